Source: an optimization exercise on an open RTL-to-GDS flow (aim: small area, a short achievable clock period and few clock cycles per item). Production flows keep margins and buffers that such runs may drop. Function was checked by simulation only, so behaviour that the tests miss may differ from the original. Runs are listed by start time; runs that overlapped did not see each other's results, and the first one shown may already differ from the original design. Some runs may be left out. An edit can pass the tests and still lose a function that they never use. Power is estimated from default activity; no workload was simulated.

<file path="design/flow/run.sh">
#!/bin/bash
# synth_recipe.tcl (not shown) runs the flow's synth.tcl, then flattens the netlist and writes it again
# the make line also repeats each setting of config.mk as NAME=value (left out here)
make -C /OpenROAD-flow-scripts/flow DESIGN_CONFIG=/design/flow/config.mk WORK_HOME=/design/flow/orfs CLKGATE_MAP_FILE= SYNTH_SCRIPT=/design/flow/synth_recipe.tcl finish
</file>
<file path="design/flow/config.mk">
export PLATFORM = sky130hd
export DESIGN_NAME = dct8x8
export DESIGN_NICKNAME = dct8x8
export VERILOG_FILES = /design/flow/design.v
export SDC_FILE = /design/flow/constraint.sdc
export NUM_CORES = 4
export LEC_CHECK = 0
export CAP_MARGIN = 20
export CORE_MARGIN = 2
export CORE_UTILIZATION = 40
export PLACE_DENSITY = 0.6
export SLEW_MARGIN = 20
</file>
<file path="design/flow/constraint.sdc">
create_clock -name core_clock -period 14.0 [get_ports {clk}]
set_input_delay 2.8000 -clock core_clock [delete_from_list [all_inputs] [get_ports {clk}]]
set_output_delay 2.8000 -clock core_clock [all_outputs]
set_load 0.01 [all_outputs]
</file>
<file path="design/flow/design.v">
module dct8x8 (
    input  wire        clk,
    input  wire        rst,
    input  wire        in_valid,
    output wire        in_ready,
    input  wire [15:0] in_data,
    input  wire        in_inv,
    output wire        out_valid,
    input  wire        out_ready,
    output wire [15:0] out_data
);
    localparam S_LOAD = 2'd0;
    localparam S_P1   = 2'd1;
    localparam S_P2   = 2'd2;
    reg  [1:0]  state;
    reg  [5:0]  cnt;
    reg         inv;
    reg         issued;
    reg         out_valid_r;
    reg  [15:0] out_data_r;
    reg  signed [15:0] xbuf [0:63];    
    reg  signed [20:0] tbuf [0:63];    
    function automatic signed [11:0] acoef(input [2:0] k, input [2:0] n);
        case ({k, n})
            6'o00: acoef = 12'sd1448;
            6'o01: acoef = 12'sd1448;
            6'o02: acoef = 12'sd1448;
            6'o03: acoef = 12'sd1448;
            6'o04: acoef = 12'sd1448;
            6'o05: acoef = 12'sd1448;
            6'o06: acoef = 12'sd1448;
            6'o07: acoef = 12'sd1448;
            6'o10: acoef = 12'sd2009;
            6'o11: acoef = 12'sd1703;
            6'o12: acoef = 12'sd1138;
            6'o13: acoef = 12'sd400;
            6'o14: acoef = -12'sd400;
            6'o15: acoef = -12'sd1138;
            6'o16: acoef = -12'sd1703;
            6'o17: acoef = -12'sd2009;
            6'o20: acoef = 12'sd1892;
            6'o21: acoef = 12'sd784;
            6'o22: acoef = -12'sd784;
            6'o23: acoef = -12'sd1892;
            6'o24: acoef = -12'sd1892;
            6'o25: acoef = -12'sd784;
            6'o26: acoef = 12'sd784;
            6'o27: acoef = 12'sd1892;
            6'o30: acoef = 12'sd1703;
            6'o31: acoef = -12'sd400;
            6'o32: acoef = -12'sd2009;
            6'o33: acoef = -12'sd1138;
            6'o34: acoef = 12'sd1138;
            6'o35: acoef = 12'sd2009;
            6'o36: acoef = 12'sd400;
            6'o37: acoef = -12'sd1703;
            6'o40: acoef = 12'sd1448;
            6'o41: acoef = -12'sd1448;
            6'o42: acoef = -12'sd1448;
            6'o43: acoef = 12'sd1448;
            6'o44: acoef = 12'sd1448;
            6'o45: acoef = -12'sd1448;
            6'o46: acoef = -12'sd1448;
            6'o47: acoef = 12'sd1448;
            6'o50: acoef = 12'sd1138;
            6'o51: acoef = -12'sd2009;
            6'o52: acoef = 12'sd400;
            6'o53: acoef = 12'sd1703;
            6'o54: acoef = -12'sd1703;
            6'o55: acoef = -12'sd400;
            6'o56: acoef = 12'sd2009;
            6'o57: acoef = -12'sd1138;
            6'o60: acoef = 12'sd784;
            6'o61: acoef = -12'sd1892;
            6'o62: acoef = 12'sd1892;
            6'o63: acoef = -12'sd784;
            6'o64: acoef = -12'sd784;
            6'o65: acoef = 12'sd1892;
            6'o66: acoef = -12'sd1892;
            6'o67: acoef = 12'sd784;
            6'o70: acoef = 12'sd400;
            6'o71: acoef = -12'sd1138;
            6'o72: acoef = 12'sd1703;
            6'o73: acoef = -12'sd2009;
            6'o74: acoef = 12'sd2009;
            6'o75: acoef = -12'sd1703;
            6'o76: acoef = 12'sd1138;
            6'o77: acoef = -12'sd400;
            default: acoef = 12'sd0;
        endcase
    endfunction
    wire [2:0] hi = cnt[5:3];
    wire [2:0] lo = cnt[2:0];
    reg signed [20:0] opnd [0:7];
    reg signed [11:0] coef [0:7];
    integer j;
    always @* begin
        for (j = 0; j < 8; j = j + 1) begin
            if (state == S_P1) begin
                if (!inv) begin
                    opnd[j] = {{5{xbuf[{hi, j[2:0]}][15]}}, xbuf[{hi, j[2:0]}]};
                    coef[j] = acoef(lo, j[2:0]);
                end else begin
                    opnd[j] = {{5{xbuf[{j[2:0], lo}][15]}}, xbuf[{j[2:0], lo}]};
                    coef[j] = acoef(j[2:0], hi);
                end
            end else begin
                if (!inv) begin
                    opnd[j] = tbuf[{j[2:0], lo}];
                    coef[j] = acoef(hi, j[2:0]);
                end else begin
                    opnd[j] = tbuf[{hi, j[2:0]}];
                    coef[j] = acoef(j[2:0], lo);
                end
            end
        end
    end
    reg signed [35:0] sum;
    always @* begin
        sum = 36'sd0;
        for (j = 0; j < 8; j = j + 1)
            sum = sum + opnd[j] * coef[j];
    end
    wire signed [35:0] rnd1 = sum + 36'sd256;
    wire signed [35:0] rnd2 = sum + 36'sd16384;
    wire signed [20:0] p1_res = rnd1[29:9];
    wire signed [15:0] p2_res = rnd2[30:15];
    assign in_ready  = (state == S_LOAD);
    assign out_valid = out_valid_r;
    assign out_data  = out_data_r;
    always @(posedge clk) begin
        if (rst) begin
            state       <= S_LOAD;
            cnt         <= 6'd0;
            inv         <= 1'b0;
            issued      <= 1'b0;
            out_valid_r <= 1'b0;
        end else begin
            case (state)
                S_LOAD: begin
                    if (in_valid) begin
                        xbuf[cnt] <= in_data;
                        if (cnt == 6'd0)
                            inv <= in_inv;
                        cnt <= cnt + 6'd1;
                        if (cnt == 6'd63)
                            state <= S_P1;
                    end
                end
                S_P1: begin
                    tbuf[cnt] <= p1_res;
                    cnt <= cnt + 6'd1;
                    if (cnt == 6'd63)
                        state <= S_P2;
                end
                S_P2: begin
                    if (!out_valid_r || out_ready) begin
                        if (issued) begin
                            out_valid_r <= 1'b0;
                            issued      <= 1'b0;
                            state       <= S_LOAD;
                        end else begin
                            out_valid_r <= 1'b1;
                            out_data_r  <= p2_res;
                            cnt         <= cnt + 6'd1;
                            if (cnt == 6'd63)
                                issued <= 1'b1;
                        end
                    end
                end
                default: state <= S_LOAD;
            endcase
        end
    end
endmodule
</file>
==> results of run 1 <==
## synth_stat cells (all sizes together) (7+ instances only)
cell type,n
a211oi,40
a21o,30
a21oi,128
a221oi,12
a311oi,7
a31oi,13
and2,289
and3,8
buf,496
clkbuf,286
dfxtp,17
edfxtp,2384
fa,2084
ha,330
inv,2149
mux2,23
mux2i,561
mux4,1188
nand2,1254
nand2b,71
nand3,53
nand4,13
nor2,700
nor2b,165
nor3,61
nor4,18
o211ai,12
o21a,10
o21ai,132
o221a,10
o221ai,51
o22a,15
o22ai,185
o311ai,10
o31a,7
o31ai,12
or2,87
or3,9
or4,9
xnor2,139
xor2,33
## per-layer routing
layer  vias up  track usage [%]  wire, um  share of wire (%)
met1     64300             39.5    254000                 34
met2      9456             46.3    316000                 43
li1      46100                -         -                  -
met5         -            0.719       500              0.067
met3      1924             10.9     99400                 13
met4         8             25.0     72600                9.8
## through the flow
step	area (um2)	util [%]	hold slack [ns]	std cells	setup WS, ns
2_1_floorplan	181000	-	0.532	13200	0.0907
3_3_place_gp	193000	42.8	0.523	19200	0.162
3_5_place_dp	194000	42.9	0.526	19200	0.0710
4_1_cts	201000	44.6	0.541	19600	0.0637
5_1_grt	202000	44.7	0.559	19700	0.0360
6_report	202000	44.7	0.532	19700	0.391
## flip-flops by register name, summed over array words and instances (netlist names), named ones only
signal,cells
tbuf,1344
out_data_r,16
out_valid_r,1
xbuf,1024
cnt,6
issued,1
inv,1
state,2
## placed cells by master, fill, tap and decap left out, types with 51 or more instances in the layout
cell	count
nor2_1	565
buf_12	79
o21ai_0	96
mux2i_1	559
nand2b_1	70
nand3_1	51
inv_1	2148
diode_2	60
mux4_2	1188
xnor2_1	125
a21oi_1	115
nand2_1	1243
nor3_1	58
or2_2	86
and2_1	289
clkbuf_16	238
nor2b_1	164
nor2_4	129
o22ai_1	178
edfxtp_1	2384
buf_4	692
fa_1	2084
ha_1	329
## cell families after synthesis
family	Yosys count	synth area share, %
compound gates	737	2.74
xor+xnor	175	0.869
fa+ha+maj	2414	25.3
buf+inv	2934	6.58
flops	2401	39.7
mux	1772	18.0
simple gates	2749	6.76
## final timing paths
check                      startpoint                  endpoint  slack, ns  cells after the start
max                              flop     tbuf[3][19]$_DFFE_PP_       0.39                     34
min          out_valid_r$_SDFFE_PP0P_  out_valid_r$_SDFFE_PP0P_       0.53                      2
max reg2reg                      flop     tbuf[3][19]$_DFFE_PP_       0.39                     34
min reg2reg  out_valid_r$_SDFFE_PP0P_  out_valid_r$_SDFFE_PP0P_       0.53                      2
## layout make-up
type                    count  area [um2]  area share [%]
diodes                     60         150          0.0743
clock buffers             265        6060            3.00
clock inverters           166        1750           0.867
inverters                2152        8080            4.00
multi-input cells        7847       99100            49.0
flip-flops and latches   2401       72000            35.6
well taps                5976        7480            3.70
repair buffers            824        7460            3.69
## worst max-delay path: cells and delay by family, from the launching register on
family / cells / cell delay, ns
AOI/OAI and AO/OA: 3 / 0.90
buffers and inverters: 6 / 0.97
DFF: 1 / 0.63
xor gates and xnor gates: 2 / 0.53
adders and majority gates: 13 / 6.28
muxes: 2 / 1.25
and+or+nand+nor: 8 / 2.74
## repair_timing
action | 4_1_cts | 5_1_grt
endpoints found under the setup margin | 0 | 771
setup buffers | 0 | 9
resized for setup | 0 | 5
==> flow_metrics.py, run 1 <==
metrics = {
    "worst_setup_path": {
        "category_of_the_worst_setup_path_launch_point": "flop",
        "worstSetupPathType": "flop to flop",
        "worst_path_largest_cell_delay_ns": 1.10,
        "path_max_fanout": 64,
        "required_ns": 14.73,
        "critical-path-slowest-cell": "or4_1",
        "crit_top_cell": "fa_1",
        "worst_ep_arrival_time_ns": 14.33,
        "endpoint_kind": "flop",
    },
    "synth": {
        "ys_warn_count": 3,
        "avgSynthCellArea_um2": 13.7,
        "yosysSeqAreaShare_pct": 39.7,
        "yosysUniqueCellTypes": 89,
        "netlist_instances": 13200,
        "yosysTopAreaCellShare_pct": 39.5,
        "asyncSetResetFlopFracSynth_pct": 0,
        "yosys_register_bits": 2401,
        "dominant_cell_type_by_area_after_synthesis": "edfxtp_1",
        "synth_enable_flop_cells": 2384,
        "yosys_most_used_dff": "edfxtp_1",
        "synth.cell_area_um2": 181000,
        "synth_nets": 15600,
        "synth.area.top_cells": "edfxtp_1 40%, fa_1 23%, mux4_2 15%",
    },
    "cells_and_area": {
        "fillers": 40400,
        "nNetsFinal": 15900,
        "synthToLayoutAreaGrowth_pct": 11.5,
        "drive_above_1_share_pct": 20.2,
    },
    "timing": {
        "final.min_clock_period_ns": 13.61,
        "endpoints_failing_setup": 0,
        "skew_ns": 0.102,
        "tightest_slew_ns": 1.31,
        "hold_viol_final": 0,
        "setup-tns-final_ns": 0,
        "maxSlewHeadroom_pct": 10.2,
        "timing.final.crit_share_pct": 97.2,
        "timing_max_transition_violations_final": 0,
        "fmax_ghz": 0.0735,
        "grt_setup_unrepaired": "no",
    },
    "route": {
        "vias": 122000,
        "drt_pass1_iterations": 9,
        "dr.first_iter.drc_count": 19300,
        "drc": 0,
        "route.detailed.wl_per_inst_um": 37.7,
        "wl_mm": 742,
        "drt.antenna.violating_nets": 0,
        "routed_via_density": 6.19,
    },
    "global_route": {
        "grt_remaining_overflow": 0,
        "maximum_number_of_pins_on_one_net_before_global_route_repair": 96,
        "via_count_of_the_first_global_routing_pass": 121000,
        "wire_length_of_the_first_global_routing_pass_mm": 1000,
        "number_of_antenna_violations_at_the_first_check_in_global_routing": 43,
        "gr-usage-all-layers_pct": 32.1,
    },
    "clocking": {
        "htree_depth": 4,
        "clk_root_buffer_cell": "clkbuf_16",
        "clock_tree.buffer_depth": 4,
        "clkLatencyLatePin_ns": 0.95,
        "clk_transition_reported_paths_ns": 0.06,
        "cts.sinks": 2401,
        "cts-hold-fix-buffers": 0,
        "numCtsBuffers": 236,
        "cts_tree": "built",
    },
    "floorplanning": {
        "die_area_um2": 458000,
        "num_rows": 247,
        "die_h_um": 677,
        "initial_core_util_pct": 40.1,
        "width_of_the_chip_um": 677,
        "core-area_um2": 452000,
        "design.portCount": 39,
    },
    "job": {
        "drv_cap": 0,
    },
    "min_path": {
        "min-delay-path-class": "flop to flop",
    },
    "status": {
        "run_status": "timing/DRC/antenna clean",
    },
    "place": {
        "detail_placement_hpwl_mm": 562,
        "io_buf_count": 38,
        "finalWeightedCongestion": 1.09,
    },
}
Testbench counts, summed over its fixed seeds: cycles 98,816, blocks 512.
Power of run 1 is not shown: default switching activity piles up to over one toggle a cycle in this logic, so the estimate is an artifact.
==> run 2, diff against run 1 <==
==> design/flow/design.v (replaced) <==
module dct8x8 (
    input  wire        clk,
    input  wire        rst,
    input  wire        in_valid,
    output wire        in_ready,
    input  wire [15:0] in_data,
    input  wire        in_inv,
    output wire        out_valid,
    input  wire        out_ready,
    output wire [15:0] out_data
);
    function automatic [3:0] acode(input [2:0] k, input [2:0] n);
        case ({k, n})
            6'o00, 6'o01, 6'o02, 6'o03, 6'o04, 6'o05, 6'o06, 6'o07: acode = 4'h0;
            6'o10: acode = 4'h1; 6'o11: acode = 4'h3; 6'o12: acode = 4'h4; 6'o13: acode = 4'h6;
            6'o14: acode = 4'he; 6'o15: acode = 4'hc; 6'o16: acode = 4'hb; 6'o17: acode = 4'h9;
            6'o20: acode = 4'h2; 6'o21: acode = 4'h5; 6'o22: acode = 4'hd; 6'o23: acode = 4'ha;
            6'o24: acode = 4'ha; 6'o25: acode = 4'hd; 6'o26: acode = 4'h5; 6'o27: acode = 4'h2;
            6'o30: acode = 4'h3; 6'o31: acode = 4'he; 6'o32: acode = 4'h9; 6'o33: acode = 4'hc;
            6'o34: acode = 4'h4; 6'o35: acode = 4'h1; 6'o36: acode = 4'h6; 6'o37: acode = 4'hb;
            6'o40: acode = 4'h0; 6'o41: acode = 4'h8; 6'o42: acode = 4'h8; 6'o43: acode = 4'h0;
            6'o44: acode = 4'h0; 6'o45: acode = 4'h8; 6'o46: acode = 4'h8; 6'o47: acode = 4'h0;
            6'o50: acode = 4'h4; 6'o51: acode = 4'h9; 6'o52: acode = 4'h6; 6'o53: acode = 4'h3;
            6'o54: acode = 4'hb; 6'o55: acode = 4'he; 6'o56: acode = 4'h1; 6'o57: acode = 4'hc;
            6'o60: acode = 4'h5; 6'o61: acode = 4'ha; 6'o62: acode = 4'h2; 6'o63: acode = 4'hd;
            6'o64: acode = 4'hd; 6'o65: acode = 4'h2; 6'o66: acode = 4'ha; 6'o67: acode = 4'h5;
            6'o70: acode = 4'h6; 6'o71: acode = 4'hc; 6'o72: acode = 4'h3; 6'o73: acode = 4'h9;
            6'o74: acode = 4'h1; 6'o75: acode = 4'hb; 6'o76: acode = 4'h4; 6'o77: acode = 4'he;
            default: acode = 4'h0;
        endcase
    endfunction
    reg  [1:0]  fc;
    reg  [15:0] f0, f1;
    wire        oen = (fc != 2'd2);
    reg  [5:0]  in_cnt;
    reg         ib;
    reg         xv;
    reg  [15:0] xd;
    reg         xinv;
    reg  [5:0]  xidx;
    reg         xbank;
    reg  [3:0]  tx_cnt;
    reg  [2:0]  tx_row;
    reg         tx_bank;
    reg         tx_inv;
    reg  [1:0]  full;
    reg  [1:0]  binv;
    wire tx_ok = (tx_cnt == 4'd0) | ((tx_cnt <= 4'd2) & ~full[tx_bank]);
    assign in_ready = ~((in_cnt[2:0] == 3'd7) & ~tx_ok);
    wire in_acc = in_valid & in_ready;
    always @(posedge clk) begin
        xd    <= in_data;
        xinv  <= in_inv;
        xidx  <= in_cnt;
        xbank <= ib;
        if (rst) begin
            in_cnt <= 6'd0;
            ib     <= 1'b0;
            xv     <= 1'b0;
        end else begin
            xv <= in_acc;
            if (in_acc) begin
                in_cnt <= in_cnt + 6'd1;
                if (in_cnt == 6'd63)
                    ib <= ~ib;
            end
        end
    end
    wire [30:0] xp [0:6];
    mcm #(.W(16)) u_mcm1 (.x(xd),
        .p0(xp[0]), .p1(xp[1]), .p2(xp[2]), .p3(xp[3]), .p4(xp[4]), .p5(xp[5]), .p6(xp[6]));
    wire [2:0]  xn = xidx[2:0];
    reg  [29:0] acc     [0:7];
    reg  [29:0] acc_nxt [0:7];
    reg  [3:0]  cd;
    reg  [29:0] pr;
    reg  [29:0] base;
    integer v;
    always @* begin
        for (v = 0; v < 8; v = v + 1) begin
            cd   = acode(v[2:0], xn);
            pr   = xp[cd[2:0]][29:0];
            base = (xn == 3'd0) ? 30'd256 : acc[v];
            if (xinv)
                acc_nxt[v] = (xn == v[2:0]) ? {{5{xd[15]}}, xd, 9'd0} : acc[v];
            else
                acc_nxt[v] = base + (pr ^ {30{cd[3]}}) + {29'd0, cd[3]};
        end
    end
    always @(posedge clk)
        if (xv)
            for (v = 0; v < 8; v = v + 1)
                acc[v] <= acc_nxt[v];
    reg  [20:0] tx [0:7];
    wire tx_load  = xv & (xn == 3'd7);
    wire tx_drain = (tx_cnt != 4'd0) & ~full[tx_bank];
    wire tx_fin   = tx_drain & (tx_cnt == 4'd1) & (tx_row == 3'd7);
    integer ti;
    always @(posedge clk) begin
        if (tx_load) begin
            for (ti = 0; ti < 8; ti = ti + 1)
                tx[ti] <= acc_nxt[ti][29:9];
            tx_row  <= xidx[5:3];
            tx_bank <= xbank;
            tx_inv  <= xinv;
        end else if (tx_drain) begin
            for (ti = 0; ti < 7; ti = ti + 1)
                tx[ti] <= tx[ti+1];
        end
        if (rst)
            tx_cnt <= 4'd0;
        else if (tx_load)
            tx_cnt <= 4'd8;
        else if (tx_drain)
            tx_cnt <= tx_cnt - 4'd1;
    end
    reg         c_busy;
    reg  [5:0]  c_cnt;
    reg         rb;
    wire        c_adv  = oen & c_busy;
    wire        c_last = c_adv & (c_cnt == 6'd63);
    always @(posedge clk) begin
        if (tx_fin)
            binv[tx_bank] <= tx_inv;
        if (rst) begin
            full   <= 2'b00;
            c_busy <= 1'b0;
            c_cnt  <= 6'd0;
            rb     <= 1'b0;
        end else begin
            if (tx_fin)
                full[tx_bank] <= 1'b1;
            if (c_last)
                full[rb] <= 1'b0;
            if (oen) begin
                if (c_busy) begin
                    c_cnt <= c_cnt + 6'd1;
                    if (c_cnt == 6'd63) begin
                        rb     <= ~rb;
                        c_busy <= full[~rb] | (tx_fin & (tx_bank == ~rb));
                    end
                end else begin
                    c_busy <= full[rb] | (tx_fin & (tx_bank == rb));
                    c_cnt  <= 6'd0;
                end
            end
        end
    end
    wire [20:0] hd0 [0:7];
    wire [20:0] hd1 [0:7];
    genvar gr;
    generate
        for (gr = 0; gr < 8; gr = gr + 1) begin : g_row
            reg  [167:0] q0, q1;
            wire tx0 = tx_drain & (tx_bank == 1'b0) & (tx_row == gr);
            wire tx1 = tx_drain & (tx_bank == 1'b1) & (tx_row == gr);
            wire rd0 = c_adv & (rb == 1'b0);
            wire rd1 = c_adv & (rb == 1'b1);
            always @(posedge clk) begin
                if (tx0 | rd0)
                    q0 <= {(tx0 ? tx[0] : q0[20:0]), q0[167:21]};
                if (tx1 | rd1)
                    q1 <= {(tx1 ? tx[0] : q1[20:0]), q1[167:21]};
            end
            assign hd0[gr] = q0[20:0];
            assign hd1[gr] = q1[20:0];
        end
    endgenerate
    wire        cinv = binv[rb];
    wire [2:0]  co   = c_cnt[5:3];
    wire signed [20:0] h [0:7];
    genvar gh;
    generate
        for (gh = 0; gh < 8; gh = gh + 1) begin : g_h
            assign h[gh] = rb ? hd1[gh] : hd0[gh];
        end
    endgenerate
    wire signed [21:0] fe0 = h[0] + h[7];
    wire signed [21:0] fe1 = h[1] + h[6];
    wire signed [21:0] fe2 = h[2] + h[5];
    wire signed [21:0] fe3 = h[3] + h[4];
    wire signed [21:0] fo0 = h[0] - h[7];
    wire signed [21:0] fo1 = h[1] - h[6];
    wire signed [21:0] fo2 = h[2] - h[5];
    wire signed [21:0] fo3 = h[3] - h[4];
    wire signed [22:0] z0 = cinv ? h[0] : fe0 + fe3;
    wire signed [22:0] z1 = cinv ? h[4] : fe1 + fe2;
    wire signed [22:0] wa = cinv ? h[2] : fe0 - fe3;
    wire signed [22:0] wb = cinv ? h[6] : fe1 - fe2;
    wire signed [21:0] w0 = cinv ? h[1] : fo0;
    wire signed [21:0] w1 = cinv ? h[3] : fo1;
    wire signed [21:0] w2 = cinv ? h[5] : fo2;
    wire signed [21:0] w3 = cinv ? h[7] : fo3;
    wire        e1448 = cinv | (co == 3'd0) | (co == 3'd4);
    wire        s4    = cinv ? (co == 3'd1 || co == 3'd2 || co == 3'd5 || co == 3'd6) : (co == 3'd4);
    wire signed [23:0] mz  = s4 ? z0 - z1 : z0 + z1;
    wire signed [23:0] mA  = e1448 ? mz : 24'sd0;
    wire        epat = cinv | (co == 3'd2) | (co == 3'd6);
    wire        pat1 = cinv ? (co == 3'd1 || co == 3'd2 || co == 3'd5 || co == 3'd6) : (co == 3'd6);
    wire        npat = cinv & (co == 3'd2 || co == 3'd3 || co == 3'd4 || co == 3'd5);
    wire signed [22:0] pp  = pat1 ? wb : wa;
    wire signed [22:0] qq  = pat1 ? wa : wb;
    wire        sp  = epat & (pat1 ^ npat);
    wire        sq  = epat & npat;
    wire [22:0] pA  = epat ? (pp ^ {23{sp}}) : 23'd0;
    wire [22:0] qA  = epat ? (qq ^ {23{sq}}) : 23'd0;
    wire        eodd = cinv | co[0];
    wire [1:0]  oi   = cinv ? (co[2] ? ~co[1:0] : co[1:0]) : co[2:1];
    wire        nodd = cinv & co[2];
    reg  signed [21:0] oa, ob, oc, od;
    reg         na, nb, nc, nd;
    always @* begin
        case (oi)
            2'd0: begin oa = w0; na = 1'b0; ob = w1; nb = 1'b0; oc = w2; nc = 1'b0; od = w3; nd = 1'b0; end
            2'd1: begin oa = w2; na = 1'b1; ob = w0; nb = 1'b0; oc = w3; nc = 1'b1; od = w1; nd = 1'b1; end
            2'd2: begin oa = w1; na = 1'b1; ob = w3; nb = 1'b0; oc = w0; nc = 1'b0; od = w2; nd = 1'b0; end
            default: begin oa = w3; na = 1'b1; ob = w2; nb = 1'b0; oc = w1; nc = 1'b1; od = w0; nd = 1'b0; end
        endcase
    end
    wire        sa = eodd & (na ^ nodd);
    wire        sb = eodd & (nb ^ nodd);
    wire        sc = eodd & (nc ^ nodd);
    wire        sd = eodd & (nd ^ nodd);
    wire [21:0] aA = eodd ? (oa ^ {22{sa}}) : 22'd0;
    wire [21:0] bA = eodd ? (ob ^ {22{sb}}) : 22'd0;
    wire [21:0] cA = eodd ? (oc ^ {22{sc}}) : 22'd0;
    wire [21:0] dA = eodd ? (od ^ {22{sd}}) : 22'd0;
    reg         va;
    reg         a_inv;
    reg  [5:0]  a_idx;
    reg  [23:0] ra_m;
    reg  [22:0] ra_p, ra_q;
    reg  [21:0] ra_a, ra_b, ra_c, ra_d;
    reg  [5:0]  ra_s;    
    always @(posedge clk) begin
        if (rst)
            va <= 1'b0;
        else if (oen)
            va <= c_busy;
        if (oen) begin
            a_inv <= cinv;
            a_idx <= c_cnt;
            ra_m  <= mA;
            ra_p  <= pA;
            ra_q  <= qA;
            ra_a  <= aA;
            ra_b  <= bA;
            ra_c  <= cA;
            ra_d  <= dA;
            ra_s  <= {sp, sq, sa, sb, sc, sd};
        end
    end
    wire signed [30:0] m31 = {{7{ra_m[23]}}, ra_m};
    wire signed [30:0] p31 = {{8{ra_p[22]}}, ra_p};
    wire signed [30:0] q31 = {{8{ra_q[22]}}, ra_q};
    wire signed [30:0] a31 = {{9{ra_a[21]}}, ra_a};
    wire signed [30:0] b31 = {{9{ra_b[21]}}, ra_b};
    wire signed [30:0] c31 = {{9{ra_c[21]}}, ra_c};
    wire signed [30:0] d31 = {{9{ra_d[21]}}, ra_d};
    wire [30:0] corr = (a_inv ? 31'd256 : 31'd16384)
                     + (ra_s[5] ? 31'd1892 : 31'd0) + (ra_s[4] ? 31'd784 : 31'd0)
                     + (ra_s[3] ? 31'd2009 : 31'd0) + (ra_s[2] ? 31'd1703 : 31'd0)
                     + (ra_s[1] ? 31'd1138 : 31'd0) + (ra_s[0] ? 31'd400 : 31'd0);
    wire [30:0] csum = corr
        + (m31 <<< 10) + (m31 <<< 9) - (m31 <<< 6) - (m31 <<< 4) - (m31 <<< 3)
        + (p31 <<< 11) - (p31 <<< 7) - (p31 <<< 5) + (p31 <<< 2)
        + (q31 <<< 9) + (q31 <<< 8) + (q31 <<< 4)
        + (a31 <<< 11) - (a31 <<< 5) - (a31 <<< 3) + a31
        + (b31 <<< 11) - (b31 <<< 9) + (b31 <<< 7) + (b31 <<< 5) + (b31 <<< 3) - b31
        + (c31 <<< 10) + (c31 <<< 7) - (c31 <<< 4) + (c31 <<< 1)
        + (d31 <<< 9) - (d31 <<< 7) + (d31 <<< 4);
    reg         vb;
    reg         b_inv;
    reg  [2:0]  b_k;
    reg  [30:0] rsum;
    always @(posedge clk) begin
        if (rst)
            vb <= 1'b0;
        else if (oen)
            vb <= va;
        if (oen) begin
            b_inv <= a_inv;
            b_k   <= a_idx[2:0];
            rsum  <= csum;
        end
    end
    wire [20:0] tt = rsum[29:9];
    wire [30:0] tp [0:6];
    mcm #(.W(21)) u_mcm2 (.x(tt),
        .p0(tp[0]), .p1(tp[1]), .p2(tp[2]), .p3(tp[3]), .p4(tp[4]), .p5(tp[5]), .p6(tp[6]));
    reg  [30:0] ea [0:3];
    reg  [30:0] oa2 [0:3];
    reg         r2_done;
    reg  [3:0]  cd2;
    reg  [30:0] pr2, base2;
    reg  [30:0] r2_nxt [0:3];
    integer c;
    always @* begin
        for (c = 0; c < 4; c = c + 1) begin
            cd2 = acode(b_k, c[2:0]);
            pr2 = tp[cd2[2:0]];
            if (b_k[0])
                base2 = (b_k == 3'd1) ? 31'd0 : oa2[c];
            else
                base2 = (b_k == 3'd0) ? 31'd16384 : ea[c];
            r2_nxt[c] = base2 + (pr2 ^ {31{cd2[3]}}) + {30'd0, cd2[3]};
        end
    end
    wire r2_en = oen & vb & b_inv;
    always @(posedge clk) begin
        if (r2_en)
            for (c = 0; c < 4; c = c + 1) begin
                if (b_k[0])
                    oa2[c] <= r2_nxt[c];
                else
                    ea[c] <= r2_nxt[c];
            end
        if (rst)
            r2_done <= 1'b0;
        else if (oen)
            r2_done <= vb & b_inv & (b_k == 3'd7);
    end
    wire [30:0] ysum [0:7];
    genvar gy;
    generate
        for (gy = 0; gy < 4; gy = gy + 1) begin : g_y
            assign ysum[gy]     = ea[gy] + oa2[gy];
            assign ysum[7 - gy] = ea[gy] - oa2[gy];
        end
    endgenerate
    reg  [15:0] yreg;
    reg         yv;
    reg  [15:0] sq_d [0:7];
    reg  [7:0]  sv;
    integer si;
    always @(posedge clk) begin
        if (oen) begin
            yreg <= rsum[30:15];
            if (r2_done) begin
                for (si = 0; si < 8; si = si + 1)
                    sq_d[si] <= ysum[si][30:15];
            end else begin
                for (si = 0; si < 7; si = si + 1)
                    sq_d[si] <= sq_d[si+1];
                sq_d[7] <= yreg;
            end
        end
        if (rst) begin
            yv <= 1'b0;
            sv <= 8'd0;
        end else if (oen) begin
            yv <= vb & ~b_inv;
            if (r2_done)
                sv <= 8'hff;
            else
                sv <= {yv, sv[7:1]};
        end
    end
    wire push = oen & sv[0];
    wire pop  = (fc != 2'd0) & out_ready;
    always @(posedge clk) begin
        if (rst) begin
            fc <= 2'd0;
        end else begin
            case (fc)
                2'd0: if (push) fc <= 2'd1;
                2'd1: if (push & ~pop) fc <= 2'd2; else if (~push & pop) fc <= 2'd0;
                default: if (pop) fc <= 2'd1;
            endcase
        end
        case (fc)
            2'd0: if (push) f0 <= sq_d[0];
            2'd1: begin
                if (pop & push) f0 <= sq_d[0];
                if (~pop & push) f1 <= sq_d[0];
            end
            default: if (pop) f0 <= f1;
        endcase
    end
    assign out_valid = (fc != 2'd0);
    assign out_data  = f0;
endmodule
module mcm #(parameter W = 16) (
    input  wire [W-1:0] x,
    output wire [30:0]  p0,
    output wire [30:0]  p1,
    output wire [30:0]  p2,
    output wire [30:0]  p3,
    output wire [30:0]  p4,
    output wire [30:0]  p5,
    output wire [30:0]  p6
);
    wire signed [30:0] x1    = {{(31-W){x[W-1]}}, x};
    wire signed [30:0] x3    = (x1 <<< 1) + x1;
    wire signed [30:0] x5    = (x1 <<< 2) + x1;
    wire signed [30:0] x25   = (x3 <<< 3) + x1;
    wire signed [30:0] x49   = (x3 <<< 4) + x1;
    wire signed [30:0] x39   = (x5 <<< 3) - x1;
    wire signed [30:0] x13   = (x3 <<< 2) + x1;
    wire signed [30:0] x45   = (x3 <<< 4) - x3;
    wire signed [30:0] x181  = (x45 <<< 2) + x1;
    wire signed [30:0] x473  = (x1 <<< 9) - x39;
    wire signed [30:0] x2009 = (x1 <<< 11) - x39;
    wire signed [30:0] x1703 = (x13 <<< 7) + x39;
    wire signed [30:0] x569  = x473 + (x3 <<< 5);
    assign p0 = x181 <<< 3;
    assign p1 = x2009;
    assign p2 = x473 <<< 2;
    assign p3 = x1703;
    assign p4 = x569 <<< 1;
    assign p5 = x49 <<< 4;
    assign p6 = x25 <<< 4;
endmodule
==> run 2 against run 1 <==
Net effect: maximum frequency up 19%; sequential cell count is 1374 higher; via count grew 21%; core utilization fell by 0.52 points; worst setup slack better by 2.2 ns; global-route usage shrank 9.6 points; hold slack worse by 0.18 ns; register-to-register slack better by 2.2 ns; critical path type unchanged; critical endpoint is now ea[1][30]$_DFFE_PP_.
==> flow_metrics.py, run 2 <==
metrics = {
    "cells_and_area": {
        "nNetsFinal": 21100,
        "final_util_pct": 44.2,
        "final_common_cell": "edfxtp_1",
        "drive_above_1_share_pct": 8.79,
        "largestRegisters": "g_row.q0 x1344, g_row.q1 x1344, acc x234",
        "synthToLayoutAreaGrowth_pct": 9.95,
        "post_layout_cell_count": 26600,
        "final_cell_mix": "3715 x edfxtp_1, 1603 x nor2_1, 1438 x a21oi_1",
    },
    "global_route": {
        "gr-usage-all-layers_pct": 22.4,
        "number_of_antenna_violations_at_the_first_check_in_global_routing": 22,
        "grt_remaining_overflow": 0,
        "via_count_of_the_first_global_routing_pass": 141000,
        "wire_length_of_the_first_global_routing_pass_mm": 944,
        "maximum_number_of_pins_on_one_net_before_global_route_repair": 169,
    },
    "floorplanning": {
        "width_of_the_chip_um": 749,
        "die_area_um2": 562000,
        "core-area_um2": 553000,
        "num_rows": 273,
        "initial_core_util_pct": 40.2,
        "design.portCount": 39,
        "die_h_um": 749,
    },
    "timing": {
        "final.min_clock_period_ns": 11.43,
        "maxSlewHeadroom_pct": 15.3,
        "timing_max_transition_violations_final": 0,
        "skew_ns": 0.0860,
        "grt_setup_unrepaired": "no",
        "endpoints_failing_setup": 0,
        "finalWorstSetupSlack_ns": 2.57,
        "setup-tns-final_ns": 0,
        "tightest_slew_ns": 1.27,
        "fmax_ghz": 0.0875,
        "hold_viol_final": 0,
        "timing.final.crit_share_pct": 81.6,
    },
    "min_path": {
        "holdCritStartpoint": "g_row[1].q1[57]$_DFFE_PP_",
        "hold-path-cell-count": 0,
        "min-delay-path-class": "flop to flop",
        "min_delay_worst_endpoint": "g_row[1].q1[36]$_DFFE_PP_",
    },
    "clocking": {
        "numCtsBuffers": 390,
        "clk_transition_reported_paths_ns": 0.06,
        "clk_root_buffer_cell": "clkbuf_16",
        "clkLatencyLatePin_ns": 1.04,
        "post-cts-setup-buffers": 0,
        "cts-hold-fix-buffers": 0,
        "cts_tree": "built",
        "clock_tree.buffer_depth": 4,
        "ctsResizeCount": 0,
        "cts.sinks": 3775,
        "htree_depth": 5,
    },
    "synth": {
        "yosysSeqAreaShare_pct": 50.7,
        "synth_nets": 21100,
        "synth.area.top_cells": "edfxtp_1 50%, ha_1 8.0%, fa_1 6.0%",
        "synth_enable_flop_cells": 3715,
        "avgSynthCellArea_um2": 11.7,
        "yosysUniqueCellTypes": 113,
        "yosys_most_used_dff": "edfxtp_1",
        "yosys_register_bits": 3775,
        "asyncSetResetFlopFracSynth_pct": 0,
        "dominant_cell_type_by_area_after_synthesis": "edfxtp_1",
        "post_synth_most_frequent_cells": "3715 x edfxtp_1, 1618 x nor2_1, 1442 x a21oi_1, 1419 x ha_1, 1373 x inv_1",
        "most_numerous_cell_in_the_yosys_netlist": "edfxtp_1",
        "ys_warn_count": 15,
        "yosysTopAreaCellShare_pct": 50.2,
        "synth.cell_area_um2": 222000,
        "netlist_instances": 19000,
    },
    "route": {
        "wl_mm": 649,
        "dr.first_iter.drc_count": 14500,
        "route.detailed.wl_per_inst_um": 24.4,
        "drc": 0,
        "drt.antenna.violating_nets": 0,
        "routed_via_density": 5.52,
        "drt_pass1_iterations": 6,
        "vias": 147000,
    },
    "place": {
        "detail_placement_hpwl_mm": 477,
        "dpl_worst_slack_ns": 2.68,
        "io_buf_count": 38,
        "placed_cells": 25900,
        "finalWeightedCongestion": 0.957,
    },
    "worst_setup_path": {
        "worst_path_largest_cell_delay_ns": 0.80,
        "worst_ep_arrival_time_ns": 12.12,
        "path_max_fanout": 18,
        "reg2reg_to": "ea[1][30]$_DFFE_PP_",
        "critical_path.reg2reg.startpoint": "rsum[11]$_DFFE_PN_",
        "timing.reg2reg.setup_slack_ns": 2.57,
        "critical-path-slowest-cell": "edfxtp_1",
        "endpoint_kind": "flop",
        "worstSetupPathType": "flop to flop",
        "category_of_the_worst_setup_path_launch_point": "flop",
        "r2r_cells": 47,
        "crit_top_cell": "a21oi_1",
        "required_ns": 14.70,
    },
    "status": {
        "run_status": "timing/DRC/antenna clean",
    },
    "job": {
        "drv_cap": 0,
    },
}
run 2: cell types whose count changed after synthesis, sizes merged, moves of 560 or more:
cell	previous run	this run
a21oi	128	1444
edfxtp	2384	3715
fa	2084	671
ha	330	1419
inv	2149	1377
mux2	23	583
mux4	1188	18
nor2	700	1619
o21ai	132	814
xnor2	139	1058
run 2: worst max path at each step:
stage | start | to | slack, ns | cells past startpoint
CTS | rsum[11]$_DFFE_PN_ | ea[1][30]$_DFFE_PP_ | 2.57 | 49
finish | rsum[11]$_DFFE_PN_ | ea[1][30]$_DFFE_PP_ | 2.57 | 47
global route | rsum[11]$_DFFE_PN_ | ea[1][30]$_DFFE_PP_ | 1.35 | 47
detailed placement | rsum[11]$_DFFE_PN_ | ea[1][30]$_DFFE_PP_ | 2.68 | 47
floorplan | tx_cnt[1]$_SDFFE_PP0P_ | g_row[1].q0[0]$_DFFE_PP_ | 0.02 | 5
global placement | rsum[11]$_DFFE_PN_ | ea[1][30]$_DFFE_PP_ | 2.54 | 49
run 2: final cells by class:
type | instances | area [um2]
diodes | 16 | 40.0
clock buffers | 462 | 10100
clock inverters | 241 | 2370
fillers | 50600 | 309000
inverters | 1390 | 5240
multi-input cells | 13100 | 102000
flip-flops and latches | 3775 | 113000
well taps | 7287 | 9120
repair buffers | 325 | 2700
run 2: through the flow:
step / hold slack (ns) / instance area [um2]
after floorplan: 0.339 / 222000
after global placement: 0.356 / 232000
after detailed placement: 0.360 / 232000
after CTS: 0.347 / 244000
after global routing: 0.362 / 244000
final: 0.353 / 244000
run 2: per-layer routing:
layer	share of wire, %	GRT usage, %
met1	46	32.2
met3	5.9	2.80
met4	4.5	8.93
met5	0.0017	0
met2	44	34.6
run 2: cells by family after synthesis:
kind of cell               Yosys count  synth area share (%)
and+or+nand+nor                   4433                  9.18
adders and majority gates         2099                  14.1
muxes                              987                  4.88
xor gates and xnor gates          1486                  5.91
DFF                               3775                  50.7
buffers and inverters             2089                  3.54
AOI/OAI and AO/OA                 4129                  11.7
run 2: critical path, delay by kind of cell (launching register included):
family          cells  cell delay (ns)
compound gates     28             5.90
fa+ha+maj           6             2.25
xor+xnor            4             0.94
flops               1             0.80
simple gates        5             0.80
buf+inv             4             0.40
Testbench counts for the RTL of run 2, summed over its fixed seeds: cycles 33,448, blocks 512.
Power of run 2 is left out for the same reason.
==> run 3, diff against run 2 <==
--- a/design/flow/design.v
+++ b/design/flow/design.v
@@ -46,5 +46,11 @@
     reg  [1:0]  full;
     reg  [1:0]  binv;
-    wire tx_ok = (tx_cnt == 4'd0) | ((tx_cnt <= 4'd2) & ~full[tx_bank]);
+    reg  [2:0]  ph;
+    always @(posedge clk)
+        if (rst)
+            ph <= 3'd0;
+        else
+            ph <= ph + 3'd1;
+    wire tx_ok = (tx_cnt == 4'd0) | ((tx_cnt <= 4'd3) & ~full[tx_bank]);
     assign in_ready = ~((in_cnt[2:0] == 3'd7) & ~tx_ok);
     wire in_acc = in_valid & in_ready;
@@ -70,5 +76,29 @@
     mcm #(.W(16)) u_mcm1 (.x(xd),
         .p0(xp[0]), .p1(xp[1]), .p2(xp[2]), .p3(xp[3]), .p4(xp[4]), .p5(xp[5]), .p6(xp[6]));
-    wire [2:0]  xn = xidx[2:0];
+    reg         yv1;
+    reg  [15:0] yd1;
+    reg         yinv1;
+    reg  [5:0]  yidx1;
+    reg         ybank1;
+    reg  [26:0] yp1 [0:6];
+    reg  [3:0]  ycd1 [0:7];      
+    reg  [7:0]  yhit1;           
+    reg         yfirst1;         
+    integer pi;
+    always @(posedge clk) begin
+        for (pi = 0; pi < 8; pi = pi + 1) begin
+            ycd1[pi]  <= acode(pi[2:0], xidx[2:0]);
+            yhit1[pi] <= (xidx[2:0] == pi[2:0]);
+        end
+        yfirst1 <= (xidx[2:0] == 3'd0);
+        yv1    <= rst ? 1'b0 : xv;
+        yd1    <= xd;
+        yinv1  <= xinv;
+        yidx1  <= xidx;
+        ybank1 <= xbank;
+        for (pi = 0; pi < 7; pi = pi + 1)
+            yp1[pi] <= xp[pi][26:0];
+    end
+    wire [2:0]  xn = yidx1[2:0];
     reg  [29:0] acc     [0:7];
     reg  [29:0] acc_nxt [0:7];
@@ -79,9 +109,9 @@
     always @* begin
         for (v = 0; v < 8; v = v + 1) begin
-            cd   = acode(v[2:0], xn);
-            pr   = xp[cd[2:0]][29:0];
-            base = (xn == 3'd0) ? 30'd256 : acc[v];
-            if (xinv)
-                acc_nxt[v] = (xn == v[2:0]) ? {{5{xd[15]}}, xd, 9'd0} : acc[v];
+            cd   = ycd1[v];
+            pr   = {{3{yp1[cd[2:0]][26]}}, yp1[cd[2:0]]};
+            base = yfirst1 ? 30'd256 : acc[v];
+            if (yinv1)
+                acc_nxt[v] = yhit1[v] ? {{5{yd1[15]}}, yd1, 9'd0} : acc[v];
             else
                 acc_nxt[v] = base + (pr ^ {30{cd[3]}}) + {29'd0, cd[3]};
@@ -89,11 +119,12 @@
     end
     always @(posedge clk)
-        if (xv)
+        if (yv1)
             for (v = 0; v < 8; v = v + 1)
                 acc[v] <= acc_nxt[v];
     reg  [20:0] tx [0:7];
-    wire tx_load  = xv & (xn == 3'd7);
+    wire tx_load  = yv1 & (xn == 3'd7);
     wire tx_drain = (tx_cnt != 4'd0) & ~full[tx_bank];
     wire tx_fin   = tx_drain & (tx_cnt == 4'd1) & (tx_row == 3'd7);
+    wire [20:0] txo = tx[ph];
     integer ti;
     always @(posedge clk) begin
@@ -101,10 +132,7 @@
             for (ti = 0; ti < 8; ti = ti + 1)
                 tx[ti] <= acc_nxt[ti][29:9];
-            tx_row  <= xidx[5:3];
-            tx_bank <= xbank;
-            tx_inv  <= xinv;
-        end else if (tx_drain) begin
-            for (ti = 0; ti < 7; ti = ti + 1)
-                tx[ti] <= tx[ti+1];
+            tx_row  <= yidx1[5:3];
+            tx_bank <= ybank1;
+            tx_inv  <= yinv1;
         end
         if (rst)
@@ -118,5 +146,6 @@
     reg  [5:0]  c_cnt;
     reg         rb;
-    wire        c_adv  = oen & c_busy;
+    wire        c_go   = c_busy & (ph == c_cnt[2:0]);
+    wire        c_adv  = oen & c_go;
     wire        c_last = c_adv & (c_cnt == 6'd63);
     always @(posedge clk) begin
@@ -135,6 +164,7 @@
             if (oen) begin
                 if (c_busy) begin
-                    c_cnt <= c_cnt + 6'd1;
-                    if (c_cnt == 6'd63) begin
+                    if (c_go)
+                        c_cnt <= c_cnt + 6'd1;
+                    if (c_go && c_cnt == 6'd63) begin
                         rb     <= ~rb;
                         c_busy <= full[~rb] | (tx_fin & (tx_bank == ~rb));
@@ -155,11 +185,7 @@
             wire tx0 = tx_drain & (tx_bank == 1'b0) & (tx_row == gr);
             wire tx1 = tx_drain & (tx_bank == 1'b1) & (tx_row == gr);
-            wire rd0 = c_adv & (rb == 1'b0);
-            wire rd1 = c_adv & (rb == 1'b1);
             always @(posedge clk) begin
-                if (tx0 | rd0)
-                    q0 <= {(tx0 ? tx[0] : q0[20:0]), q0[167:21]};
-                if (tx1 | rd1)
-                    q1 <= {(tx1 ? tx[0] : q1[20:0]), q1[167:21]};
+                q0 <= {(tx0 ? txo : q0[20:0]), q0[167:21]};
+                q1 <= {(tx1 ? txo : q1[20:0]), q1[167:21]};
             end
             assign hd0[gr] = q0[20:0];
@@ -167,6 +193,5 @@
         end
     endgenerate
-    wire        cinv = binv[rb];
-    wire [2:0]  co   = c_cnt[5:3];
+    wire        c_inv0 = binv[rb];
     wire signed [20:0] h [0:7];
     genvar gh;
@@ -184,12 +209,31 @@
     wire signed [21:0] fo2 = h[2] - h[5];
     wire signed [21:0] fo3 = h[3] - h[4];
-    wire signed [22:0] z0 = cinv ? h[0] : fe0 + fe3;
-    wire signed [22:0] z1 = cinv ? h[4] : fe1 + fe2;
-    wire signed [22:0] wa = cinv ? h[2] : fe0 - fe3;
-    wire signed [22:0] wb = cinv ? h[6] : fe1 - fe2;
-    wire signed [21:0] w0 = cinv ? h[1] : fo0;
-    wire signed [21:0] w1 = cinv ? h[3] : fo1;
-    wire signed [21:0] w2 = cinv ? h[5] : fo2;
-    wire signed [21:0] w3 = cinv ? h[7] : fo3;
+    reg         va1;
+    reg         cinv;
+    reg  [5:0]  c_idx1;
+    reg  signed [21:0] u0, u1, u2, u3, w0, w1, w2, w3;
+    always @(posedge clk) begin
+        if (rst)
+            va1 <= 1'b0;
+        else if (oen)
+            va1 <= c_go;
+        if (oen) begin
+            cinv   <= c_inv0;
+            c_idx1 <= c_cnt;
+            u0 <= c_inv0 ? h[0] : fe0;
+            u1 <= c_inv0 ? h[4] : fe1;
+            u2 <= c_inv0 ? h[2] : fe2;
+            u3 <= c_inv0 ? h[6] : fe3;
+            w0 <= c_inv0 ? h[1] : fo0;
+            w1 <= c_inv0 ? h[3] : fo1;
+            w2 <= c_inv0 ? h[5] : fo2;
+            w3 <= c_inv0 ? h[7] : fo3;
+        end
+    end
+    wire [2:0]  co = c_idx1[5:3];
+    wire signed [22:0] z0 = cinv ? u0 : u0 + u3;
+    wire signed [22:0] z1 = cinv ? u1 : u1 + u2;
+    wire signed [22:0] wa = cinv ? u2 : u0 - u3;
+    wire signed [22:0] wb = cinv ? u3 : u1 - u2;
     wire        e1448 = cinv | (co == 3'd0) | (co == 3'd4);
     wire        s4    = cinv ? (co == 3'd1 || co == 3'd2 || co == 3'd5 || co == 3'd6) : (co == 3'd4);
@@ -237,8 +281,8 @@
             va <= 1'b0;
         else if (oen)
-            va <= c_busy;
+            va <= va1;
         if (oen) begin
             a_inv <= cinv;
-            a_idx <= c_cnt;
+            a_idx <= c_idx1;
             ra_m  <= mA;
             ra_p  <= pA;
@@ -262,16 +306,97 @@
                      + (ra_s[3] ? 31'd2009 : 31'd0) + (ra_s[2] ? 31'd1703 : 31'd0)
                      + (ra_s[1] ? 31'd1138 : 31'd0) + (ra_s[0] ? 31'd400 : 31'd0);
-    wire [30:0] csum = corr
-        + (m31 <<< 10) + (m31 <<< 9) - (m31 <<< 6) - (m31 <<< 4) - (m31 <<< 3)
-        + (p31 <<< 11) - (p31 <<< 7) - (p31 <<< 5) + (p31 <<< 2)
-        + (q31 <<< 9) + (q31 <<< 8) + (q31 <<< 4)
-        + (a31 <<< 11) - (a31 <<< 5) - (a31 <<< 3) + a31
-        + (b31 <<< 11) - (b31 <<< 9) + (b31 <<< 7) + (b31 <<< 5) + (b31 <<< 3) - b31
-        + (c31 <<< 10) + (c31 <<< 7) - (c31 <<< 4) + (c31 <<< 1)
-        + (d31 <<< 9) - (d31 <<< 7) + (d31 <<< 4);
+    wire [30:0] t0 = (m31 << 10);
+    wire [30:0] t1 = (m31 << 9);
+    wire [30:0] t2 = ~(m31 << 6);
+    wire [30:0] t3 = ~(m31 << 4);
+    wire [30:0] t4 = ~(m31 << 3);
+    wire [30:0] t5 = (p31 << 11);
+    wire [30:0] t6 = ~(p31 << 7);
+    wire [30:0] t7 = ~(p31 << 5);
+    wire [30:0] t8 = (p31 << 2);
+    wire [30:0] t9 = (q31 << 9);
+    wire [30:0] t10 = (q31 << 8);
+    wire [30:0] t11 = (q31 << 4);
+    wire [30:0] t12 = (a31 << 11);
+    wire [30:0] t13 = ~(a31 << 5);
+    wire [30:0] t14 = ~(a31 << 3);
+    wire [30:0] t15 = a31;
+    wire [30:0] t16 = (b31 << 11);
+    wire [30:0] t17 = ~(b31 << 9);
+    wire [30:0] t18 = (b31 << 7);
+    wire [30:0] t19 = (b31 << 5);
+    wire [30:0] t20 = (b31 << 3);
+    wire [30:0] t21 = ~b31;
+    wire [30:0] t22 = (c31 << 10);
+    wire [30:0] t23 = (c31 << 7);
+    wire [30:0] t24 = ~(c31 << 4);
+    wire [30:0] t25 = (c31 << 1);
+    wire [30:0] t26 = (d31 << 9);
+    wire [30:0] t27 = ~(d31 << 7);
+    wire [30:0] t28 = (d31 << 4);
+    wire [30:0] tk = corr + 31'd11;
+    wire [30:0] s0_0 = t0 ^ t1 ^ t2;
+    wire [30:0] k0_0 = ((t0 & t1) | (t0 & t2) | (t1 & t2)) << 1;
+    wire [30:0] s0_3 = t3 ^ t4 ^ t5;
+    wire [30:0] k0_3 = ((t3 & t4) | (t3 & t5) | (t4 & t5)) << 1;
+    wire [30:0] s0_6 = t6 ^ t7 ^ t8;
+    wire [30:0] k0_6 = ((t6 & t7) | (t6 & t8) | (t7 & t8)) << 1;
+    wire [30:0] s0_9 = t9 ^ t10 ^ t11;
+    wire [30:0] k0_9 = ((t9 & t10) | (t9 & t11) | (t10 & t11)) << 1;
+    wire [30:0] s0_12 = t12 ^ t13 ^ t14;
+    wire [30:0] k0_12 = ((t12 & t13) | (t12 & t14) | (t13 & t14)) << 1;
+    wire [30:0] s0_15 = t15 ^ t16 ^ t17;
+    wire [30:0] k0_15 = ((t15 & t16) | (t15 & t17) | (t16 & t17)) << 1;
+    wire [30:0] s0_18 = t18 ^ t19 ^ t20;
+    wire [30:0] k0_18 = ((t18 & t19) | (t18 & t20) | (t19 & t20)) << 1;
+    wire [30:0] s0_21 = t21 ^ t22 ^ t23;
+    wire [30:0] k0_21 = ((t21 & t22) | (t21 & t23) | (t22 & t23)) << 1;
+    wire [30:0] s0_24 = t24 ^ t25 ^ t26;
+    wire [30:0] k0_24 = ((t24 & t25) | (t24 & t26) | (t25 & t26)) << 1;
+    wire [30:0] s0_27 = t27 ^ t28 ^ tk;
+    wire [30:0] k0_27 = ((t27 & t28) | (t27 & tk) | (t28 & tk)) << 1;
+    wire [30:0] s1_0 = s0_0 ^ k0_0 ^ s0_3;
+    wire [30:0] k1_0 = ((s0_0 & k0_0) | (s0_0 & s0_3) | (k0_0 & s0_3)) << 1;
+    wire [30:0] s1_3 = k0_3 ^ s0_6 ^ k0_6;
+    wire [30:0] k1_3 = ((k0_3 & s0_6) | (k0_3 & k0_6) | (s0_6 & k0_6)) << 1;
+    wire [30:0] s1_6 = s0_9 ^ k0_9 ^ s0_12;
+    wire [30:0] k1_6 = ((s0_9 & k0_9) | (s0_9 & s0_12) | (k0_9 & s0_12)) << 1;
+    wire [30:0] s1_9 = k0_12 ^ s0_15 ^ k0_15;
+    wire [30:0] k1_9 = ((k0_12 & s0_15) | (k0_12 & k0_15) | (s0_15 & k0_15)) << 1;
+    wire [30:0] s1_12 = s0_18 ^ k0_18 ^ s0_21;
+    wire [30:0] k1_12 = ((s0_18 & k0_18) | (s0_18 & s0_21) | (k0_18 & s0_21)) << 1;
+    wire [30:0] s1_15 = k0_21 ^ s0_24 ^ k0_24;
+    wire [30:0] k1_15 = ((k0_21 & s0_24) | (k0_21 & k0_24) | (s0_24 & k0_24)) << 1;
+    wire [30:0] s2_0 = s1_0 ^ k1_0 ^ s1_3;
+    wire [30:0] k2_0 = ((s1_0 & k1_0) | (s1_0 & s1_3) | (k1_0 & s1_3)) << 1;
+    wire [30:0] s2_3 = k1_3 ^ s1_6 ^ k1_6;
+    wire [30:0] k2_3 = ((k1_3 & s1_6) | (k1_3 & k1_6) | (s1_6 & k1_6)) << 1;
+    wire [30:0] s2_6 = s1_9 ^ k1_9 ^ s1_12;
+    wire [30:0] k2_6 = ((s1_9 & k1_9) | (s1_9 & s1_12) | (k1_9 & s1_12)) << 1;
+    wire [30:0] s2_9 = k1_12 ^ s1_15 ^ k1_15;
+    wire [30:0] k2_9 = ((k1_12 & s1_15) | (k1_12 & k1_15) | (s1_15 & k1_15)) << 1;
+    wire [30:0] s3_0 = s2_0 ^ k2_0 ^ s2_3;
+    wire [30:0] k3_0 = ((s2_0 & k2_0) | (s2_0 & s2_3) | (k2_0 & s2_3)) << 1;
+    wire [30:0] s3_3 = k2_3 ^ s2_6 ^ k2_6;
+    wire [30:0] k3_3 = ((k2_3 & s2_6) | (k2_3 & k2_6) | (s2_6 & k2_6)) << 1;
+    wire [30:0] s3_6 = s2_9 ^ k2_9 ^ s0_27;
+    wire [30:0] k3_6 = ((s2_9 & k2_9) | (s2_9 & s0_27) | (k2_9 & s0_27)) << 1;
+    wire [30:0] s4_0 = s3_0 ^ k3_0 ^ s3_3;
+    wire [30:0] k4_0 = ((s3_0 & k3_0) | (s3_0 & s3_3) | (k3_0 & s3_3)) << 1;
+    wire [30:0] s4_3 = k3_3 ^ s3_6 ^ k3_6;
+    wire [30:0] k4_3 = ((k3_3 & s3_6) | (k3_3 & k3_6) | (s3_6 & k3_6)) << 1;
+    wire [30:0] s5_0 = s4_0 ^ k4_0 ^ s4_3;
+    wire [30:0] k5_0 = ((s4_0 & k4_0) | (s4_0 & s4_3) | (k4_0 & s4_3)) << 1;
+    wire [30:0] s6_0 = s5_0 ^ k5_0 ^ k4_3;
+    wire [30:0] k6_0 = ((s5_0 & k5_0) | (s5_0 & k4_3) | (k5_0 & k4_3)) << 1;
+    wire [30:0] s7_0 = s6_0 ^ k6_0 ^ k0_27;
+    wire [30:0] k7_0 = ((s6_0 & k6_0) | (s6_0 & k0_27) | (k6_0 & k0_27)) << 1;
+    wire [30:0] csa_s = s7_0;
+    wire [30:0] csa_c = k7_0;
     reg         vb;
     reg         b_inv;
     reg  [2:0]  b_k;
-    reg  [30:0] rsum;
+    reg  [30:0] rsum_s, rsum_c;
+    wire [30:0] rsum = rsum_s + rsum_c;
     always @(posedge clk) begin
         if (rst)
@@ -282,11 +407,52 @@
             b_inv <= a_inv;
             b_k   <= a_idx[2:0];
-            rsum  <= csum;
+            rsum_s <= csa_s;
+            rsum_c <= csa_c;
+        end
+    end
+    reg         vb2;
+    reg         b2_inv;
+    reg  [2:0]  b2_k;
+    reg  [30:0] rs2;
+    always @(posedge clk) begin
+        if (rst)
+            vb2 <= 1'b0;
+        else if (oen)
+            vb2 <= vb;
+        if (oen) begin
+            b2_inv <= b_inv;
+            b2_k   <= b_k;
+            rs2    <= rsum;
         end
     end
-    wire [20:0] tt = rsum[29:9];
+    wire [20:0] tt = rs2[29:9];
     wire [30:0] tp [0:6];
     mcm #(.W(21)) u_mcm2 (.x(tt),
         .p0(tp[0]), .p1(tp[1]), .p2(tp[2]), .p3(tp[3]), .p4(tp[4]), .p5(tp[5]), .p6(tp[6]));
+    reg  [30:0] tpr [0:6];
+    reg         cv;
+    reg         c_inv;
+    reg  [2:0]  c_k;
+    reg         c_odd, c_first;
+    reg  [3:0]  c_cd [0:3];
+    reg  [15:0] yreg0;
+    integer pj;
+    always @(posedge clk) begin
+        if (rst)
+            cv <= 1'b0;
+        else if (oen)
+            cv <= vb2;
+        if (oen) begin
+            c_inv <= b2_inv;
+            c_k   <= b2_k;
+            c_odd <= b2_k[0];
+            c_first <= (b2_k == 3'd0) | (b2_k == 3'd1);
+            for (pj = 0; pj < 4; pj = pj + 1)
+                c_cd[pj] <= acode(b2_k, pj[2:0]);
+            yreg0 <= rs2[30:15];
+            for (pj = 0; pj < 7; pj = pj + 1)
+                tpr[pj] <= tp[pj];
+        end
+    end
     reg  [30:0] ea [0:3];
     reg  [30:0] oa2 [0:3];
@@ -298,18 +464,18 @@
     always @* begin
         for (c = 0; c < 4; c = c + 1) begin
-            cd2 = acode(b_k, c[2:0]);
-            pr2 = tp[cd2[2:0]];
-            if (b_k[0])
-                base2 = (b_k == 3'd1) ? 31'd0 : oa2[c];
+            cd2 = c_cd[c];
+            pr2 = tpr[cd2[2:0]];
+            if (c_odd)
+                base2 = c_first ? 31'd0 : oa2[c];
             else
-                base2 = (b_k == 3'd0) ? 31'd16384 : ea[c];
+                base2 = c_first ? 31'd16384 : ea[c];
             r2_nxt[c] = base2 + (pr2 ^ {31{cd2[3]}}) + {30'd0, cd2[3]};
         end
     end
-    wire r2_en = oen & vb & b_inv;
+    wire r2_en = oen & cv & c_inv;
     always @(posedge clk) begin
         if (r2_en)
             for (c = 0; c < 4; c = c + 1) begin
-                if (b_k[0])
+                if (c_odd)
                     oa2[c] <= r2_nxt[c];
                 else
@@ -319,5 +485,5 @@
             r2_done <= 1'b0;
         else if (oen)
-            r2_done <= vb & b_inv & (b_k == 3'd7);
+            r2_done <= cv & c_inv & (c_k == 3'd7);
     end
     wire [30:0] ysum [0:7];
@@ -336,5 +502,5 @@
     always @(posedge clk) begin
         if (oen) begin
-            yreg <= rsum[30:15];
+            yreg <= yreg0;
             if (r2_done) begin
                 for (si = 0; si < 8; si = si + 1)
@@ -350,5 +516,5 @@
             sv <= 8'd0;
         end else if (oen) begin
-            yv <= vb & ~b_inv;
+            yv <= cv & ~c_inv;
             if (r2_done)
                 sv <= 8'hff;
@@ -391,23 +557,15 @@
     output wire [30:0]  p6
 );
-    wire signed [30:0] x1    = {{(31-W){x[W-1]}}, x};
-    wire signed [30:0] x3    = (x1 <<< 1) + x1;
-    wire signed [30:0] x5    = (x1 <<< 2) + x1;
-    wire signed [30:0] x25   = (x3 <<< 3) + x1;
-    wire signed [30:0] x49   = (x3 <<< 4) + x1;
-    wire signed [30:0] x39   = (x5 <<< 3) - x1;
-    wire signed [30:0] x13   = (x3 <<< 2) + x1;
-    wire signed [30:0] x45   = (x3 <<< 4) - x3;
-    wire signed [30:0] x181  = (x45 <<< 2) + x1;
-    wire signed [30:0] x473  = (x1 <<< 9) - x39;
-    wire signed [30:0] x2009 = (x1 <<< 11) - x39;
-    wire signed [30:0] x1703 = (x13 <<< 7) + x39;
-    wire signed [30:0] x569  = x473 + (x3 <<< 5);
-    assign p0 = x181 <<< 3;
-    assign p1 = x2009;
-    assign p2 = x473 <<< 2;
-    assign p3 = x1703;
-    assign p4 = x569 <<< 1;
-    assign p5 = x49 <<< 4;
-    assign p6 = x25 <<< 4;
+    wire [30:0] x1 = {{(31-W){x[W-1]}}, x};
+    wire [30:0] x3 = (x1 << 1) + x1;
+    wire [30:0] x5 = (x1 << 2) + x1;
+    wire [30:0] x7 = (x1 << 3) - x1;
+    wire [30:0] x9 = (x1 << 3) + x1;
+    assign p0 = (x9 << 7) + (x9 << 5) + (x1 << 3);      
+    assign p1 = (x1 << 11) - (x1 << 5) - x7;            
+    assign p2 = (x1 << 11) - (x1 << 7) - (x7 << 2);     
+    assign p3 = (x3 << 9) + (x5 << 5) + x7;             
+    assign p4 = (x1 << 10) + (x1 << 7) - (x7 << 1);     
+    assign p5 = (x3 << 8) + (x1 << 4);                  
+    assign p6 = (x3 << 7) + (x1 << 4);                  
 endmodule
==> design/flow/flow/run.sh (new file) <==
#!/bin/bash
# Standard layout, with the timing repair steps aiming for extra setup slack.
set -uo pipefail
export SETUP_SLACK_MARGIN=8
export TNS_END_PERCENT=100
bash standard.sh > standard.log 2>&1
==> design/flow/standard.sh (new file) <==
#!/bin/bash
# synth_recipe.tcl (not shown) runs the flow's synth.tcl, then flattens the netlist and writes it again
# the make line also repeats each setting of config.mk as NAME=value (left out here)
make -C /OpenROAD-flow-scripts/flow DESIGN_CONFIG=/design/flow/config.mk WORK_HOME=/design/flow/orfs CLKGATE_MAP_FILE= SYNTH_SCRIPT=/design/flow/synth_recipe.tcl "${@:-finish}"
removed: design/flow/run.sh
==> run 3 against run 2 <==
Net effect: critical endpoint is now rsum_s[12]$_DFFE_PN_; maximum frequency is 76% higher; core utilization rose by 0.76 points; synthesized cell count grew 10%.
==> flow_metrics.py, run 3 <==
metrics = {
    "status": {
        "run_status": "timing/DRC/antenna clean",
    },
    "min_path": {
        "min-delay-path-class": "flop to flop",
        "holdCritStartpoint": "g_row[6].q1[94]$_DFF_P_",
        "hold-path-cell-count": 0,
        "min_delay_worst_endpoint": "g_row[6].q1[73]$_DFF_P_",
    },
    "worst_setup_path": {
        "worstSetupPathType": "flop to flop",
        "critical_path.reg2reg.startpoint": "ra_s[3]$_DFFE_PN_",
        "worst_path_largest_cell_delay_ns": 0.56,
        "worst_ep_arrival_time_ns": 7.29,
        "reg2reg_to": "rsum_s[12]$_DFFE_PN_",
        "endpoint_kind": "flop",
        "crit_top_cell": "fa_1",
        "dominant_delay_contributor_by_cell_family_on_the_critical_path": "adder cells",
        "category_of_the_worst_setup_path_launch_point": "flop",
        "critical-path-slowest-cell": "fa_2",
        "required_ns": 14.81,
        "crit_buf_inv": 7,
        "r2r_cells": 22,
        "timing.reg2reg.setup_slack_ns": 7.52,
        "critical_path.startpoint": "ra_s[3]$_DFFE_PN_",
        "path_max_fanout": 4,
        "critical_path.cell_chain": "buf_4, inv_4, fa_1, fa_1, inv_1, fa_1, ha_4, inv_2, o21bai_1, a21oi_2, o21bai_1, a21oi_2, xor2_2, fa_1, inv_2, fa_2, inv_1, fa_1, fa_2, fa_1, inv_1, fa_2",
    },
    "place": {
        "detail_placement_hpwl_mm": 515,
        "finalWeightedCongestion": 0.980,
        "dpl_worst_slack_ns": 6.32,
        "io_buf_count": 38,
    },
    "route": {
        "dr.first_iter.drc_count": 13700,
        "drt.antenna.violating_nets": 0,
        "vias": 157000,
        "route.detailed.wl_per_inst_um": 23.8,
        "wl_mm": 689,
        "drc": 0,
        "routed_via_density": 5.42,
        "drt_pass1_iterations": 7,
    },
    "timing": {
        "tightest_slew_ns": 1.28,
        "grt_setup_unrepaired": "yes",
        "finalWorstSetupSlack_ns": 7.52,
        "hold_viol_final": 0,
        "timing.final.crit_share_pct": 46.3,
        "skew_ns": 0.134,
        "maxSlewHeadroom_pct": 14.9,
        "timing_max_transition_violations_final": 0,
        "fmax_ghz": 0.154,
        "final.min_clock_period_ns": 6.48,
        "setup-tns-final_ns": 0,
        "endpoints_failing_setup": 0,
    },
    "cells_and_area": {
        "drive_above_1_share_pct": 10.9,
        "largestRegisters": "g_row.q0 x1344, g_row.q1 x1344, acc x237",
        "nNetsFinal": 23400,
        "final_common_cell": "dfxtp_1",
        "final_cell_mix": "2938 x dfxtp_1, 1773 x inv_1, 1513 x nor2_1",
        "synthToLayoutAreaGrowth_pct": 12.2,
    },
    "synth": {
        "synth.cell_area_um2": 226000,
        "most_numerous_cell_in_the_yosys_netlist": "dfxtp_1",
        "post_synth_most_frequent_cells": "2956 x dfxtp_1, 1809 x inv_1, 1540 x nor2_1, 1501 x ha_1, 1497 x edfxtp_1",
        "yosysUniqueCellTypes": 122,
        "yosysSeqAreaShare_pct": 46.1,
        "asyncSetResetFlopFracSynth_pct": 0,
        "yosys_register_bits": 4453,
        "ys_warn_count": 23,
        "synth.area.top_cells": "dfxtp_1 26%, edfxtp_1 20%, ha_1 8.3%",
        "dominant_cell_type_by_area_after_synthesis": "dfxtp_1",
        "avgSynthCellArea_um2": 10.8,
        "yosys_most_used_dff": "dfxtp_1",
        "synth_enable_flop_cells": 1497,
        "synth_nets": 23300,
        "yosysTopAreaCellShare_pct": 26.2,
        "netlist_instances": 21000,
    },
    "floorplanning": {
        "initial_core_util_pct": 40.1,
        "core-area_um2": 564000,
        "width_of_the_chip_um": 756,
        "die_area_um2": 571000,
        "design.portCount": 39,
        "die_h_um": 756,
        "num_rows": 276,
    },
    "global_route": {
        "via_count_of_the_first_global_routing_pass": 154000,
        "gr-usage-all-layers_pct": 23.4,
        "maximum_number_of_pins_on_one_net_before_global_route_repair": 159,
        "wire_length_of_the_first_global_routing_pass_mm": 1010,
        "grt_remaining_overflow": 0,
        "number_of_antenna_violations_at_the_first_check_in_global_routing": 25,
    },
    "clocking": {
        "clk_transition_reported_paths_ns": 0.07,
        "clock_tree.buffer_depth": 4,
        "cts_tree": "built",
        "clkLatencyLatePin_ns": 1.09,
        "numCtsBuffers": 452,
        "cts.sinks": 4453,
        "htree_depth": 5,
        "clk_root_buffer_cell": "clkbuf_16",
    },
    "job": {
        "drv_cap": 0,
    },
}
[run 3: routing by layer]
| metal | wire [um] | global-route usage (%) |
|---|---|---|
| met1 | 302000 | 31.6 |
| met2 | 310000 | 37.6 |
| met3 | 44700 | 3.54 |
| met4 | 32200 | 9.35 |
| met5 | 34 | 0 |
[run 3: worst max path at each step]
| stage | endpoint | slack [ns] | depth (start not counted) |
|---|---|---|---|
| floorplan | yp1[1][25]$_DFF_P_ | 7.12 | 20 |
| global placement | tpr[3][30]$_DFFE_PN_ | 6.16 | 25 |
| detailed placement | tpr[3][30]$_DFFE_PN_ | 6.32 | 25 |
| CTS | tpr[3][30]$_DFFE_PN_ | 7.60 | 26 |
| global route | rsum_s[12]$_DFFE_PN_ | 7.32 | 23 |
| finish | rsum_s[12]$_DFFE_PN_ | 7.52 | 22 |
[run 3: kinds of logic (layout without fill, tap and decap cells)]
| group | after synthesis | count (layout) | synth area share (%) |
|---|---|---|---|
| compound gates | 4611 | 4611 | 13.0 |
| xor+xnor | 1477 | 1477 | 5.73 |
| fa+ha+maj | 2348 | 2348 | 15.8 |
| buf+inv | 2654 | 3091 | 4.44 |
| flops | 4453 | 4453 | 46.1 |
| mux | 1142 | 1142 | 5.95 |
| other cells | 0 | 3 | 0 |
| simple gates | 4270 | 4270 | 8.94 |
[run 3: worst register-to-register path, stage by stage (launching register included)]
cell and delay [ns]:
edfxtp_1 0.44, buf_4 0.18, inv_4 0.08, fa_1 0.44, fa_1 0.50, inv_1 0.05
fa_1 0.49, ha_4 0.31, inv_2 0.03, o21bai_1 0.15, a21oi_2 0.08, o21bai_1 0.16
a21oi_2 0.09, xor2_2 0.18, fa_1 0.51, inv_2 0.04, fa_2 0.54, inv_1 0.05
fa_1 0.47, fa_2 0.56, fa_1 0.42, inv_1 0.09, fa_2 0.42
[run 3: cell type report]
class                   count  area (um2)
fillers                 52000      310000
multi-input cells       13800      113000
flip-flops and latches   4453      104000
clock buffers             606       12900
well taps                7506        9390
inverters                1817        6910
repair buffers            427        3720
clock inverters           240        3070
diodes                      3        7.51
repair inverters            1        5.00
[run 3: repair_timing]
action                     in CTS  in global routing
hold buffers                    0                  0
setup endpoints to repair     267                211
pin swaps                      52                 53
gates cloned                    1                  1
resized for setup             150                165
setup buffers                  61                 53
[run 3: metrics by stage]
step / instance area, um2 / std cells / util (%) / hold WS, ns
after floorplan: 226000 / 21000 / - / 0.310
after global placement: 235000 / 27900 / 41.7 / 0.309
after detailed placement: 235000 / 27900 / 41.7 / 0.312
after CTS: 252000 / 28800 / 44.7 / 0.254
after global routing: 253000 / 28900 / 44.9 / 0.266
final: 253000 / 28900 / 44.9 / 0.254
Testbench counts for the RTL of run 3, summed over its fixed seeds: cycles 33,528, blocks 512.
Power of run 3 is left out for the same reason.
==> run 4, diff against run 3 <==
--- a/design/flow/design.v
+++ b/design/flow/design.v
@@ -103,17 +103,22 @@
     reg  [29:0] acc     [0:7];
     reg  [29:0] acc_nxt [0:7];
-    reg  [3:0]  cd;
-    reg  [29:0] pr;
-    reg  [29:0] base;
+    wire [29:0] acc_sum [0:7];
+    genvar ga;
+    generate
+        for (ga = 0; ga < 8; ga = ga + 1) begin : g_acc
+            wire [3:0]  cd   = ycd1[ga];
+            wire [26:0] pr27 = yp1[cd[2:0]];
+            wire [29:0] pr   = {{3{pr27[26]}}, pr27} ^ {30{cd[3]}};
+            wire [29:0] base = yfirst1 ? 30'd256 : acc[ga];
+            sk_add #(.W(30)) u_add (.a(base), .b(pr), .cin(cd[3]), .s(acc_sum[ga]));
+        end
+    endgenerate
     integer v;
     always @* begin
         for (v = 0; v < 8; v = v + 1) begin
-            cd   = ycd1[v];
-            pr   = {{3{yp1[cd[2:0]][26]}}, yp1[cd[2:0]]};
-            base = yfirst1 ? 30'd256 : acc[v];
             if (yinv1)
                 acc_nxt[v] = yhit1[v] ? {{5{yd1[15]}}, yd1, 9'd0} : acc[v];
             else
-                acc_nxt[v] = base + (pr ^ {30{cd[3]}}) + {29'd0, cd[3]};
+                acc_nxt[v] = acc_sum[v];
         end
     end
@@ -201,12 +206,17 @@
         end
     endgenerate
-    wire signed [21:0] fe0 = h[0] + h[7];
-    wire signed [21:0] fe1 = h[1] + h[6];
-    wire signed [21:0] fe2 = h[2] + h[5];
-    wire signed [21:0] fe3 = h[3] + h[4];
-    wire signed [21:0] fo0 = h[0] - h[7];
-    wire signed [21:0] fo1 = h[1] - h[6];
-    wire signed [21:0] fo2 = h[2] - h[5];
-    wire signed [21:0] fo3 = h[3] - h[4];
+    wire [21:0] fe [0:3];
+    wire [21:0] fo [0:3];
+    genvar gb;
+    generate
+        for (gb = 0; gb < 4; gb = gb + 1) begin : g_bf
+            wire [21:0] hx = {h[gb][20], h[gb]};
+            wire [21:0] hy = {h[7-gb][20], h[7-gb]};
+            sk_add #(.W(22)) u_e (.a(hx), .b(hy),  .cin(1'b0), .s(fe[gb]));
+            sk_add #(.W(22)) u_o (.a(hx), .b(~hy), .cin(1'b1), .s(fo[gb]));
+        end
+    endgenerate
+    wire signed [21:0] fe0 = fe[0], fe1 = fe[1], fe2 = fe[2], fe3 = fe[3];
+    wire signed [21:0] fo0 = fo[0], fo1 = fo[1], fo2 = fo[2], fo3 = fo[3];
     reg         va1;
     reg         cinv;
@@ -232,11 +242,19 @@
     end
     wire [2:0]  co = c_idx1[5:3];
-    wire signed [22:0] z0 = cinv ? u0 : u0 + u3;
-    wire signed [22:0] z1 = cinv ? u1 : u1 + u2;
-    wire signed [22:0] wa = cinv ? u2 : u0 - u3;
-    wire signed [22:0] wb = cinv ? u3 : u1 - u2;
+    wire [22:0] u0x = {u0[21], u0}, u1x = {u1[21], u1}, u2x = {u2[21], u2}, u3x = {u3[21], u3};
+    wire [22:0] z0s, z1s, was, wbs;
+    sk_add #(.W(23)) u_z0 (.a(u0x), .b(u3x),  .cin(1'b0), .s(z0s));
+    sk_add #(.W(23)) u_z1 (.a(u1x), .b(u2x),  .cin(1'b0), .s(z1s));
+    sk_add #(.W(23)) u_wa (.a(u0x), .b(~u3x), .cin(1'b1), .s(was));
+    sk_add #(.W(23)) u_wb (.a(u1x), .b(~u2x), .cin(1'b1), .s(wbs));
+    wire signed [22:0] z0 = cinv ? u0x : z0s;
+    wire signed [22:0] z1 = cinv ? u1x : z1s;
+    wire signed [22:0] wa = cinv ? u2x : was;
+    wire signed [22:0] wb = cinv ? u3x : wbs;
     wire        e1448 = cinv | (co == 3'd0) | (co == 3'd4);
     wire        s4    = cinv ? (co == 3'd1 || co == 3'd2 || co == 3'd5 || co == 3'd6) : (co == 3'd4);
-    wire signed [23:0] mz  = s4 ? z0 - z1 : z0 + z1;
+    wire [23:0] mzs;
+    sk_add #(.W(24)) u_mz (.a({z0[22], z0}), .b({z1[22], z1} ^ {24{s4}}), .cin(s4), .s(mzs));
+    wire signed [23:0] mz  = mzs;
     wire signed [23:0] mA  = e1448 ? mz : 24'sd0;
     wire        epat = cinv | (co == 3'd2) | (co == 3'd6);
@@ -277,4 +295,27 @@
     reg  [21:0] ra_a, ra_b, ra_c, ra_d;
     reg  [5:0]  ra_s;    
+    reg  [14:0] ra_corr;
+    reg  [14:0] corr_a;
+    always @* begin
+        case ({cinv, co})
+            4'd0: corr_a = 15'd16395;
+            4'd1: corr_a = 15'd16395;
+            4'd2: corr_a = 15'd16395;
+            4'd3: corr_a = 15'd19942;
+            4'd4: corr_a = 15'd16395;
+            4'd5: corr_a = 15'd18404;
+            4'd6: corr_a = 15'd18287;
+            4'd7: corr_a = 15'd19542;
+            4'd8: corr_a = 15'd267;
+            4'd9: corr_a = 15'd5706;
+            4'd10: corr_a = 15'd3060;
+            4'd11: corr_a = 15'd6090;
+            4'd12: corr_a = 15'd5046;
+            4'd13: corr_a = 15'd4292;
+            4'd14: corr_a = 15'd3862;
+            4'd15: corr_a = 15'd5517;
+            default: corr_a = 15'd0;
+        endcase
+    end
     always @(posedge clk) begin
         if (rst)
@@ -293,4 +334,5 @@
             ra_d  <= dA;
             ra_s  <= {sp, sq, sa, sb, sc, sd};
+            ra_corr <= corr_a;
         end
     end
@@ -302,8 +344,4 @@
     wire signed [30:0] c31 = {{9{ra_c[21]}}, ra_c};
     wire signed [30:0] d31 = {{9{ra_d[21]}}, ra_d};
-    wire [30:0] corr = (a_inv ? 31'd256 : 31'd16384)
-                     + (ra_s[5] ? 31'd1892 : 31'd0) + (ra_s[4] ? 31'd784 : 31'd0)
-                     + (ra_s[3] ? 31'd2009 : 31'd0) + (ra_s[2] ? 31'd1703 : 31'd0)
-                     + (ra_s[1] ? 31'd1138 : 31'd0) + (ra_s[0] ? 31'd400 : 31'd0);
     wire [30:0] t0 = (m31 << 10);
     wire [30:0] t1 = (m31 << 9);
@@ -335,5 +373,5 @@
     wire [30:0] t27 = ~(d31 << 7);
     wire [30:0] t28 = (d31 << 4);
-    wire [30:0] tk = corr + 31'd11;
+    wire [30:0] tk = {16'd0, ra_corr};
     wire [30:0] s0_0 = t0 ^ t1 ^ t2;
     wire [30:0] k0_0 = ((t0 & t1) | (t0 & t2) | (t1 & t2)) << 1;
@@ -398,5 +436,6 @@
     reg  [2:0]  b_k;
     reg  [30:0] rsum_s, rsum_c;
-    wire [30:0] rsum = rsum_s + rsum_c;
+    wire [30:0] rsum;
+    sk_add #(.W(31)) u_rsum (.a(rsum_s), .b(rsum_c), .cin(1'b0), .s(rsum));
     always @(posedge clk) begin
         if (rst)
@@ -458,19 +497,15 @@
     reg  [30:0] oa2 [0:3];
     reg         r2_done;
-    reg  [3:0]  cd2;
-    reg  [30:0] pr2, base2;
-    reg  [30:0] r2_nxt [0:3];
-    integer c;
-    always @* begin
-        for (c = 0; c < 4; c = c + 1) begin
-            cd2 = c_cd[c];
-            pr2 = tpr[cd2[2:0]];
-            if (c_odd)
-                base2 = c_first ? 31'd0 : oa2[c];
-            else
-                base2 = c_first ? 31'd16384 : ea[c];
-            r2_nxt[c] = base2 + (pr2 ^ {31{cd2[3]}}) + {30'd0, cd2[3]};
+    wire [30:0] r2_nxt [0:3];
+    genvar gc;
+    generate
+        for (gc = 0; gc < 4; gc = gc + 1) begin : g_r2
+            wire [3:0]  cd2   = c_cd[gc];
+            wire [30:0] pr2   = tpr[cd2[2:0]] ^ {31{cd2[3]}};
+            wire [30:0] base2 = c_odd ? (c_first ? 31'd0 : oa2[gc]) : (c_first ? 31'd16384 : ea[gc]);
+            sk_add #(.W(31)) u_add (.a(base2), .b(pr2), .cin(cd2[3]), .s(r2_nxt[gc]));
         end
-    end
+    endgenerate
+    integer c;
     wire r2_en = oen & cv & c_inv;
     always @(posedge clk) begin
@@ -491,6 +526,6 @@
     generate
         for (gy = 0; gy < 4; gy = gy + 1) begin : g_y
-            assign ysum[gy]     = ea[gy] + oa2[gy];
-            assign ysum[7 - gy] = ea[gy] - oa2[gy];
+            sk_add #(.W(31)) u_p (.a(ea[gy]), .b(oa2[gy]),  .cin(1'b0), .s(ysum[gy]));
+            sk_add #(.W(31)) u_m (.a(ea[gy]), .b(~oa2[gy]), .cin(1'b1), .s(ysum[7 - gy]));
         end
     endgenerate
@@ -558,14 +593,55 @@
 );
     wire [30:0] x1 = {{(31-W){x[W-1]}}, x};
-    wire [30:0] x3 = (x1 << 1) + x1;
-    wire [30:0] x5 = (x1 << 2) + x1;
-    wire [30:0] x7 = (x1 << 3) - x1;
-    wire [30:0] x9 = (x1 << 3) + x1;
-    assign p0 = (x9 << 7) + (x9 << 5) + (x1 << 3);      
-    assign p1 = (x1 << 11) - (x1 << 5) - x7;            
-    assign p2 = (x1 << 11) - (x1 << 7) - (x7 << 2);     
-    assign p3 = (x3 << 9) + (x5 << 5) + x7;             
-    assign p4 = (x1 << 10) + (x1 << 7) - (x7 << 1);     
-    assign p5 = (x3 << 8) + (x1 << 4);                  
-    assign p6 = (x3 << 7) + (x1 << 4);                  
+    wire [30:0] x3, x5, x7, x9;
+    sk_add #(.W(31)) u_x3 (.a(x1 << 1), .b(x1),  .cin(1'b0), .s(x3));
+    sk_add #(.W(31)) u_x5 (.a(x1 << 2), .b(x1),  .cin(1'b0), .s(x5));
+    sk_add #(.W(31)) u_x7 (.a(x1 << 3), .b(~x1), .cin(1'b1), .s(x7));
+    sk_add #(.W(31)) u_x9 (.a(x1 << 3), .b(x1),  .cin(1'b0), .s(x9));
+    add3 u_p0 (.a(x9 << 7),  .b(x9 << 5),   .c(x1 << 3),   .cin(2'd0), .s(p0));    
+    add3 u_p1 (.a(x1 << 11), .b(~(x1 << 5)), .c(~x7),      .cin(2'b11), .s(p1));    
+    add3 u_p2 (.a(x1 << 11), .b(~(x1 << 7)), .c(~(x7 << 2)), .cin(2'b11), .s(p2));  
+    add3 u_p3 (.a(x3 << 9),  .b(x5 << 5),   .c(x7),        .cin(2'd0), .s(p3));    
+    add3 u_p4 (.a(x1 << 10), .b(x1 << 7),   .c(~(x7 << 1)), .cin(2'b01), .s(p4));   
+    sk_add #(.W(31)) u_p5 (.a(x3 << 8), .b(x1 << 4), .cin(1'b0), .s(p5));        
+    sk_add #(.W(31)) u_p6 (.a(x3 << 7), .b(x1 << 4), .cin(1'b0), .s(p6));        
+endmodule
+module add3 (
+    input  wire [30:0] a,
+    input  wire [30:0] b,
+    input  wire [30:0] c,
+    input  wire [1:0]  cin,
+    output wire [30:0] s
+);
+    wire [30:0] ps = a ^ b ^ c;
+    wire [30:0] pc = {((a[29:0] & b[29:0]) | (a[29:0] & c[29:0]) | (b[29:0] & c[29:0])), cin[1]};
+    sk_add #(.W(31)) u_add (.a(ps), .b(pc), .cin(cin[0]), .s(s));
+endmodule
+module sk_add #(parameter W = 31) (
+    input  wire [W-1:0] a,
+    input  wire [W-1:0] b,
+    input  wire         cin,
+    output wire [W-1:0] s
+);
+    localparam L = (W > 16) ? 5 : (W > 8) ? 4 : (W > 4) ? 3 : 2;    
+    wire [W-1:0] p0 = a ^ b;
+    wire [W-1:0] g0 = a & b;
+    wire [W-1:0] gg [0:L];
+    wire [W-1:0] pp [0:L];
+    assign gg[0] = {g0[W-1:1], g0[0] | (p0[0] & cin)};
+    assign pp[0] = p0;
+    genvar l, i;
+    generate
+        for (l = 0; l < L; l = l + 1) begin : g_lvl
+            for (i = 0; i < W; i = i + 1) begin : g_bit
+                if ((i >> l) & 1) begin : g_node
+                    assign gg[l+1][i] = gg[l][i] | (pp[l][i] & gg[l][((i >> l) << l) - 1]);
+                    assign pp[l+1][i] = pp[l][i] & pp[l][((i >> l) << l) - 1];
+                end else begin : g_pass
+                    assign gg[l+1][i] = gg[l][i];
+                    assign pp[l+1][i] = pp[l][i];
+                end
+            end
+        end
+    endgenerate
+    assign s = p0 ^ {gg[L][W-2:0], cin};
 endmodule
==> run 4 against run 3 <==
Net effect: synthesized cell count fell by 8.4%; clock skew grew 0.0025 ns; count of clock-buffer cells in the layout decreased by 5; design area down 4.6%; global-route usage fell by 2.0 points; core utilization up 0.11 points; non-clock buffer count decreased by 52; sequential cell count decreased by 2; critical path type unchanged.
==> flow_metrics.py, run 4 <==
metrics = {
    "status": {
        "run_status": "timing/DRC/antenna clean",
    },
    "synth": {
        "avgSynthCellArea_um2": 11.2,
        "yosysTopAreaCellShare_pct": 27.4,
        "yosys_register_bits": 4451,
        "synth_nets": 21600,
        "synth_enable_flop_cells": 1499,
        "yosysSeqAreaShare_pct": 48.3,
        "synth.cell_area_um2": 215000,
        "dominant_cell_type_by_area_after_synthesis": "dfxtp_1",
        "netlist_instances": 19200,
        "post_synth_most_frequent_cells": "2952 x dfxtp_1, 1696 x inv_1, 1532 x nor2_1, 1499 x edfxtp_1, 1470 x ha_1",
        "ys_warn_count": 26,
        "asyncSetResetFlopFracSynth_pct": 0,
        "synth.area.top_cells": "dfxtp_1 27%, edfxtp_1 21%, fa_1 8.7%",
        "most_numerous_cell_in_the_yosys_netlist": "dfxtp_1",
        "yosysUniqueCellTypes": 97,
        "yosys_most_used_dff": "dfxtp_1",
    },
    "route": {
        "vias": 140000,
        "drt_pass1_iterations": 7,
        "drc": 0,
        "drt.antenna.violating_nets": 0,
        "wl_mm": 595,
        "routed_via_density": 5.20,
        "dr.first_iter.drc_count": 12200,
        "route.detailed.wl_per_inst_um": 22.2,
    },
    "timing": {
        "endpoints_failing_setup": 0,
        "hold_viol_final": 0,
        "skew_ns": 0.136,
        "tightest_slew_ns": 1.29,
        "setup-tns-final_ns": 0,
        "maxSlewHeadroom_pct": 12.5,
        "grt_setup_unrepaired": "yes",
        "fmax_ghz": 0.169,
        "timing_max_transition_violations_final": 0,
        "final.min_clock_period_ns": 5.93,
        "timing.final.crit_share_pct": 42.4,
    },
    "clocking": {
        "clk_root_buffer_cell": "clkbuf_16",
        "clkLatencyLatePin_ns": 1.11,
        "clk_transition_reported_paths_ns": 0.06,
        "htree_depth": 5,
        "cts_tree": "built",
        "numCtsBuffers": 447,
        "cts.sinks": 4451,
        "clock_tree.buffer_depth": 4,
    },
    "floorplanning": {
        "die_area_um2": 545000,
        "width_of_the_chip_um": 738,
        "die_h_um": 738,
        "design.portCount": 39,
        "num_rows": 269,
        "initial_core_util_pct": 40.2,
        "core-area_um2": 536000,
    },
    "min_path": {
        "min-delay-path-class": "flop to flop",
    },
    "global_route": {
        "grt_remaining_overflow": 0,
        "number_of_antenna_violations_at_the_first_check_in_global_routing": 15,
        "via_count_of_the_first_global_routing_pass": 137000,
        "maximum_number_of_pins_on_one_net_before_global_route_repair": 167,
        "wire_length_of_the_first_global_routing_pass_mm": 886,
        "gr-usage-all-layers_pct": 21.4,
    },
    "cells_and_area": {
        "final_util_pct": 45.1,
        "largestRegisters": "g_row.q0 x1344, g_row.q1 x1344, acc x235",
        "synthToLayoutAreaGrowth_pct": 12.2,
        "nNetsFinal": 21700,
        "final_common_cell": "dfxtp_1",
        "fillers": 49300,
        "drive_above_1_share_pct": 9.99,
        "final_cell_mix": "2932 x dfxtp_1, 1669 x inv_1, 1520 x nor2_1",
    },
    "place": {
        "detail_placement_hpwl_mm": 441,
        "finalWeightedCongestion": 0.933,
        "io_buf_count": 38,
    },
    "worst_setup_path": {
        "worst_ep_arrival_time_ns": 6.69,
        "worstSetupPathType": "flop to flop",
        "required_ns": 14.76,
        "path_max_fanout": 4,
        "category_of_the_worst_setup_path_launch_point": "flop",
        "endpoint_kind": "flop",
    },
    "job": {
        "drv_cap": 0,
    },
}
run 4: changes by cell type after synthesis, sizes merged, moves of 82 or more:
cell / delta
a21oi: -273
xnor2: -144
mux2: -128
nor3: -113
inv: -112
nand3: -110
xor2: +103
a21o: -101
fa: +91
nand2: -82
run 4: final cells by class:
type	count	area (um2)	area share, %
Inverter	1708	6510	2.69
Tap cell	7181	8980	3.72
Clock buffer	601	12800	5.30
Sequential cell	4451	104000	43.1
Antenna cell	6	15.0	0.00621
Multi-Input combinational cell	12300	103000	42.6
Clock inverter	235	2800	1.16
Timing Repair Buffer	375	3380	1.40
run 4: per-layer routing:
layer  global-route usage (%)  vias to the layer above  wire length [um]
met3                     2.84                      940             32500
li1                         -                    66200                 -
met5                        0                        -                18
met1                     30.4                    68400            277000
met2                     34.1                     4055            266000
met4                     6.29                        2             19800
run 4: final timing paths:
check | cells past startpoint | slack (ns) | endpoint | from
worst max-delay path | 25 | 8.07 | tpr[4][29]$_DFFE_PN_ | rs2[9]$_DFFE_PN_
worst min-delay path | 0 | 0.21 | g_row[1].q0[80]$_DFF_P_ | g_row[1].q0[101]$_DFF_P_
worst min register to register | 0 | 0.21 | g_row[1].q0[80]$_DFF_P_ | g_row[1].q0[101]$_DFF_P_
worst max register to register | 25 | 8.07 | tpr[4][29]$_DFFE_PN_ | rs2[9]$_DFFE_PN_
run 4: kinds of logic after synthesis:
| kind of cell | synth area share (%) |
|---|---|
| AO/OA/AOI/OAI | 10.6 |
| buffers and inverters | 4.30 |
| adder cells (fa/ha/maj) | 17.3 |
| multiplexers | 5.59 |
| AND/OR/NAND/NOR | 8.02 |
| flip-flops | 48.3 |
| XOR/XNOR | 5.87 |
run 4: through the flow:
stage	hold slack (ns)	instance area [um2]	worst slack (ns)	instances
3_5_place_dp	0.312	224000	6.74	25900
5_1_grt	0.203	242000	7.82	26800
2_1_floorplan	0.310	216000	7.80	19200
4_1_cts	0.204	241000	7.95	26800
6_report	0.215	242000	8.07	26800
3_3_place_gp	0.309	224000	6.71	25900
run 4: worst max-delay path: stages (launching register included):
cell and delay [ns]:
edfxtp_1 0.41, buf_12 0.15, buf_8 0.13, ha_4 0.23, and3b_1 0.19, o21a_1 0.19, o21a_1 0.18, o21a_1 0.19
nor2_2 0.13, o21bai_2 0.10, fa_2 0.36, xor2_2 0.21, inv_2 0.10, fa_1 0.53, ha_4 0.21, and2_4 0.13
a221o_1 0.31, a31o_1 0.21, o21a_4 0.23, a41oi_4 0.27, a21oi_2 0.13, o31a_1 0.30, a311o_1 0.32, a21o_1 0.23
a21oi_2 0.16, xnor2_1 0.07
run 4: timing repair:
action | 4_1_cts | 5_1_grt
endpoints found under the setup margin | 266 | 114
gates cloned | 0 | 1
resized for setup | 104 | 134
hold buffers | 0 | 0
setup buffers | 31 | 57
pin swaps | 8 | 17
Testbench counts for the RTL of run 4, summed over its fixed seeds: cycles 33,528, blocks 512.
Power of run 4 is left out for the same reason.
==> run 5, diff against run 4 <==
--- a/design/flow/design.v
+++ b/design/flow/design.v
@@ -30,7 +30,7 @@
         endcase
     endfunction
-    reg  [1:0]  fc;
+    reg         ov, f2;      
     reg  [15:0] f0, f1;
-    wire        oen = (fc != 2'd2);
+    wire        oen = ~f2;
     reg  [5:0]  in_cnt;
     reg         ib;
@@ -52,7 +52,7 @@
         else
             ph <= ph + 3'd1;
-    wire tx_ok = (tx_cnt == 4'd0) | ((tx_cnt <= 4'd3) & ~full[tx_bank]);
-    assign in_ready = ~((in_cnt[2:0] == 3'd7) & ~tx_ok);
-    wire in_acc = in_valid & in_ready;
+    reg  in_ready_r;
+    assign in_ready = in_ready_r;
+    wire in_acc = in_valid & in_ready_r;
     always @(posedge clk) begin
         xd    <= in_data;
@@ -559,26 +559,30 @@
     end
     wire push = oen & sv[0];
-    wire pop  = (fc != 2'd0) & out_ready;
+    wire pop  = ov & out_ready;
     always @(posedge clk) begin
         if (rst) begin
-            fc <= 2'd0;
+            ov <= 1'b0;
+            f2 <= 1'b0;
         end else begin
-            case (fc)
-                2'd0: if (push) fc <= 2'd1;
-                2'd1: if (push & ~pop) fc <= 2'd2; else if (~push & pop) fc <= 2'd0;
-                default: if (pop) fc <= 2'd1;
-            endcase
-        end
-        case (fc)
-            2'd0: if (push) f0 <= sq_d[0];
-            2'd1: begin
-                if (pop & push) f0 <= sq_d[0];
-                if (~pop & push) f1 <= sq_d[0];
-            end
-            default: if (pop) f0 <= f1;
-        endcase
+            if (~ov | pop)
+                ov <= push | f2;
+            f2 <= f2 ? ~pop : (ov & push & ~pop);
+        end
+        if (~ov | pop)
+            f0 <= f2 ? f1 : sq_d[0];
+        if (~f2)
+            f1 <= sq_d[0];
     end
-    assign out_valid = (fc != 2'd0);
+    assign out_valid = ov;
     assign out_data  = f0;
+    wire [5:0] in_cnt_n  = rst ? 6'd0 : in_acc ? in_cnt + 6'd1 : in_cnt;
+    wire [3:0] tx_cnt_n  = rst ? 4'd0 : tx_load ? 4'd8 : tx_drain ? tx_cnt - 4'd1 : tx_cnt;
+    wire       tx_bank_n = tx_load ? ybank1 : tx_bank;
+    wire [1:0] full_n;
+    assign full_n[0] = ~rst & ((tx_fin & ~tx_bank) | (full[0] & ~(c_last & ~rb)));
+    assign full_n[1] = ~rst & ((tx_fin &  tx_bank) | (full[1] & ~(c_last &  rb)));
+    wire       tx_ok_n   = (tx_cnt_n == 4'd0) | ((tx_cnt_n <= 4'd3) & ~full_n[tx_bank_n]);
+    always @(posedge clk)
+        in_ready_r <= ~((in_cnt_n[2:0] == 3'd7) & ~tx_ok_n);
 endmodule
 module mcm #(parameter W = 16) (
==> design/flow/flow/run.sh (replaced) <==
#!/bin/bash
# Standard layout, with the timing repair steps aiming for extra setup slack.
set -uo pipefail
export SETUP_SLACK_MARGIN=9.5
export TNS_END_PERCENT=100
bash standard.sh > standard.log 2>&1
==> run 5 against run 4 <==
Net effect: clock skew up 0.0011 ns; non-clock buffer count grew 944; register-to-register slack better by 0.51 ns; critical path depth rose by 3; synthesized area grew 0.13%; global-route usage is 0.98 points higher; maximum frequency is 9.3% higher; worst setup slack better by 0.51 ns; die area grew 0.13%; core utilization increased by 3.4 points; cell count rose by 2.7%; critical endpoint is now tpr[3][30]$_DFFE_PN_.
==> flow_metrics.py, run 5 <==
metrics = {
    "place": {
        "finalWeightedCongestion": 0.952,
        "detail_placement_hpwl_mm": 436,
        "io_buf_count": 38,
        "placed_cells": 25700,
    },
    "floorplanning": {
        "initial_core_util_pct": 40.2,
        "die_h_um": 738,
        "num_rows": 269,
        "core-area_um2": 537000,
        "design.portCount": 39,
        "width_of_the_chip_um": 738,
        "die_area_um2": 545000,
    },
    "global_route": {
        "grt_remaining_overflow": 0,
        "via_count_of_the_first_global_routing_pass": 146000,
        "number_of_antenna_violations_at_the_first_check_in_global_routing": 13,
        "gr-usage-all-layers_pct": 22.4,
        "wire_length_of_the_first_global_routing_pass_mm": 932,
        "maximum_number_of_pins_on_one_net_before_global_route_repair": 141,
    },
    "timing": {
        "grt_setup_unrepaired": "yes",
        "timing_max_transition_violations_final": 0,
        "fmax_ghz": 0.184,
        "setup-tns-final_ns": 0,
        "timing.final.crit_share_pct": 38.7,
        "skew_ns": 0.138,
        "maxSlewHeadroom_pct": 13.1,
        "tightest_slew_ns": 1.30,
        "endpoints_failing_setup": 0,
        "hold_viol_final": 0,
        "final.min_clock_period_ns": 5.42,
    },
    "cells_and_area": {
        "final_common_cell": "dfxtp_1",
        "drive_above_1_share_pct": 21.3,
        "nNetsFinal": 22400,
        "largestRegisters": "g_row.q0 x1344, g_row.q1 x1344, acc x235",
        "fillers": 47600,
        "final_cell_mix": "2936 x dfxtp_1, 1548 x inv_1, 1482 x edfxtp_1",
        "synthToLayoutAreaGrowth_pct": 20.6,
        "post_layout_cell_count": 27600,
        "multiInputGateArea_um2": 111000,
        "sequential_cell_area_um2": 104000,
    },
    "synth": {
        "avgSynthCellArea_um2": 11.4,
        "yosys_register_bits": 4452,
        "asyncSetResetFlopFracSynth_pct": 0,
        "synth_nets": 21400,
        "ys_warn_count": 26,
        "most_numerous_cell_in_the_yosys_netlist": "dfxtp_1",
        "synth_enable_flop_cells": 1482,
        "synth.cell_area_um2": 216000,
        "netlist_instances": 19000,
        "post_synth_most_frequent_cells": "2970 x dfxtp_1, 1699 x inv_1, 1567 x nor2_1, 1482 x edfxtp_1, 1467 x ha_1",
        "yosysUniqueCellTypes": 98,
        "yosysTopAreaCellShare_pct": 27.6,
        "yosysSeqAreaShare_pct": 48.2,
        "yosys_most_used_dff": "dfxtp_1",
        "dominant_cell_type_by_area_after_synthesis": "dfxtp_1",
        "synth.area.top_cells": "dfxtp_1 28%, edfxtp_1 21%, fa_1 8.7%",
    },
    "status": {
        "run_status": "timing/DRC/antenna clean",
    },
    "clocking": {
        "clock_tree.buffer_depth": 4,
        "htree_depth": 5,
        "clk_root_buffer_cell": "clkbuf_16",
        "numCtsBuffers": 446,
        "clk_transition_reported_paths_ns": 0.06,
        "cts.sinks": 4452,
        "clkLatencyLatePin_ns": 1.06,
        "cts_tree": "built",
        "cts-hold-fix-buffers": 0,
    },
    "route": {
        "drc": 0,
        "routed_via_density": 5.34,
        "route.detailed.wl_per_inst_um": 23.2,
        "drt_pass1_iterations": 10,
        "dr.first_iter.drc_count": 14000,
        "wl_mm": 638,
        "drt.antenna.violating_nets": 0,
        "vias": 147000,
    },
    "worst_setup_path": {
        "worst_ep_arrival_time_ns": 6.16,
        "critical-path-slowest-cell": "edfxtp_1",
        "required_ns": 14.74,
        "path_max_fanout": 4,
        "worst_path_largest_cell_delay_ns": 0.41,
        "endpoint_kind": "flop",
        "category_of_the_worst_setup_path_launch_point": "flop",
        "worstSetupPathType": "flop to flop",
    },
    "min_path": {
        "min-delay-path-class": "flop to flop",
    },
    "job": {
        "drv_cap": 0,
    },
}
==> run 5: cells by family after synthesis <==
kind of cell / count (synthesis) / share of synthesized area (%)
buffers and inverters: 2489 / 4.34
flip-flops: 4452 / 48.2
AND/OR/NAND/NOR: 3430 / 7.38
multiplexers: 1174 / 6.05
XOR/XNOR: 1443 / 5.86
adder cells (fa/ha/maj): 2407 / 17.2
AO/OA/AOI/OAI: 3615 / 11.0
==> run 5: final timing paths <==
kind | start | end | slack [ns] | cells after the start
hold reg to reg | g_row[6].q0[101]$_DFF_P_ | g_row[6].q0[80]$_DFF_P_ | 0.24 | 0
hold / removal | g_row[6].q0[101]$_DFF_P_ | g_row[6].q0[80]$_DFF_P_ | 0.24 | 0
setup reg to reg | rs2[9]$_DFFE_PN_ | tpr[3][30]$_DFFE_PN_ | 8.58 | 28
setup / recovery | rs2[9]$_DFFE_PN_ | tpr[3][30]$_DFFE_PN_ | 8.58 | 28
==> run 5: per-stage QoR <==
| stage | area [um2] | hold slack, ns | utilization (%) | worst slack [ns] |
|---|---|---|---|---|
| floorplan | 216000 | 0.310 | - | 7.77 |
| global placement | 225000 | 0.309 | 41.9 | 6.86 |
| detailed placement | 225000 | 0.312 | 41.9 | 6.92 |
| CTS | 254000 | 0.231 | 47.3 | 8.52 |
| global route | 260000 | 0.236 | 48.5 | 8.32 |
| finish | 260000 | 0.237 | 48.5 | 8.58 |
==> run 5: timing repair <==
action / CTS / global route
setup buffers: 659 / 300
endpoints found under the setup margin: 905 / 553
pin swaps: 753 / 614
resized for setup: 1735 / 757
cloned: 48 / 17
==> run 5: layer usage <==
metal	track usage, %	vias to the layer above	share of wire, %
met4	8.84	6	4.7
met5	0	-	0.0069
met2	35.5	5561	44
li1	-	67800	-
met3	3.84	1531	7.3
met1	30.5	72300	43
==> run 5: cell type report <==
cell class / count / area share (%)
Clock buffer: 607 / 4.94
Inverter: 1710 / 2.55
Tap cell: 7181 / 3.45
Timing Repair Buffer: 1319 / 5.24
Clock inverter: 221 / 1.04
Sequential cell: 4452 / 40.0
Multi-Input combinational cell: 12100 / 42.8
Antenna cell: 7 / 0.00673
==> run 5: critical path: cells and delay by family (launching register included) <==
kind                     cells  cell delay (ns)
AO/OA/AOI/OAI               11             1.84
adder cells (fa/ha/maj)      4             0.97
buffers and inverters        4             0.41
AND/OR/NAND/NOR              5             0.86
flip-flops                   1             0.41
XOR/XNOR                     4             0.67
Testbench counts for the RTL of run 5, summed over its fixed seeds: cycles 33,528, blocks 512.
Power of run 5 is left out for the same reason.
==> run 6, diff against run 5 <==
--- a/design/flow/design.v
+++ b/design/flow/design.v
@@ -73,6 +73,26 @@
         end
     end
+    wire [30:0] xm3, xm5, xm7, xm9;
+    mcm_a #(.W(16)) u_mcm1a (.x(xd), .x3(xm3), .x5(xm5), .x7(xm7), .x9(xm9));
+    reg         zv;
+    reg         zinv;
+    reg  [5:0]  zidx;
+    reg         zbank;
+    reg  [15:0] zx1;
+    reg  [19:0] zx3, zx5, zx7, zx9;
+    always @(posedge clk) begin
+        zv    <= rst ? 1'b0 : xv;
+        zinv  <= xinv;
+        zidx  <= xidx;
+        zbank <= xbank;
+        zx1   <= xd;
+        zx3   <= xm3[19:0];
+        zx5   <= xm5[19:0];
+        zx7   <= xm7[19:0];
+        zx9   <= xm9[19:0];
+    end
     wire [30:0] xp [0:6];
-    mcm #(.W(16)) u_mcm1 (.x(xd),
+    mcm_b u_mcm1b (.x1({{15{zx1[15]}}, zx1}), .x3({{11{zx3[19]}}, zx3}), .x5({{11{zx5[19]}}, zx5}),
+        .x7({{11{zx7[19]}}, zx7}), .x9({{11{zx9[19]}}, zx9}),
         .p0(xp[0]), .p1(xp[1]), .p2(xp[2]), .p3(xp[3]), .p4(xp[4]), .p5(xp[5]), .p6(xp[6]));
     reg         yv1;
@@ -88,13 +108,13 @@
     always @(posedge clk) begin
         for (pi = 0; pi < 8; pi = pi + 1) begin
-            ycd1[pi]  <= acode(pi[2:0], xidx[2:0]);
-            yhit1[pi] <= (xidx[2:0] == pi[2:0]);
+            ycd1[pi]  <= acode(pi[2:0], zidx[2:0]);
+            yhit1[pi] <= (zidx[2:0] == pi[2:0]);
         end
-        yfirst1 <= (xidx[2:0] == 3'd0);
-        yv1    <= rst ? 1'b0 : xv;
-        yd1    <= xd;
-        yinv1  <= xinv;
-        yidx1  <= xidx;
-        ybank1 <= xbank;
+        yfirst1 <= (zidx[2:0] == 3'd0);
+        yv1    <= rst ? 1'b0 : zv;
+        yd1    <= zx1;
+        yinv1  <= zinv;
+        yidx1  <= zidx;
+        ybank1 <= zbank;
         for (pi = 0; pi < 7; pi = pi + 1)
             yp1[pi] <= xp[pi][26:0];
@@ -219,4 +239,6 @@
     wire signed [21:0] fe0 = fe[0], fe1 = fe[1], fe2 = fe[2], fe3 = fe[3];
     wire signed [21:0] fo0 = fo[0], fo1 = fo[1], fo2 = fo[2], fo3 = fo[3];
+    reg         e1448, s4, epat, pat1, npat, eodd, nodd;
+    reg  [1:0]  oi;
     reg         va1;
     reg         cinv;
@@ -231,4 +253,12 @@
             cinv   <= c_inv0;
             c_idx1 <= c_cnt;
+            e1448 <= c_inv0 | (c_cnt[5:3] == 3'd0) | (c_cnt[5:3] == 3'd4);
+            s4 <= c_inv0 ? (c_cnt[5:3] == 3'd1 || c_cnt[5:3] == 3'd2 || c_cnt[5:3] == 3'd5 || c_cnt[5:3] == 3'd6) : (c_cnt[5:3] == 3'd4);
+            epat <= c_inv0 | (c_cnt[5:3] == 3'd2) | (c_cnt[5:3] == 3'd6);
+            pat1 <= c_inv0 ? (c_cnt[5:3] == 3'd1 || c_cnt[5:3] == 3'd2 || c_cnt[5:3] == 3'd5 || c_cnt[5:3] == 3'd6) : (c_cnt[5:3] == 3'd6);
+            npat <= c_inv0 & (c_cnt[5:3] == 3'd2 || c_cnt[5:3] == 3'd3 || c_cnt[5:3] == 3'd4 || c_cnt[5:3] == 3'd5);
+            eodd <= c_inv0 | c_cnt[3];
+            nodd <= c_inv0 & c_cnt[5];
+            oi <= c_inv0 ? (c_cnt[5] ? ~c_cnt[4:3] : c_cnt[4:3]) : c_cnt[5:4];
             u0 <= c_inv0 ? h[0] : fe0;
             u1 <= c_inv0 ? h[4] : fe1;
@@ -243,22 +273,21 @@
     wire [2:0]  co = c_idx1[5:3];
     wire [22:0] u0x = {u0[21], u0}, u1x = {u1[21], u1}, u2x = {u2[21], u2}, u3x = {u3[21], u3};
-    wire [22:0] z0s, z1s, was, wbs;
-    sk_add #(.W(23)) u_z0 (.a(u0x), .b(u3x),  .cin(1'b0), .s(z0s));
-    sk_add #(.W(23)) u_z1 (.a(u1x), .b(u2x),  .cin(1'b0), .s(z1s));
+    wire [22:0] was, wbs;
     sk_add #(.W(23)) u_wa (.a(u0x), .b(~u3x), .cin(1'b1), .s(was));
     sk_add #(.W(23)) u_wb (.a(u1x), .b(~u2x), .cin(1'b1), .s(wbs));
-    wire signed [22:0] z0 = cinv ? u0x : z0s;
-    wire signed [22:0] z1 = cinv ? u1x : z1s;
     wire signed [22:0] wa = cinv ? u2x : was;
     wire signed [22:0] wb = cinv ? u3x : wbs;
-    wire        e1448 = cinv | (co == 3'd0) | (co == 3'd4);
-    wire        s4    = cinv ? (co == 3'd1 || co == 3'd2 || co == 3'd5 || co == 3'd6) : (co == 3'd4);
+    wire [23:0] e0 = {{2{u0[21]}}, u0};
+    wire [23:0] e3 = cinv ? 24'd0 : {{2{u3[21]}}, u3};
+    wire [23:0] e1 = {{2{u1[21]}}, u1} ^ {24{s4}};
+    wire [23:0] e2 = cinv ? 24'd0 : ({{2{u2[21]}}, u2} ^ {24{s4}});
+    wire [23:0] cs1 = e0 ^ e3 ^ e1;
+    wire [23:0] cc1 = {((e0[22:0] & e3[22:0]) | (e0[22:0] & e1[22:0]) | (e3[22:0] & e1[22:0])), s4};
+    wire [23:0] cs2 = cs1 ^ cc1 ^ e2;
+    wire [23:0] cc2 = {((cs1[22:0] & cc1[22:0]) | (cs1[22:0] & e2[22:0]) | (cc1[22:0] & e2[22:0])), s4 & ~cinv};
     wire [23:0] mzs;
-    sk_add #(.W(24)) u_mz (.a({z0[22], z0}), .b({z1[22], z1} ^ {24{s4}}), .cin(s4), .s(mzs));
+    sk_add #(.W(24)) u_mz (.a(cs2), .b(cc2), .cin(1'b0), .s(mzs));
     wire signed [23:0] mz  = mzs;
     wire signed [23:0] mA  = e1448 ? mz : 24'sd0;
-    wire        epat = cinv | (co == 3'd2) | (co == 3'd6);
-    wire        pat1 = cinv ? (co == 3'd1 || co == 3'd2 || co == 3'd5 || co == 3'd6) : (co == 3'd6);
-    wire        npat = cinv & (co == 3'd2 || co == 3'd3 || co == 3'd4 || co == 3'd5);
     wire signed [22:0] pp  = pat1 ? wb : wa;
     wire signed [22:0] qq  = pat1 ? wa : wb;
@@ -267,7 +296,4 @@
     wire [22:0] pA  = epat ? (pp ^ {23{sp}}) : 23'd0;
     wire [22:0] qA  = epat ? (qq ^ {23{sq}}) : 23'd0;
-    wire        eodd = cinv | co[0];
-    wire [1:0]  oi   = cinv ? (co[2] ? ~co[1:0] : co[1:0]) : co[2:1];
-    wire        nodd = cinv & co[2];
     reg  signed [21:0] oa, ob, oc, od;
     reg         na, nb, nc, nd;
@@ -428,14 +454,13 @@
     wire [30:0] s6_0 = s5_0 ^ k5_0 ^ k4_3;
     wire [30:0] k6_0 = ((s5_0 & k5_0) | (s5_0 & k4_3) | (k5_0 & k4_3)) << 1;
-    wire [30:0] s7_0 = s6_0 ^ k6_0 ^ k0_27;
-    wire [30:0] k7_0 = ((s6_0 & k6_0) | (s6_0 & k0_27) | (k6_0 & k0_27)) << 1;
-    wire [30:0] csa_s = s7_0;
-    wire [30:0] csa_c = k7_0;
+    wire [30:0] csa_0 = s6_0;
+    wire [30:0] csa_1 = k6_0;
+    wire [30:0] csa_2 = k0_27;
     reg         vb;
     reg         b_inv;
     reg  [2:0]  b_k;
-    reg  [30:0] rsum_s, rsum_c;
+    reg  [30:0] rsum_0, rsum_1, rsum_2;
     wire [30:0] rsum;
-    sk_add #(.W(31)) u_rsum (.a(rsum_s), .b(rsum_c), .cin(1'b0), .s(rsum));
+    add3 u_rsum (.a(rsum_0), .b(rsum_1), .c(rsum_2), .cin(2'd0), .s(rsum));
     always @(posedge clk) begin
         if (rst)
@@ -446,6 +471,7 @@
             b_inv <= a_inv;
             b_k   <= a_idx[2:0];
-            rsum_s <= csa_s;
-            rsum_c <= csa_c;
+            rsum_0 <= csa_0;
+            rsum_1 <= csa_1;
+            rsum_2 <= csa_2;
         end
     end
@@ -466,6 +492,31 @@
     end
     wire [20:0] tt = rs2[29:9];
+    wire [30:0] tm3, tm5, tm7, tm9;
+    mcm_a #(.W(21)) u_mcm2a (.x(tt), .x3(tm3), .x5(tm5), .x7(tm7), .x9(tm9));
+    reg         mv;
+    reg         m_inv;
+    reg  [2:0]  m_k;
+    reg  [15:0] m_hi;
+    reg  [20:0] mx1;
+    reg  [24:0] mx3, mx5, mx7, mx9;
+    always @(posedge clk) begin
+        if (rst)
+            mv <= 1'b0;
+        else if (oen)
+            mv <= vb2;
+        if (oen) begin
+            m_inv <= b2_inv;
+            m_k   <= b2_k;
+            m_hi  <= rs2[30:15];
+            mx1   <= tt;
+            mx3   <= tm3[24:0];
+            mx5   <= tm5[24:0];
+            mx7   <= tm7[24:0];
+            mx9   <= tm9[24:0];
+        end
+    end
     wire [30:0] tp [0:6];
-    mcm #(.W(21)) u_mcm2 (.x(tt),
+    mcm_b u_mcm2b (.x1({{10{mx1[20]}}, mx1}), .x3({{6{mx3[24]}}, mx3}), .x5({{6{mx5[24]}}, mx5}),
+        .x7({{6{mx7[24]}}, mx7}), .x9({{6{mx9[24]}}, mx9}),
         .p0(tp[0]), .p1(tp[1]), .p2(tp[2]), .p3(tp[3]), .p4(tp[4]), .p5(tp[5]), .p6(tp[6]));
     reg  [30:0] tpr [0:6];
@@ -481,13 +532,13 @@
             cv <= 1'b0;
         else if (oen)
-            cv <= vb2;
+            cv <= mv;
         if (oen) begin
-            c_inv <= b2_inv;
-            c_k   <= b2_k;
-            c_odd <= b2_k[0];
-            c_first <= (b2_k == 3'd0) | (b2_k == 3'd1);
+            c_inv <= m_inv;
+            c_k   <= m_k;
+            c_odd <= m_k[0];
+            c_first <= (m_k == 3'd0) | (m_k == 3'd1);
             for (pj = 0; pj < 4; pj = pj + 1)
-                c_cd[pj] <= acode(b2_k, pj[2:0]);
-            yreg0 <= rs2[30:15];
+                c_cd[pj] <= acode(m_k, pj[2:0]);
+            yreg0 <= m_hi;
             for (pj = 0; pj < 7; pj = pj + 1)
                 tpr[pj] <= tp[pj];
@@ -576,5 +627,4 @@
     assign out_valid = ov;
     assign out_data  = f0;
-    wire [5:0] in_cnt_n  = rst ? 6'd0 : in_acc ? in_cnt + 6'd1 : in_cnt;
     wire [3:0] tx_cnt_n  = rst ? 4'd0 : tx_load ? 4'd8 : tx_drain ? tx_cnt - 4'd1 : tx_cnt;
     wire       tx_bank_n = tx_load ? ybank1 : tx_bank;
@@ -582,24 +632,36 @@
     assign full_n[0] = ~rst & ((tx_fin & ~tx_bank) | (full[0] & ~(c_last & ~rb)));
     assign full_n[1] = ~rst & ((tx_fin &  tx_bank) | (full[1] & ~(c_last &  rb)));
-    wire       tx_ok_n   = (tx_cnt_n == 4'd0) | ((tx_cnt_n <= 4'd3) & ~full_n[tx_bank_n]);
+    wire       tx_ok_n   = (tx_cnt_n == 4'd0) | ((tx_cnt_n <= 4'd4) & ~full_n[tx_bank_n]);
+    wire       last_n    = in_acc ? (in_cnt[2:0] == 3'd6) : (in_cnt[2:0] == 3'd7);
     always @(posedge clk)
-        in_ready_r <= ~((in_cnt_n[2:0] == 3'd7) & ~tx_ok_n);
+        in_ready_r <= rst | ~(last_n & ~tx_ok_n);
 endmodule
-module mcm #(parameter W = 16) (
+module mcm_a #(parameter W = 16) (
     input  wire [W-1:0] x,
-    output wire [30:0]  p0,
-    output wire [30:0]  p1,
-    output wire [30:0]  p2,
-    output wire [30:0]  p3,
-    output wire [30:0]  p4,
-    output wire [30:0]  p5,
-    output wire [30:0]  p6
+    output wire [30:0]  x3,
+    output wire [30:0]  x5,
+    output wire [30:0]  x7,
+    output wire [30:0]  x9
 );
     wire [30:0] x1 = {{(31-W){x[W-1]}}, x};
-    wire [30:0] x3, x5, x7, x9;
     sk_add #(.W(31)) u_x3 (.a(x1 << 1), .b(x1),  .cin(1'b0), .s(x3));
     sk_add #(.W(31)) u_x5 (.a(x1 << 2), .b(x1),  .cin(1'b0), .s(x5));
     sk_add #(.W(31)) u_x7 (.a(x1 << 3), .b(~x1), .cin(1'b1), .s(x7));
     sk_add #(.W(31)) u_x9 (.a(x1 << 3), .b(x1),  .cin(1'b0), .s(x9));
+endmodule
+module mcm_b (
+    input  wire [30:0] x1,
+    input  wire [30:0] x3,
+    input  wire [30:0] x5,
+    input  wire [30:0] x7,
+    input  wire [30:0] x9,
+    output wire [30:0] p0,
+    output wire [30:0] p1,
+    output wire [30:0] p2,
+    output wire [30:0] p3,
+    output wire [30:0] p4,
+    output wire [30:0] p5,
+    output wire [30:0] p6
+);
     add3 u_p0 (.a(x9 << 7),  .b(x9 << 5),   .c(x1 << 3),   .cin(2'd0), .s(p0));    
     add3 u_p1 (.a(x1 << 11), .b(~(x1 << 5)), .c(~x7),      .cin(2'b11), .s(p1));    
==> design/flow/flow/run.sh (replaced) <==
#!/bin/bash
# Standard layout, with the timing repair steps aiming for extra setup slack.
set -uo pipefail
export SETUP_SLACK_MARGIN=9.7
export TNS_END_PERCENT=100
bash standard.sh > standard.log 2>&1
--- a/design/flow/config.mk
+++ b/design/flow/config.mk
@@ -8,5 +8,5 @@
 export CAP_MARGIN = 20
 export CORE_MARGIN = 2
-export CORE_UTILIZATION = 40
-export PLACE_DENSITY = 0.6
+export CORE_UTILIZATION = 50
+export PLACE_DENSITY = 0.65
 export SLEW_MARGIN = 20
==> run 6 against run 5 <==
Net effect: still clean on timing, DRC and antenna; cell count down 4.6%; via count about the same; count of clock-buffer cells in the layout grew 44; critical path depth down 13; sequential share of layout area increased by 2.4 points; worst setup slack improved by 0.63 ns; first-iteration DRC count grew 0.80%; die area shrank 18%; design area barely moved; maximum frequency rose by 13%; critical endpoint is now rsum_0[19]$_DFFE_PN_; highest routed layer unchanged.
==> flow_metrics.py, run 6 <==
metrics = {
    "min_path": {
        "min-delay-path-class": "flop to flop",
        "min_delay_worst_endpoint": "g_row[5].q1[88]$_DFF_P_",
        "holdCritStartpoint": "g_row[5].q1[109]$_DFF_P_",
        "hold-path-cell-count": 0,
    },
    "route": {
        "dr.first_iter.drc_count": 14100,
        "route.detailed.wl_per_inst_um": 24.8,
        "wl_mm": 653,
        "drt.antenna.violating_nets": 0,
        "routed_via_density": 5.60,
        "drc": 0,
        "vias": 147000,
        "drt_pass1_iterations": 12,
    },
    "worst_setup_path": {
        "reg2reg_to": "rsum_0[19]$_DFFE_PN_",
        "timing.reg2reg.setup_slack_ns": 9.21,
        "dominant_delay_contributor_by_cell_family_on_the_critical_path": "adder cells",
        "required_ns": 14.77,
        "critical-path-slowest-cell": "fa_2",
        "r2r_cells": 15,
        "category_of_the_worst_setup_path_launch_point": "flop",
        "worstSetupPathType": "flop to flop",
        "path_max_fanout": 3,
        "crit_top_cell": "fa_2",
        "endpoint_kind": "flop",
        "critical_path.cell_chain": "clkinvlp_4, buf_6, buf_6, buf_6, fa_1, inv_2, fa_2, fa_2, inv_2, fa_2, inv_2, fa_2, fa_1, inv_2, fa_2",
        "crit_buf_inv": 8,
        "worst_path_largest_cell_delay_ns": 0.58,
        "worst_ep_arrival_time_ns": 5.56,
        "critical_path.reg2reg.startpoint": "ra_b[10]$_SDFFCE_PN0N_",
    },
    "clocking": {
        "clk_transition_reported_paths_ns": 0.06,
        "numCtsBuffers": 459,
        "clock_tree.buffer_depth": 4,
        "clkLatencyLatePin_ns": 1.10,
        "clk_root_buffer_cell": "clkbuf_16",
        "cts.sinks": 4696,
        "htree_depth": 5,
        "cts-hold-fix-buffers": 0,
        "cts_tree": "built",
    },
    "synth": {
        "synth_nets": 21600,
        "post_synth_most_frequent_cells": "3063 x dfxtp_1, 1861 x inv_1, 1633 x edfxtp_1, 1400 x ha_1, 1244 x nor2_1",
        "yosysSeqAreaShare_pct": 49.9,
        "yosys_register_bits": 4696,
        "avgSynthCellArea_um2": 11.5,
        "ys_warn_count": 26,
        "yosys_most_used_dff": "dfxtp_1",
        "asyncSetResetFlopFracSynth_pct": 0,
        "netlist_instances": 19100,
        "synth_enable_flop_cells": 1633,
        "synth.cell_area_um2": 221000,
        "yosysUniqueCellTypes": 87,
        "most_numerous_cell_in_the_yosys_netlist": "dfxtp_1",
        "dominant_cell_type_by_area_after_synthesis": "dfxtp_1",
        "yosysTopAreaCellShare_pct": 27.7,
        "synth.area.top_cells": "dfxtp_1 28%, edfxtp_1 22%, fa_1 9.3%",
    },
    "place": {
        "finalWeightedCongestion": 1.00,
        "io_buf_count": 38,
        "detail_placement_hpwl_mm": 451,
    },
    "timing": {
        "final.min_clock_period_ns": 4.79,
        "maxSlewHeadroom_pct": 23.8,
        "fmax_ghz": 0.209,
        "endpoints_failing_setup": 0,
        "setup-tns-final_ns": 0,
        "grt_setup_unrepaired": "yes",
        "hold_viol_final": 0,
        "skew_ns": 0.160,
        "timing.final.crit_share_pct": 34.2,
        "timing_max_transition_violations_final": 0,
        "tightest_slew_ns": 1.11,
    },
    "floorplanning": {
        "die_h_um": 669,
        "num_rows": 244,
        "core-area_um2": 441000,
        "width_of_the_chip_um": 669,
        "die_area_um2": 448000,
        "initial_core_util_pct": 50.1,
        "design.portCount": 39,
    },
    "status": {
        "run_status": "timing/DRC/antenna clean",
    },
    "cells_and_area": {
        "nNetsFinal": 22400,
        "largestRegisters": "g_row.q0 x1344, g_row.q1 x1344, acc x235",
        "synthToLayoutAreaGrowth_pct": 17.8,
        "drive_above_1_share_pct": 17.4,
        "final_util_pct": 59.0,
        "final_common_cell": "dfxtp_1",
        "fillers": 35500,
        "final_cell_mix": "3028 x dfxtp_1, 1737 x inv_1, 1633 x edfxtp_1",
    },
    "power": {
        "power.leakage_nw": 108,
        "power.ir.vdd_worst_mv": 0.526,
        "power_per_cell_area_nw_per_um2": 260,
    },
    "job": {
        "drv_cap": 0,
    },
    "global_route": {
        "maximum_number_of_pins_on_one_net_before_global_route_repair": 194,
        "grt_remaining_overflow": 0,
        "gr-usage-all-layers_pct": 28.1,
        "via_count_of_the_first_global_routing_pass": 145000,
        "number_of_antenna_violations_at_the_first_check_in_global_routing": 13,
        "wire_length_of_the_first_global_routing_pass_mm": 940,
    },
}
-- run 6: cell types whose count changed in the layout (fill, tap and decap cells not counted), sizes merged, moves of 93 or more --
cell	previous run	this run
mux2	651	364
edfxtp	1482	1633
nand2	570	854
and2	63	192
o21ai	693	897
mux4	39	137
a21oi	1104	1005
nor2	1567	1244
a221oi	231	105
dfxtp	2970	3063
buf	1250	1050
inv	1707	1887
-- run 6: what timing repair did --
item	in CTS	in global routing
pin swaps	349	521
gates resized for setup	1152	796
setup endpoints to repair	878	495
setup buffers	408	374
gates cloned	55	32
-- run 6: power by group --
| group | switching, mW | leakage, nW | internal (mW) |
|---|---|---|---|
| sequential | 2.44 | 41.6 | 18.7 |
| clock | 5.46 | 7.91 | 7.47 |
| combinational | 18.7 | 58.7 | 14.8 |
| total | 26.6 | 108 | 41.0 |
-- run 6: layer usage --
metal	wire, um	up-vias	track usage [%]
met4	36900	10	12.1
met5	258	-	0
met3	54100	1729	5.81
li1	-	67400	-
met1	268000	72100	37.0
met2	294000	5931	45.1
-- run 6: stage by stage --
stage	cell area [um2]	setup WS [ns]	power, mW	cells	hold WS, ns
finish	260000	9.21	67.6	26300	0.185
global route	260000	9.10	73.0	26300	0.166
CTS	254000	9.18	66.1	25900	0.151
detailed placement	228000	7.41	51.7	24600	0.312
global placement	228000	7.49	50.9	24600	0.309
floorplan	221000	8.83	42.6	19100	0.310
-- run 6: final cells by class --
class,count,area (um2),share of cell area [%]
Antenna cell,10,25.0,0.00961
Clock buffer,651,13500,5.18
Clock inverter,214,2650,1.02
Inverter,1873,7260,2.79
Multi-Input combinational cell,11800,107000,41.0
Sequential cell,4696,110000,42.4
Tap cell,5904,7390,2.84
Timing Repair Buffer,1139,12500,4.80
Timing Repair inverter,4,36.3,0.0139
-- run 6: worst max path at each step --
stage / cells after the start / from / end / slack, ns
final: 15 / ra_b[10]$_SDFFCE_PN0N_ / rsum_0[19]$_DFFE_PN_ / 9.21
after global routing: 17 / s4$_DFFE_PN_ / ra_m[23]$_SDFFCE_PN0N_ / 9.10
after CTS: 12 / ra_b[3]$_SDFFCE_PN0N_ / rsum_0[14]$_DFFE_PN_ / 9.18
after detailed placement: 19 / c_cd[1][2]$_SDFFCE_PN0N_ / ea[2][30]$_DFFE_PP_ / 7.41
after global placement: 20 / c_cd[1][2]$_SDFFCE_PN0N_ / ea[2][30]$_DFFE_PP_ / 7.49
after floorplan: 8 / yv1$_SDFF_PP0_ / in_ready_r$_DFF_P_ / 8.83
-- run 6: logic make-up after synthesis --
| kind of cell | count (synthesis) | synth area share, % |
|---|---|---|
| xor+xnor | 1352 | 5.36 |
| mux | 1009 | 5.55 |
| flops | 4696 | 49.9 |
| simple gates | 3483 | 7.36 |
| buf+inv | 2629 | 4.46 |
| compound gates | 3549 | 10.1 |
| fa+ha+maj | 2430 | 17.2 |
Testbench counts for the RTL of run 6, summed over its fixed seeds: cycles 33,536, blocks 512.

static timing again, ports no longer ideal:
The results above use ideal ports. As a check the final layouts listed here were re-extracted and re-timed, cells and wires unchanged.
Step 1 assumes that a clkbuf_16 drives the clock port and a buf_2 every other input.
Step 2 also shifts input and output timing later by t, the mid clock arrival at the registers, as if the neighbouring blocks saw the same clock.
a / b / c = ideal ports / drivers / drivers and shift; a / b = the first two.
run | t, ns | setup slack, ns | worst setup path at the end | slew at the worst register clock pin (ns)
run 1 | 1.007 | 0.391 / 0.391 / 0.391 | register to register | 0.07 / 0.07
run 2 | 1.131 | 2.574 / 2.574 / 2.574 | register to register | 0.07 / 0.07
run 3 | 1.171 | 7.520 / 7.520 / 7.520 | register to register | 0.08 / 0.08
run 4 | 1.159 | 8.070 / 8.070 / 8.070 | register to register | 0.08 / 0.08
run 5 | 1.133 | 8.577 / 8.577 / 8.577 | register to register | 0.08 / 0.08
run 6 | 1.123 | 9.208 / 9.208 / 9.208 | register to register | 0.08 / 0.08
After both steps setup and hold are still met in every run listed.
